Context: an optimization exercise on an open-source flow, tuned for small area, a short achievable clock period and few clock cycles. The choices shown serve that exercise and are no tape-out recipe.
Function was checked by simulation only, so behaviour that the tests miss may differ from the original.
Order is by start time. A run may have started before the one above it ended, and the first run may already hold edits.
Not every run is shown, and edits may drop behaviour that the tests do not exercise.
Power is estimated from default activity; no workload was simulated.

### flow/run.sh
#!/bin/bash
# synth_recipe.tcl (not shown) runs the flow's synth.tcl, then flattens the netlist and writes it again
# the make line also repeats each setting of config.mk as NAME=value (left out here)
make -C /OpenROAD-flow-scripts/flow DESIGN_CONFIG=/design/flow/config.mk WORK_HOME=/design/flow/orfs CLKGATE_MAP_FILE= SYNTH_SCRIPT=/design/flow/synth_recipe.tcl finish
### flow/config.mk
export PLATFORM = sky130hd
export DESIGN_NAME = chunk_codec
export DESIGN_NICKNAME = chunk_codec
export VERILOG_FILES = /design/flow/design.v
export SDC_FILE = /design/flow/constraint.sdc
export NUM_CORES = 4
export LEC_CHECK = 0
export CAP_MARGIN = 20
export CORE_MARGIN = 2
export CORE_UTILIZATION = 40
export SLEW_MARGIN = 20
### flow/constraint.sdc
create_clock -name core_clock -period 10.0 [get_ports {clk}]
set_input_delay 2.0000 -clock core_clock [delete_from_list [all_inputs] [get_ports {clk}]]
set_output_delay 2.0000 -clock core_clock [all_outputs]
set_load 0.01 [all_outputs]
### flow/design.v
module cc_crc_byte (
    input  [31:0] crc_in,
    input  [7:0]  data,
    output [31:0] crc_out
);
    reg [31:0] x;
    integer k;
    always @* begin
        x = crc_in ^ {24'd0, data};
        for (k = 0; k < 8; k = k + 1)
            x = x[0] ? ((x >> 1) ^ 32'hEDB88320) : (x >> 1);
    end
    assign crc_out = x;
endmodule
module cc_utf8_step (
    input  [1:0] need,
    input  [2:0] kind,
    input  [7:0] b,
    output reg       bad,
    output reg [1:0] need_n,
    output reg [2:0] kind_n
);
    reg in_range;
    always @* begin
        bad    = 1'b0;
        need_n = 2'd0;
        kind_n = 3'd0;
        case (kind)
            3'd1:    in_range = (b >= 8'hA0) && (b <= 8'hBF);
            3'd2:    in_range = (b >= 8'h80) && (b <= 8'h9F);
            3'd3:    in_range = (b >= 8'h90) && (b <= 8'hBF);
            3'd4:    in_range = (b >= 8'h80) && (b <= 8'h8F);
            default: in_range = (b >= 8'h80) && (b <= 8'hBF);
        endcase
        if (need != 2'd0) begin
            if (in_range) need_n = need - 2'd1;
            else          bad = 1'b1;
        end else if (b <= 8'h7F) begin
            need_n = 2'd0;
        end else if (b >= 8'hC2 && b <= 8'hDF) begin
            need_n = 2'd1;
        end else if (b == 8'hE0) begin
            need_n = 2'd2; kind_n = 3'd1;
        end else if (b == 8'hED) begin
            need_n = 2'd2; kind_n = 3'd2;
        end else if (b >= 8'hE1 && b <= 8'hEF) begin
            need_n = 2'd2;
        end else if (b == 8'hF0) begin
            need_n = 2'd3; kind_n = 3'd3;
        end else if (b >= 8'hF1 && b <= 8'hF3) begin
            need_n = 2'd3;
        end else if (b == 8'hF4) begin
            need_n = 2'd3; kind_n = 3'd4;
        end else begin
            bad = 1'b1;
        end
    end
endmodule
module chunk_codec (
    input             clk,
    input             rst,         
    input             wr_en,
    input      [7:0]  wr_addr,
    input      [31:0] wr_data,
    input      [7:0]  rd_addr,
    output reg [31:0] rd_data,
    output            busy
);
    localparam [7:0] C_TYPE_FROM_BYTES = 8'h10, C_TYPE_FROM_TEXT = 8'h11,
                     C_RAW_BYTES = 8'h12, C_IS_VALID = 8'h13, C_IS_RSV_VALID = 8'h14,
                     C_IS_CRITICAL = 8'h15, C_IS_PUBLIC = 8'h16, C_IS_SAFE = 8'h17,
                     C_TYPE_TO_TEXT = 8'h18, C_CRC32 = 8'h20, C_CONSTRUCT = 8'h30,
                     C_PARSE = 8'h31, C_LENGTH = 8'h32, C_TYPE_CODE = 8'h33,
                     C_PAYLOAD = 8'h34, C_CHECKSUM = 8'h35, C_AS_TEXT = 8'h36,
                     C_SERIALIZE = 8'h37;
    localparam [3:0] E_EMPTY = 4'd1, E_TRUNC = 4'd2, E_CRC = 4'd3, E_LEN = 4'd4,
                     E_CHAR = 4'd5, E_UTF8 = 4'd6, E_NOVAL = 4'd8, E_ILLEGAL = 4'd10;
    localparam [2:0] S_IDLE = 3'd0, S_CRC = 3'd1, S_CONS = 3'd2, S_PARSE = 3'd3,
                     S_PAY = 3'd4, S_TEXT = 3'd5, S_T2T = 3'd6, S_SER = 3'd7;
    reg [7:0]  ib [0:31];
    reg [7:0]  pm [0:31];
    reg [7:0]  ob [0:43];
    reg [5:0]  ib_len;
    reg [5:0]  ob_len;
    reg [31:0] tin;
    reg [31:0] res;
    reg [31:0] err_exp;
    reg [31:0] err_found;
    reg [3:0]  err;
    reg        t_valid;
    reg [7:0]  t_bytes [0:3];
    reg        r_valid;
    reg [5:0]  r_len;
    reg [7:0]  r_type [0:3];
    reg [31:0] r_crc;
    reg [2:0]  state;
    reg [5:0]  pos;
    reg [5:0]  last;       
    reg [31:0] crc;
    reg [1:0]  u_need;
    reg [2:0]  u_kind;
    reg        u_bad;
    assign busy = (state != S_IDLE);
    wire issue = wr_en && (wr_addr == 8'h00) && (state == S_IDLE);
    wire [7:0] cmd = wr_data[7:0];
    wire [7:0] ib_at_pos = ib[pos[4:0]];
    wire [7:0] pm_at_pos = pm[pos[4:0]];
    wire [5:0] pos_m4    = pos - 6'd4;
    wire [5:0] pos_m8    = pos - 6'd8;
    wire [7:0] pm_at_m8  = pm[pos_m8[4:0]];
    wire [7:0] t_at_pos  = t_bytes[pos[1:0]];
    reg [7:0] crc_data;
    always @* begin
        case (state)
            S_CONS:  crc_data = (pos < 6'd4) ? t_at_pos : ib[pos_m4[4:0]];
            default: crc_data = ib_at_pos;
        endcase
    end
    wire [31:0] crc_next;
    cc_crc_byte u_crc (.crc_in(crc), .data(crc_data), .crc_out(crc_next));
    wire [7:0] utf_data = (state == S_T2T) ? t_at_pos : pm_at_pos;
    wire       u_bad_step;
    wire [1:0] u_need_n;
    wire [2:0] u_kind_n;
    cc_utf8_step u_utf8 (.need(u_need), .kind(u_kind), .b(utf_data),
                         .bad(u_bad_step), .need_n(u_need_n), .kind_n(u_kind_n));
    wire u_ok_after = !(u_bad || u_bad_step) && (u_need_n == 2'd0);
    reg [7:0] ser_byte;
    always @* begin
        if (pos < 6'd4)
            ser_byte = (pos == 6'd3) ? {2'b00, r_len} : 8'h00;
        else if (pos < 6'd8)
            ser_byte = r_type[pos[1:0]];
        else if (pos < 6'd8 + r_len)
            ser_byte = pm_at_m8;
        else begin
            case (pos - 6'd8 - r_len)
                6'd0:    ser_byte = r_crc[31:24];
                6'd1:    ser_byte = r_crc[23:16];
                6'd2:    ser_byte = r_crc[15:8];
                default: ser_byte = r_crc[7:0];
            endcase
        end
    end
    wire [31:0] p_len    = {ib[0], ib[1], ib[2], ib[3]};
    wire [5:0]  p_l6     = p_len[5:0];
    wire [5:0]  p_cs     = 6'd8 + p_l6;
    wire [31:0] p_stored = {ib[p_cs[4:0]], ib[p_cs[4:0] + 5'd1],
                            ib[p_cs[4:0] + 5'd2], ib[p_cs[4:0] + 5'd3]};
    reg text_letters;
    integer j;
    always @* begin
        text_letters = 1'b1;
        for (j = 0; j < 4; j = j + 1)
            if (!((ib[j] >= 8'h41 && ib[j] <= 8'h5A) || (ib[j] >= 8'h61 && ib[j] <= 8'h7A)))
                text_letters = 1'b0;
    end
    integer i;
    always @(posedge clk) begin
        if (rst) begin
            state     <= S_IDLE;
            ib_len    <= 6'd0;
            ob_len    <= 6'd0;
            tin       <= 32'd0;
            res       <= 32'd0;
            err_exp   <= 32'd0;
            err_found <= 32'd0;
            err       <= 4'd0;
            t_valid   <= 1'b0;
            r_valid   <= 1'b0;
        end else begin
            case (state)
            S_IDLE: begin
                if (wr_en) begin
                    if (wr_addr == 8'h05) ib_len <= wr_data[5:0];
                    if (wr_addr == 8'h07) tin <= wr_data;
                    if (wr_addr[7:3] == 5'b01000) begin
                        ib[{wr_addr[2:0], 2'd0}] <= wr_data[31:24];
                        ib[{wr_addr[2:0], 2'd1}] <= wr_data[23:16];
                        ib[{wr_addr[2:0], 2'd2}] <= wr_data[15:8];
                        ib[{wr_addr[2:0], 2'd3}] <= wr_data[7:0];
                    end
                end
                if (issue) begin
                    err       <= 4'd0;
                    err_exp   <= 32'd0;
                    err_found <= 32'd0;
                    res       <= 32'd0;
                    ob_len    <= 6'd0;
                    pos       <= 6'd0;
                    crc       <= 32'hFFFFFFFF;
                    u_need    <= 2'd0;
                    u_kind    <= 3'd0;
                    u_bad     <= 1'b0;
                    case (cmd)
                    C_TYPE_FROM_BYTES: begin
                        t_bytes[0] <= tin[31:24];
                        t_bytes[1] <= tin[23:16];
                        t_bytes[2] <= tin[15:8];
                        t_bytes[3] <= tin[7:0];
                        t_valid    <= 1'b1;
                    end
                    C_TYPE_FROM_TEXT: begin
                        if (ib_len != 6'd4) begin
                            t_valid <= 1'b0;
                            err     <= E_LEN;
                        end else if (!text_letters) begin
                            t_valid <= 1'b0;
                            err     <= E_CHAR;
                        end else begin
                            for (i = 0; i < 4; i = i + 1) t_bytes[i] <= ib[i];
                            t_valid <= 1'b1;
                        end
                    end
                    C_RAW_BYTES: begin
                        if (!t_valid) err <= E_NOVAL;
                        else begin
                            for (i = 0; i < 4; i = i + 1) ob[i] <= t_bytes[i];
                            ob_len <= 6'd4;
                        end
                    end
                    C_IS_VALID, C_IS_RSV_VALID: begin
                        if (!t_valid) err <= E_NOVAL;
                        else res <= {31'd0, ~t_bytes[2][5]};
                    end
                    C_IS_CRITICAL: begin
                        if (!t_valid) err <= E_NOVAL;
                        else res <= {31'd0, ~t_bytes[0][5]};
                    end
                    C_IS_PUBLIC: begin
                        if (!t_valid) err <= E_NOVAL;
                        else res <= {31'd0, ~t_bytes[1][5]};
                    end
                    C_IS_SAFE: begin
                        if (!t_valid) err <= E_NOVAL;
                        else res <= {31'd0, t_bytes[3][5]};
                    end
                    C_TYPE_TO_TEXT: begin
                        if (!t_valid) err <= E_NOVAL;
                        else begin
                            last  <= 6'd3;
                            state <= S_T2T;
                        end
                    end
                    C_CRC32: begin
                        state <= S_CRC;
                    end
                    C_CONSTRUCT: begin
                        r_valid <= 1'b0;
                        if (!t_valid) err <= E_NOVAL;
                        else begin
                            last  <= ib_len + 6'd3;
                            state <= S_CONS;
                        end
                    end
                    C_PARSE: begin
                        r_valid <= 1'b0;
                        if (ib_len == 6'd0) err <= E_EMPTY;
                        else if (ib_len < 6'd12) err <= E_TRUNC;
                        else if (p_len > {26'd0, ib_len - 6'd12}) err <= E_TRUNC;
                        else begin
                            pos   <= 6'd4;
                            last  <= 6'd7 + p_l6;
                            state <= S_PARSE;
                        end
                    end
                    C_LENGTH: begin
                        if (!r_valid) err <= E_NOVAL;
                        else res <= {26'd0, r_len};
                    end
                    C_TYPE_CODE: begin
                        t_valid <= 1'b0;
                        if (!r_valid) err <= E_NOVAL;
                        else begin
                            for (i = 0; i < 4; i = i + 1) t_bytes[i] <= r_type[i];
                            t_valid <= 1'b1;
                        end
                    end
                    C_PAYLOAD: begin
                        if (!r_valid) err <= E_NOVAL;
                        else if (r_len != 6'd0) begin
                            last  <= r_len - 6'd1;
                            state <= S_PAY;
                        end
                    end
                    C_CHECKSUM: begin
                        if (!r_valid) err <= E_NOVAL;
                        else res <= r_crc;
                    end
                    C_AS_TEXT: begin
                        if (!r_valid) err <= E_NOVAL;
                        else if (r_len != 6'd0) begin
                            last  <= r_len - 6'd1;
                            state <= S_TEXT;
                        end
                    end
                    C_SERIALIZE: begin
                        if (!r_valid) err <= E_NOVAL;
                        else begin
                            last  <= r_len + 6'd11;
                            state <= S_SER;
                        end
                    end
                    default: err <= E_ILLEGAL;
                    endcase
                end
            end
            S_CRC: begin
                if (pos == ib_len) begin
                    res   <= ~crc;
                    state <= S_IDLE;
                end else begin
                    crc <= crc_next;
                    pos <= pos + 6'd1;
                end
            end
            S_CONS: begin
                if (pos == last + 6'd1) begin
                    r_len   <= ib_len;
                    for (i = 0; i < 4; i = i + 1) r_type[i] <= t_bytes[i];
                    r_crc   <= ~crc;
                    r_valid <= 1'b1;
                    state   <= S_IDLE;
                end else begin
                    crc <= crc_next;
                    if (pos >= 6'd4) pm[pos_m4[4:0]] <= ib[pos_m4[4:0]];
                    pos <= pos + 6'd1;
                end
            end
            S_PARSE: begin
                crc <= crc_next;
                if (pos >= 6'd8) pm[pos_m8[4:0]] <= ib_at_pos;
                pos <= pos + 6'd1;
                if (pos == last) begin
                    if (~crc_next != p_stored) begin
                        err_exp   <= ~crc_next;
                        err_found <= p_stored;
                        err       <= E_CRC;
                    end else begin
                        r_len   <= p_l6;
                        for (i = 0; i < 4; i = i + 1) r_type[i] <= ib[4 + i];
                        r_crc   <= p_stored;
                        r_valid <= 1'b1;
                    end
                    state <= S_IDLE;
                end
            end
            S_PAY: begin
                ob[pos] <= pm_at_pos;
                pos <= pos + 6'd1;
                if (pos == last) begin
                    ob_len <= r_len;
                    state  <= S_IDLE;
                end
            end
            S_TEXT: begin
                ob[pos] <= pm_at_pos;
                u_need  <= u_need_n;
                u_kind  <= u_kind_n;
                u_bad   <= u_bad | u_bad_step;
                pos     <= pos + 6'd1;
                if (pos == last) begin
                    if (u_ok_after) ob_len <= r_len;
                    else            err    <= E_UTF8;
                    state <= S_IDLE;
                end
            end
            S_T2T: begin
                ob[pos] <= t_at_pos;
                u_need  <= u_need_n;
                u_kind  <= u_kind_n;
                u_bad   <= u_bad | u_bad_step;
                pos     <= pos + 6'd1;
                if (pos == last) begin
                    if (u_ok_after) ob_len <= 6'd4;
                    else            err    <= E_UTF8;
                    state <= S_IDLE;
                end
            end
            S_SER: begin
                ob[pos] <= ser_byte;
                pos <= pos + 6'd1;
                if (pos == last) begin
                    ob_len <= r_len + 6'd12;
                    state  <= S_IDLE;
                end
            end
            default: state <= S_IDLE;
            endcase
        end
    end
    always @* begin
        rd_data = 32'd0;
        if (rd_addr[7:3] == 5'b01000)
            rd_data = {ib[{rd_addr[2:0], 2'd0}], ib[{rd_addr[2:0], 2'd1}],
                       ib[{rd_addr[2:0], 2'd2}], ib[{rd_addr[2:0], 2'd3}]};
        else if (rd_addr[7:4] == 4'b1000 && rd_addr[3:0] < 4'd11)
            rd_data = {ob[{rd_addr[3:0], 2'd0}], ob[{rd_addr[3:0], 2'd1}],
                       ob[{rd_addr[3:0], 2'd2}], ob[{rd_addr[3:0], 2'd3}]};
        else begin
            case (rd_addr)
                8'h01: rd_data = {26'd0, r_valid, t_valid, err};
                8'h02: rd_data = res;
                8'h03: rd_data = err_exp;
                8'h04: rd_data = err_found;
                8'h05: rd_data = {26'd0, ib_len};
                8'h06: rd_data = {26'd0, ob_len};
                8'h07: rd_data = tin;
                default: rd_data = 32'd0;
            endcase
        end
    end
endmodule
==> impl_metrics.toml, run 1 <==
[detailed_routing]
first_pass_iters = 9
num_vias = 51100
routedWlPerCell_um = 37.8
drtIter0Drc = 8693
detail-route-antenna-nets = 0
vias_per_cell = 6.89
drc = 0
totalWireLength_um = 280000

[floorplanning]
io_pins = 84
row_count = 149
die_y_um = 411
start_util = 0.403
coreArea_um2 = 165000
die_area_um2 = 169000
fp.dieW_um = 411

[pwr]
seqPwrFrac = 0.501
p_clk_frac = 0.464
p_sw_frac = 0.230
switching_power_uw = 2410
p_int_uw = 8080
ir_worst_vdd_mv = 0.126
power_density_nw_per_um2 = 141
comb_power_share = 0.035
p_leak_uw = 0.0249

[sta]
drv_slew = 0
skew_ns = 0.0241
hold_viol = 0
fmax_mhz = 122
rsz0062_at_grt = "no"
setup_viol = 0
relSlewSlack = 0.123
post-route-period-util = 0.822
fin_setup_tns_ns = 0
min_period_ns = 8.22
tightestPinTransition_ns = 1.31

[outcome]
outcome = "complete, no violations"

[clock_tree]
postCtsSetupRepairBufs = 0
cts_buffer_depth = 3
clkTransAtPathRegs_ns = 0.07
hold_buffers = 0
clock-sinks = 1170
cts_tree = "done"
insertion_delay_ns = 0.80
root_buffer = "clkbuf_16"
ctsResizeCount = 0
htreeDepth = 4
cts_buffers = 132

[yosys]
synth_commonest_cells = "1016 x edfxtp_1, 470 x nand2_1, 449 x mux2i_1, 447 x mux4_2, 391 x nor2_1"
ys_types = 94
async_flop_share = 0
syn-num-nets = 5230
yosys_register_bits = 1170
synth_edf_count = 1016
synth_area_um2 = 66400
synth_area_per_cell_um2 = 12.9
synth-main-ff-cell = "edfxtp_1"
synthCells = 5128
yosysWarnings = 5
ys_seq_area_frac = 0.506
synthMostInstantiatedCell = "edfxtp_1"
synth_top_area_frac = 0.460
yosys.area.top_type = "edfxtp_1"
yosys-top-cells-area = "edfxtp_1 46%, mux4_2 15%, mux2i_1 6.8%"

[min_path]
hold_class = "flip-flop to flip-flop"

[flow_run]
drv_cap = 0

[global_route]
grt_max_degree = 146
grt_pass1_vias = 48100
antenna_found_initial = 16
overflow = 0
grt_pass1_wl_um = 387000
track_usage = 0.325

[worst_setup_path]
crit_path_frequent_cell = "xnor2_1"
crit_fanout = 37
worst-path-buf-inv = 4
critPathSlowestCell = "ha_1"
path_cells = "buf_12 -> inv_1 -> buf_4 -> ha_1 -> a222oi_1 -> mux2i_1 -> nor2_1 -> nor2_1 -> a32oi_1 -> xnor2_2 -> xnor2_1 -> xnor2_1 -> xnor2_1 -> xor2_1 -> a2111oi_2 -> a21oi_1 -> nand2_2 -> buf_4 -> a2bb2o_1"
cp_top_family = "XOR/XNOR gates"
path_class = "flip-flop to flip-flop"
cp.required_ns = 10.68
worstSetupEndpointType = "flip-flop"
worst_ep_arrival_time_ns = 8.90
cp-start-kind = "flip-flop"
slowest_delay_ns = 0.84

[placed_design]
port_buffers = 83
gp_congestion = 1.03
dp_hpwl_um = 196000
place_area_um2 = 70000

[finish]
top_register = "ob"
fin_area_um2 = 74400
syn_to_final_growth_pct = 12.2
final_nets = 5207
drive_above_1_share = 0.200
largest_reg_flops = 352
layout make-up:
| cell class | count | area (um^2) |
|---|---|---|
| well taps | 2189 | 2740 |
| diodes | 13 | 32.5 |
| multi-input cells | 3478 | 31200 |
| clock buffers | 168 | 3510 |
| flip-flops and latches | 1170 | 33600 |
| inverters | 50 | 188 |
| repair buffers | 273 | 2370 |
| fillers | 14600 | 90400 |
| clock inverters | 75 | 792 |
kinds of logic after synthesis:
| family | after synthesis | synth area share |
|---|---|---|
| simple gates | 1209 | 0.0807 |
| flops | 1170 | 0.506 |
| mux | 995 | 0.236 |
| fa+ha+maj | 51 | 0.00973 |
| xor+xnor | 156 | 0.0243 |
| compound gates | 1067 | 0.112 |
| buf+inv | 480 | 0.0310 |
final timing paths:
kind / start / to / slack, ns / cells after the start
hold / removal: err_found[19]$_SDFFE_PP0P_ / err_found[19]$_SDFFE_PP0P_ / 0.46 / 1
setup / recovery: pos[1]$_DFFE_PP_ / err_exp[18]$_SDFFE_PP0P_ / 1.78 / 19
hold reg to reg: err_found[19]$_SDFFE_PP0P_ / err_found[19]$_SDFFE_PP0P_ / 0.46 / 1
setup reg to reg: pos[1]$_DFFE_PP_ / err_exp[18]$_SDFFE_PP0P_ / 1.78 / 19
power groups by stage:
stage	Clock (uW)	Sequential, uW	Combinational, uW
after global routing	5090	5250	376
after CTS	4890	5250	358
after detailed placement	0	5360	358
final	4870	5250	369
after floorplan	0	5350	184
after global placement	0	5360	356
through the flow:
| stage | util | worst slack, ns | hold slack [ns] | std cells | total power, uW |
|---|---|---|---|---|---|
| CTS | 0.451 | 2.09 | 0.464 | 7402 | 10500 |
| detailed placement | 0.425 | 2.11 | 0.446 | 7159 | 5710 |
| finish | 0.452 | 1.78 | 0.463 | 7416 | 10500 |
| global route | 0.451 | 1.59 | 0.474 | 7403 | 10700 |
| floorplan | - | 1.04 | 0.427 | 5128 | 5540 |
| global placement | 0.425 | 2.04 | 0.444 | 7157 | 5710 |
layer usage:
layer	part of all wire	vias to the layer above	wire, um	global-route usage
li1	-	20300	-	-
met1	0.38	26000	106000	0.435
met2	0.43	4046	119000	0.469
met3	0.14	764	38700	0.113
met4	0.056	14	15700	0.156
met5	0.00097	-	273	0.00735
layout by cell type (no fill, tap or decap), types with 49 or more instances in the layout:
master           count
buf_4              183
a22oi_1            161
o2bb2ai_1           59
nand2b_1            52
clkbuf_16          132
mux2i_1            442
o21ai_0            161
a21oi_1            248
mux4_2             447
a211oi_1            64
xnor2_1             87
nand3_1             78
ha_1                49
mux2_2              95
nor2_1             359
clkdlybuf4s50_1     78
dfxtp_1            151
nand2_1            468
edfxtp_1          1016
Testbench counts, summed over its fixed seeds: cycles 32,202.
==> inputs of run 2 (changes only) <==
==> flow/design.v (replaced) <==
module chunk_codec (
    input             clk,
    input             rst,         
    input             wr_en,
    input      [7:0]  wr_addr,
    input      [31:0] wr_data,
    input      [7:0]  rd_addr,
    output reg [31:0] rd_data,
    output            busy
);
    localparam [7:0] C_TYPE_FROM_BYTES = 8'h10, C_TYPE_FROM_TEXT = 8'h11,
                     C_RAW_BYTES = 8'h12, C_IS_VALID = 8'h13, C_IS_RSV_VALID = 8'h14,
                     C_IS_CRITICAL = 8'h15, C_IS_PUBLIC = 8'h16, C_IS_SAFE = 8'h17,
                     C_TYPE_TO_TEXT = 8'h18, C_CRC32 = 8'h20, C_CONSTRUCT = 8'h30,
                     C_PARSE = 8'h31, C_LENGTH = 8'h32, C_TYPE_CODE = 8'h33,
                     C_PAYLOAD = 8'h34, C_CHECKSUM = 8'h35, C_AS_TEXT = 8'h36,
                     C_SERIALIZE = 8'h37;
    localparam [3:0] E_EMPTY = 4'd1, E_TRUNC = 4'd2, E_CRC = 4'd3, E_LEN = 4'd4,
                     E_CHAR = 4'd5, E_UTF8 = 4'd6, E_NOVAL = 4'd8, E_ILLEGAL = 4'd10;
    localparam [2:0] R_ZERO = 3'd0, R_BIT = 3'd1, R_LEN = 3'd2, R_SUM = 3'd3, R_CRC = 3'd4;
    localparam [1:0] O_NONE = 2'd0, O_TYPE = 2'd1, O_PAY = 2'd2, O_FRAME = 2'd3;
    localparam [1:0] J_CRC = 2'd0, J_CONS = 2'd1, J_PARSE = 2'd2;
    function [31:0] crc8;
        input [31:0] c;
        input [7:0]  b;
        integer k;
        begin
            crc8 = c ^ {24'd0, b};
            for (k = 0; k < 8; k = k + 1)
                crc8 = crc8[0] ? ((crc8 >> 1) ^ 32'hEDB88320) : (crc8 >> 1);
        end
    endfunction
    function [5:0] utf8;
        input [5:0] s;
        input [7:0] b;
        reg       bad, in_range;
        reg [1:0] need, need_n;
        reg [2:0] kind, kind_n;
        begin
            bad = s[5]; need = s[4:3]; kind = s[2:0];
            need_n = 2'd0; kind_n = 3'd0;
            case (kind)
                3'd1:    in_range = (b[7:5] == 3'b101);
                3'd2:    in_range = (b[7:5] == 3'b100);
                3'd3:    in_range = (b[7:6] == 2'b10) && (b[5:4] != 2'b00);
                3'd4:    in_range = (b[7:4] == 4'b1000);
                default: in_range = (b[7:6] == 2'b10);
            endcase
            if (need != 2'd0) begin
                if (in_range) need_n = need - 2'd1;
                else          bad = 1'b1;
            end else if (b <= 8'h7F) begin
                need_n = 2'd0;
            end else if (b >= 8'hC2 && b <= 8'hDF) begin
                need_n = 2'd1;
            end else if (b == 8'hE0) begin
                need_n = 2'd2; kind_n = 3'd1;
            end else if (b == 8'hED) begin
                need_n = 2'd2; kind_n = 3'd2;
            end else if (b >= 8'hE1 && b <= 8'hEF) begin
                need_n = 2'd2;
            end else if (b == 8'hF0) begin
                need_n = 2'd3; kind_n = 3'd3;
            end else if (b >= 8'hF1 && b <= 8'hF3) begin
                need_n = 2'd3;
            end else if (b == 8'hF4) begin
                need_n = 2'd3; kind_n = 3'd4;
            end else begin
                bad = 1'b1;
            end
            utf8 = {bad, need_n, kind_n};
        end
    endfunction
    function is_letter;
        input [7:0] b;
        begin
            is_letter = (b[7:5] == 3'b010 || b[7:5] == 3'b011) &&
                        (b[4:0] != 5'd0) && (b[4:0] <= 5'd26);
        end
    endfunction
    reg [31:0] ib [0:7];       
    reg [31:0] pm [0:7];       
    reg        pm_off;         
    reg [5:0]  ib_len;
    reg [31:0] tin;
    reg        t_valid;
    reg [31:0] t;
    reg        r_valid;
    reg [5:0]  r_len;
    reg [31:0] r_type;
    reg [31:0] r_crc;          
    reg        r_utf;          
    reg [3:0]  err;
    reg [2:0]  res_sel;
    reg        res_bit;
    reg [1:0]  ob_sel;
    reg        run;
    reg [1:0]  job;
    reg [2:0]  kp;             
    reg [5:0]  rem;            
    reg [31:0] acc;            
    reg [5:0]  us;             
    assign busy = run;
    wire issue = wr_en && (wr_addr == 8'h00) && !run;
    wire [7:0] cmd = wr_data[7:0];
    wire [31:0] e_word = run ? ib[kp] : t;
    wire [31:0] e_c0   = run ? acc : 32'hFFFFFFFF;
    wire [5:0]  e_u0   = run ? us : 6'd0;
    wire [31:0] e_c1 = crc8(e_c0, e_word[31:24]);
    wire [31:0] e_c2 = crc8(e_c1, e_word[23:16]);
    wire [31:0] e_c3 = crc8(e_c2, e_word[15:8]);
    wire [31:0] e_c4 = crc8(e_c3, e_word[7:0]);
    wire [5:0]  e_u1 = utf8(e_u0, e_word[31:24]);
    wire [5:0]  e_u2 = utf8(e_u1, e_word[23:16]);
    wire [5:0]  e_u3 = utf8(e_u2, e_word[15:8]);
    wire [5:0]  e_u4 = utf8(e_u3, e_word[7:0]);
    wire        last = (rem <= 6'd4);
    reg  [31:0] e_c;
    reg  [5:0]  e_u;
    always @* begin
        case (last ? rem[1:0] : 2'd0)
            2'd1:    begin e_c = e_c1; e_u = e_u1; end
            2'd2:    begin e_c = e_c2; e_u = e_u2; end
            2'd3:    begin e_c = e_c3; e_u = e_u3; end
            default: begin e_c = e_c4; e_u = e_u4; end
        endcase
    end
    wire u_ok4   = !e_u4[5] && (e_u4[4:3] == 2'd0);
    wire u_ok    = !e_u[5] && (e_u[4:3] == 2'd0);
    wire u_ok_r  = !us[5] && (us[4:3] == 2'd0);
    wire pay_wd  = (job == J_CONS) || (kp >= 3'd2);
    reg [31:0] stored;
    always @* begin
        case (r_len[1:0])
            2'd1:    stored = {r_crc[23:0], e_word[31:24]};
            2'd2:    stored = {r_crc[15:0], e_word[31:16]};
            2'd3:    stored = {r_crc[7:0],  e_word[31:8]};
            default: stored = e_word;
        endcase
    end
    wire [31:0] p_len  = ib[0];
    wire        p_fits = (p_len[31:6] == 26'd0) && (p_len[5:0] <= ib_len - 6'd12);
    wire letters = is_letter(ib[0][31:24]) && is_letter(ib[0][23:16]) &&
                   is_letter(ib[0][15:8])  && is_letter(ib[0][7:0]);
    integer i;
    always @(posedge clk) begin
        if (!rst && wr_en && !run && wr_addr[7:3] == 5'b01000)
            ib[wr_addr[2:0]] <= wr_data;
        if (!rst && issue && (cmd == C_CONSTRUCT || cmd == C_PARSE))
            for (i = 0; i < 8; i = i + 1) pm[i] <= ib[i];
    end
    always @(posedge clk) begin
        if (rst) begin
            run     <= 1'b0;
            ib_len  <= 6'd0;
            tin     <= 32'd0;
            t_valid <= 1'b0;
            r_valid <= 1'b0;
            err     <= 4'd0;
            res_sel <= R_ZERO;
            ob_sel  <= O_NONE;
        end else if (!run) begin
            if (wr_en) begin
                if (wr_addr == 8'h05) ib_len <= wr_data[5:0];
                if (wr_addr == 8'h07) tin <= wr_data;
            end
            if (issue) begin
                err     <= 4'd0;
                res_sel <= R_ZERO;
                ob_sel  <= O_NONE;
                acc     <= 32'hFFFFFFFF;
                us      <= 6'd0;
                kp      <= 3'd0;
                rem     <= ib_len;
                case (cmd)
                C_TYPE_FROM_BYTES: begin
                    t       <= tin;
                    t_valid <= 1'b1;
                end
                C_TYPE_FROM_TEXT: begin
                    if (ib_len != 6'd4) begin
                        t_valid <= 1'b0;
                        err     <= E_LEN;
                    end else if (!letters) begin
                        t_valid <= 1'b0;
                        err     <= E_CHAR;
                    end else begin
                        t       <= ib[0];
                        t_valid <= 1'b1;
                    end
                end
                C_RAW_BYTES: begin
                    if (!t_valid) err <= E_NOVAL;
                    else          ob_sel <= O_TYPE;
                end
                C_IS_VALID, C_IS_RSV_VALID, C_IS_CRITICAL, C_IS_PUBLIC, C_IS_SAFE: begin
                    if (!t_valid) err <= E_NOVAL;
                    else begin
                        res_sel <= R_BIT;
                        case (cmd[2:0])
                            3'd5:    res_bit <= ~t[29];
                            3'd6:    res_bit <= ~t[21];
                            3'd7:    res_bit <= t[5];
                            default: res_bit <= ~t[13];
                        endcase
                    end
                end
                C_TYPE_TO_TEXT: begin
                    if (!t_valid)   err <= E_NOVAL;
                    else if (!u_ok4) err <= E_UTF8;
                    else            ob_sel <= O_TYPE;
                end
                C_CRC32: begin
                    res_sel <= R_CRC;
                    job     <= J_CRC;
                    if (ib_len != 6'd0) run <= 1'b1;
                end
                C_CONSTRUCT: begin
                    r_valid <= 1'b0;
                    if (!t_valid) err <= E_NOVAL;
                    else begin
                        job    <= J_CONS;
                        pm_off <= 1'b0;
                        r_len  <= ib_len;
                        r_type <= t;
                        acc    <= e_c4;
                        if (ib_len != 6'd0) run <= 1'b1;
                        else begin
                            r_crc   <= ~e_c4;
                            r_utf   <= 1'b1;
                            r_valid <= 1'b1;
                        end
                    end
                end
                C_PARSE: begin
                    r_valid <= 1'b0;
                    if (ib_len == 6'd0)     err <= E_EMPTY;
                    else if (ib_len < 6'd12) err <= E_TRUNC;
                    else if (!p_fits)        err <= E_TRUNC;
                    else begin
                        job    <= J_PARSE;
                        pm_off <= 1'b1;
                        r_len  <= p_len[5:0];
                        r_type <= ib[1];
                        kp     <= 3'd1;
                        rem    <= p_len[5:0] + 6'd4;
                        run    <= 1'b1;
                    end
                end
                C_LENGTH: begin
                    if (!r_valid) err <= E_NOVAL;
                    else          res_sel <= R_LEN;
                end
                C_TYPE_CODE: begin
                    t_valid <= 1'b0;
                    if (!r_valid) err <= E_NOVAL;
                    else begin
                        t       <= r_type;
                        t_valid <= 1'b1;
                    end
                end
                C_PAYLOAD: begin
                    if (!r_valid) err <= E_NOVAL;
                    else          ob_sel <= O_PAY;
                end
                C_CHECKSUM: begin
                    if (!r_valid) err <= E_NOVAL;
                    else          res_sel <= R_SUM;
                end
                C_AS_TEXT: begin
                    if (!r_valid)   err <= E_NOVAL;
                    else if (!r_utf) err <= E_UTF8;
                    else            ob_sel <= O_PAY;
                end
                C_SERIALIZE: begin
                    if (!r_valid) err <= E_NOVAL;
                    else          ob_sel <= O_FRAME;
                end
                default: err <= E_ILLEGAL;
                endcase
            end
        end else begin
            kp <= kp + 3'd1;
            if (rem != 6'd0) begin
                acc <= e_c;
                rem <= last ? 6'd0 : rem - 6'd4;
                if (pay_wd) us <= e_u;
                if (job == J_PARSE) r_crc <= e_word;
                if (last && job == J_CRC) run <= 1'b0;
                if (last && job == J_CONS) begin
                    r_crc   <= ~e_c;
                    r_utf   <= u_ok;
                    r_valid <= 1'b1;
                    run     <= 1'b0;
                end
            end else begin
                r_crc <= stored;
                if (~acc != stored) err <= E_CRC;
                else begin
                    r_utf   <= u_ok_r;
                    r_valid <= 1'b1;
                end
                run <= 1'b0;
            end
        end
    end
    reg [31:0] res_v;
    always @* begin
        case (res_sel)
            R_BIT:   res_v = {31'd0, res_bit};
            R_LEN:   res_v = {26'd0, r_len};
            R_SUM:   res_v = r_crc;
            R_CRC:   res_v = ~acc;
            default: res_v = 32'd0;
        endcase
    end
    wire        e_crc = (err == E_CRC);
    reg  [5:0]  ob_len;
    always @* begin
        case (ob_sel)
            O_TYPE:  ob_len = 6'd4;
            O_PAY:   ob_len = r_len;
            O_FRAME: ob_len = r_len + 6'd12;
            default: ob_len = 6'd0;
        endcase
    end
    wire [3:0]  ob_k   = rd_addr[3:0];
    wire        frame  = ob_sel[0];
    wire [2:0]  pm_add = {frame & ~pm_off, frame ^ pm_off, 1'b0};    
    wire [31:0] pm_w   = pm[ob_k[2:0] + pm_add];
    reg  [31:0] crc_rot;
    always @* begin
        case (r_len[1:0])
            2'd1:    crc_rot = {r_crc[7:0],   r_crc[31:8]};
            2'd2:    crc_rot = {r_crc[15:0],  r_crc[31:16]};
            2'd3:    crc_rot = {r_crc[23:0],  r_crc[31:24]};
            default: crc_rot = r_crc;
        endcase
    end
    wire [3:0]  ob_j = ob_k - 4'd2;
    reg  [31:0] ob_v;
    always @* begin
        if (ob_sel == O_TYPE)
            ob_v = t;
        else if (ob_sel == O_PAY)
            ob_v = pm_w;
        else if (ob_k == 4'd0)
            ob_v = {26'd0, r_len};
        else if (ob_k == 4'd1)
            ob_v = r_type;
        else begin
            for (i = 0; i < 4; i = i + 1)
                ob_v[31 - 8 * i -: 8] =
                    ((ob_j < {1'b0, r_len[5:2]}) ||
                     (ob_j == {1'b0, r_len[5:2]} && i < r_len[1:0]))
                    ? pm_w[31 - 8 * i -: 8] : crc_rot[31 - 8 * i -: 8];
        end
    end
    always @* begin
        case (rd_addr[7:6])
            2'b01:   rd_data = ib[rd_addr[2:0]];
            2'b10:   rd_data = ob_v;
            default: begin
                case (rd_addr[2:0])
                    3'd1:    rd_data = {26'd0, r_valid, t_valid, err};
                    3'd2:    rd_data = res_v;
                    3'd3:    rd_data = e_crc ? ~acc : 32'd0;
                    3'd4:    rd_data = e_crc ? r_crc : 32'd0;
                    3'd5:    rd_data = {26'd0, ib_len};
                    3'd6:    rd_data = {26'd0, ob_len};
                    default: rd_data = tin;
                endcase
            end
        endcase
    end
endmodule
==> run 2 against run 1 <==
Total power down 36%. Maximum frequency down 5.4%. Clock skew up 0.028 ns. Global-route usage down 1.3 points. Largest cell class is now multi-input combinational cells. Largest power group unchanged. Highest routed layer unchanged.
==> impl_metrics.toml, run 2 <==
[outcome]
outcome = "complete, no violations"

[sta]
fmax_mhz = 115
drv_slew = 0
setup_ws_ns = 1.31
skew_ns = 0.0526
post-route-period-util = 0.869
min_period_ns = 8.69
hold_viol = 0
tightestPinTransition_ns = 1.23
relSlewSlack = 0.172
rsz0062_at_grt = "no"
setup_viol = 0
hold_ws_ns = 0.452

[worst_setup_path]
cp.required_ns = 8.00
r2r_cells = 17
crit_fanout = 32
path_class = "primary input to output pin"
r2r_slack_ns = 1.65
worstSetupEndpointType = "output pin"
r2r-end = "acc[19]$_DFFE_PP_"
cp-start-kind = "primary input"
worst_ep_arrival_time_ns = 6.69
crit_start = "rd_addr[1]"

[yosys]
ys_types = 98
synth_area_per_cell_um2 = 10.8
yosys.area.top_type = "edfxtp_1"
yosys_register_bits = 719
yosys-top-cells-area = "edfxtp_1 46%, mux4_2 5.9%, nand2_1 5.3%"
synthMostInstantiatedCell = "edfxtp_1"
synth_commonest_cells = "666 x edfxtp_1, 616 x nand2_1, 303 x a21oi_1, 261 x nor2_1, 250 x o21ai_0"
synthCells = 4046
ys_seq_area_frac = 0.483
synth_area_um2 = 43600
synth_edf_count = 666
async_flop_share = 0
yosysWarnings = 2
synth-main-ff-cell = "edfxtp_1"
synth_top_area_frac = 0.459
syn-num-nets = 4128

[global_route]
track_usage = 0.312
grt_max_degree = 115
overflow = 0
grt_pass1_vias = 34000
antenna_found_initial = 13
grt_pass1_wl_um = 250000

[detailed_routing]
first_pass_iters = 6
totalWireLength_um = 177000
routedWlPerCell_um = 32.0
drc = 0
drtIter0Drc = 5430
detail-route-antenna-nets = 0
vias_per_cell = 6.49
num_vias = 35900

[clock_tree]
clkTransAtPathRegs_ns = 0.06
cts_buffer_depth = 3
postCtsSetupRepairBufs = 0
root_buffer = "clkbuf_16"
htreeDepth = 3
hold_buffers = 0
insertion_delay_ns = 0.68
cts_buffers = 80
cts_tree = "done"
clock-sinks = 719
ctsResizeCount = 0

[placed_design]
dp_slack_ns = 1.58
dp_hpwl_um = 124000
place_area_um2 = 46300
gp_congestion = 1.02
port_buffers = 81

[finish]
final_nets = 4133
final_cell_mix = "666 x edfxtp_1, 614 x nand2_1, 301 x a21oi_1"
final_common_cell = "edfxtp_1"
final_util = 0.451
fin_area_um2 = 49000
drive_above_1_share = 0.122
syn_to_final_growth_pct = 12.3

[floorplanning]
coreArea_um2 = 109000
start_util = 0.402
fp.dieW_um = 334
row_count = 121
io_pins = 84
die_y_um = 334
die_area_um2 = 112000

[min_path]
min_from = "ib[7][31]$_DFFE_PP_"
holdPathEnd = "pm[7][31]$_DFFE_PP_"
hold_depth = 0
hold_class = "flip-flop to flip-flop"

[pwr]
p_clk_frac = 0.453
fin_total_pwr_uw = 6720
ir_worst_vdd_mv = 0.125
switching_power_uw = 1570
comb_power_share = 0.063
p_sw_frac = 0.234
power_density_nw_per_um2 = 137
seqPwrFrac = 0.484
p_int_uw = 5140
p_leak_uw = 0.0167

[flow_run]
drv_cap = 0
## run 2: cell count changes after synthesis, sizes merged, moves of 93 or more
| cell | change |
|---|---|
| xnor2 | +113 |
| nor2 | -130 |
| nand2 | +145 |
| mux4 | -333 |
| edfxtp | -350 |
| dfxtp | -101 |
| mux2i | -304 |
| o21ai | +93 |
## run 2: per-layer routing
layer	vias to the layer above	wire length, um	GRT usage
met5	-	32	0
met4	4	10500	0.154
met3	476	19900	0.0721
met2	2443	79500	0.487
met1	17700	67000	0.407
li1	15300	-	-
## run 2: worst max-delay path, stage by stage
cell             delay [ns]
buf_4                  0.43
inv_1                  0.35
ha_1                   0.38
inv_1                  0.04
ha_1                   0.28
o21ai_0                0.08
nand2b_1               0.07
a21oi_1                0.15
buf_4                  0.23
a211oi_1               0.88
a211oi_1               0.12
a21oi_1                0.17
nor2_1                 0.05
a21oi_1                0.20
mux2i_1                0.09
o21ai_0                0.16
a21oi_1                0.08
a211oi_1               0.23
a21oi_1                0.11
clkdlybuf4s50_1        0.54
## run 2: cells by family (layout without fill, tap and decap cells)
group	count (synthesis)	in the layout	share of synthesized area
fa+ha+maj	32	32	0.00912
compound gates	1127	1127	0.167
xor+xnor	360	360	0.0929
other cells	0	3	0
buf+inv	359	432	0.0328
mux	294	294	0.101
simple gates	1155	1155	0.114
flops	719	719	0.483
## run 2: worst max path at each step
stage | end | depth (start not counted)
after floorplan | pm[0][0]$_DFFE_PP_ | 5
after global placement | rd_data[31] | 17
after detailed placement | rd_data[31] | 17
after CTS | rd_data[31] | 17
after global routing | rd_data[31] | 17
final | rd_data[0] | 20
## run 2: final cells by class
class | instances | area [um^2]
fill | 10100 | 59500
multi-input combinational | 2968 | 21400
sequential | 719 | 21100
clock buffer | 114 | 2240
timing repair buffer | 212 | 1850
tap | 1414 | 1770
clock inverter | 36 | 425
inverter | 70 | 264
antenna | 3 | 7.51
## run 2: per-stage QoR
stage | setup TNS (ns) | std cells
after floorplan | -334.96 | 4046
after global placement | 0 | 5383
after detailed placement | 0 | 5383
after CTS | 0 | 5533
after global routing | 0 | 5534
final | 0 | 5536
## run 2: power by group through the flow
stage	Combinational [uW]	Sequential (uW)	Clock [uW]
6_report	422	3250	3040
5_1_grt	445	3250	3170
4_1_cts	415	3250	3050
3_5_place_dp	414	3320	0
3_3_place_gp	411	3320	0
2_1_floorplan	221	3320	0
Testbench counts for the RTL of run 2, summed over its fixed seeds: cycles 18,552.
==> inputs of run 3 (changes only) <==
--- a/flow/design.v
+++ b/flow/design.v
@@ -104,5 +104,7 @@
     wire issue = wr_en && (wr_addr == 8'h00) && !run;
     wire [7:0] cmd = wr_data[7:0];
-    wire [31:0] e_word = run ? ib[kp] : t;
+    wire [2:0]  ib_idx = run ? kp : rd_addr[2:0];
+    wire [31:0] ib_w   = ib[ib_idx];
+    wire [31:0] e_word = run ? ib_w : t;
     wire [31:0] e_c0   = run ? acc : 32'hFFFFFFFF;
     wire [5:0]  e_u0   = run ? us : 6'd0;
@@ -119,5 +121,5 @@
     reg  [5:0]  e_u;
     always @* begin
-        case (last ? rem[1:0] : 2'd0)
+        case ((run && last) ? rem[1:0] : 2'd0)
             2'd1:    begin e_c = e_c1; e_u = e_u1; end
             2'd2:    begin e_c = e_c2; e_u = e_u2; end
@@ -227,5 +229,5 @@
                         if (ib_len != 6'd0) run <= 1'b1;
                         else begin
-                            r_crc   <= ~e_c4;
+                            r_crc   <= ~e_c;
                             r_utf   <= 1'b1;
                             r_valid <= 1'b1;
@@ -359,5 +361,5 @@
     always @* begin
         case (rd_addr[7:6])
-            2'b01:   rd_data = ib[rd_addr[2:0]];
+            2'b01:   rd_data = ib_w;
             2'b10:   rd_data = ob_v;
             default: begin
--- a/flow/config.mk
+++ b/flow/config.mk
@@ -6,6 +6,8 @@
 export NUM_CORES = 4
 export LEC_CHECK = 0
+export ABC_AREA = 1
 export CAP_MARGIN = 20
 export CORE_MARGIN = 2
 export CORE_UTILIZATION = 40
+export SETUP_SLACK_MARGIN = 4
 export SLEW_MARGIN = 20
==> run 3 against run 2 <==
Die area decreased by 2.4%. Maximum frequency increased by 30%. Synthesized area shrank 2.4%. Cell area up 19%. Clock power fell by 3%. Global-route usage is 3.6 points higher. Sequential power about the same. Sequential share of layout area fell by 7.1 points. Worst hold slack got worse by 0.022 ns. Utilization grew 10 points. Critical path type unchanged. Critical endpoint is now rd_data[5]. Largest cell class unchanged. Largest power group unchanged.
==> impl_metrics.toml, run 3 <==
[outcome]
outcome = "complete, no violations"

[global_route]
antenna_found_initial = 3
grt_pass1_vias = 38300
overflow = 0
track_usage = 0.347
grt_pass1_wl_um = 272000
grt_max_degree = 124

[finish]
finalNonFillerCells = 6803
nFillCells = 9129
final_common_cell = "nand2_1"
final_cell_mix = "744 x nand2_1, 666 x edfxtp_1, 382 x buf_4"
syn_to_final_growth_pct = 37.5
fin_area_um2 = 58500
multiInputGateArea_um2 = 25200
seq_area_um2 = 21000
drive_above_1_share = 0.334
final_nets = 5426

[sta]
fin_setup_tns_ns = 0
post-route-period-util = 0.670
setup_ws_ns = 3.30
fmax_mhz = 149
hold_ws_ns = 0.430
skew_ns = 0.0352
drv_slew = 0
tightestPinTransition_ns = 1.20
rsz0062_at_grt = "yes"
relSlewSlack = 0.180
min_period_ns = 6.70
setup_viol = 0
hold_viol = 0

[detailed_routing]
met1_length_um = 77400
vias_per_cell = 6.30
routed-wl-met2_um = 88200
routedWlPerCell_um = 29.6
first_pass_iters = 27
drc = 0
detail-route-antenna-nets = 0
highest_layer = "met5"
num_vias = 42900
totalWireLength_um = 201000
drtIter0Drc = 5659
wl_met3_um = 24300

[yosys]
synth_edf_count = 666
yosys.area.top_type = "edfxtp_1"
synthMostInstantiatedCell = "nand2_1"
syn-num-nets = 4971
ys_seq_area_frac = 0.493
synth-main-ff-cell = "edfxtp_1"
synthCells = 4890
synth_commonest_cells = "1112 x nand2_1, 666 x edfxtp_1, 431 x inv_1, 417 x nand3_1, 359 x nor2_1"
ys_types = 65
yosys_register_bits = 716
synth_top_area_frac = 0.470
synth_area_per_cell_um2 = 8.70
synth_area_um2 = 42600
async_flop_share = 0
yosysWarnings = 2
yosys-top-cells-area = "edfxtp_1 47%, nand2_1 9.8%, nand3_1 4.9%"

[pwr]
ir_worst_vdd_mv = 0.131
power_density_nw_per_um2 = 117
p_leak_uw = 0.0221

[worst_setup_path]
cp.required_ns = 8.00
worstSetupEndpointType = "output pin"
r2r-end = "acc[18]$_DFFE_PP_"
crit_fanout = 9
r2r_cells = 40
path_class = "primary input to output pin"
worst_ep_arrival_time_ns = 4.70
cp-start-kind = "primary input"
r2r_slack_ns = 3.76
r2r_start = "run$_SDFF_PP0_"
crit_start = "rd_addr[1]"

[clock_tree]
cts_tree = "done"
clock-sinks = 716
root_buffer = "clkbuf_16"
clkTransAtPathRegs_ns = 0.06
cts_buffers = 79
htreeDepth = 3
insertion_delay_ns = 0.67
cts_buffer_depth = 3

[min_path]
hold_class = "flip-flop to flip-flop"
min_from = "ib[3][6]$_DFFE_PP_"
hold_depth = 0
holdPathEnd = "pm[3][6]$_DFFE_PP_"

[floorplanning]
coreArea_um2 = 105000
die_area_um2 = 109000
io_pins = 84
die_y_um = 330
fp.dieW_um = 330
start_util = 0.404
row_count = 119

[placed_design]
dp_hpwl_um = 130000
dp_slack_ns = 1.07
dp.cells = 6221
place_area_um2 = 45100
port_buffers = 81
gp_congestion = 0.981

[flow_run]
drv_cap = 0
## run 3: cell count changes in the layout (fill, tap and decap cells not counted), moves of 126 or more
| cell | before | now |
|---|---|---|
| a21oi_1 | 301 | 165 |
| buf_4 | 127 | 382 |
| mux2i_1 | 145 | 0 |
| inv_1 | 65 | 375 |
| a22oi_1 | 142 | 16 |
| xnor2_1 | 192 | 19 |
| nand3_1 | 56 | 243 |
| nand2_4 | 0 | 197 |
| nand2_2 | 2 | 245 |
| nand2_1 | 614 | 744 |
## run 3: area by class of cell
class,instances,share of cell area
Tap cell,1391,0.0298
Sequential cell,716,0.359
Multi-Input combinational cell,3466,0.431
Clock buffer,113,0.0388
Antenna cell,3,0.000128
Clock inverter,32,0.00507
Inverter,466,0.0334
Timing Repair inverter,1,0.0000856
Timing Repair Buffer,615,0.103
## run 3: per-stage QoR
step,total power [uW],utilization
3_5_place_dp,3790,0.428
6_report,6870,0.555
2_1_floorplan,3570,-
4_1_cts,6810,0.499
5_1_grt,7020,0.555
3_3_place_gp,3790,0.428
## run 3: cells by family after synthesis
kind of cell,share of synthesized area
compound gates,0.167
xor+xnor,0.0372
fa+ha+maj,0.00882
buf+inv,0.0688
flops,0.493
simple gates,0.224
## run 3: metal layers
metal | global-route usage | up-vias
li1 | - | 18300
met1 | 0.475 | 21200
met2 | 0.530 | 2822
met3 | 0.0820 | 615
met4 | 0.142 | 4
met5 | 0 | -
## run 3: worst max path at each step
stage,cells past startpoint,endpoint,slack (ns)
floorplan,9,pm[0][0]$_DFFE_PP_,2.90
global placement,39,err[2]$_SDFFE_PP0P_,1.10
global route,21,rd_data[0],3.19
CTS,17,rd_data[6],3.29
detailed placement,39,err[2]$_SDFFE_PP0P_,1.07
finish,19,rd_data[5],3.30
## run 3: timing repair
| item | CTS | global route |
|---|---|---|
| pin swaps | 196 | 392 |
| endpoints found under the setup margin | 110 | 109 |
| gates cloned | 17 | 3 |
| hold buffers | 0 | 0 |
| setup buffers | 205 | 209 |
| gates resized for setup | 767 | 935 |
## run 3: worst max-delay path, stage by stage
cell and delay [ns]:
buf_12 0.13, ha_4 0.16, or2_4 0.27, nand2_8 0.11
inv_12 0.04, nand2_4 0.05, clkinvlp_4 0.08, buf_12 0.16
a221oi_4 0.32, nand3_1 0.15, o21ai_2 0.13, nand2_1 0.13
o311ai_2 0.10, o21ai_1 0.11, o21ai_1 0.16, nand2_1 0.10
o2111ai_2 0.08, a31oi_2 0.17, buf_2 0.21
## run 3: power by group
group	total, uW	leakage [uW]	switching [uW]	internal [uW]
sequential	3240	0.00638	0.866	3240
clock	2950	0.00125	1280	1670
combinational	680	0.0145	422	258
total	6870	0.0221	1700	5170
Testbench counts for the RTL of run 3, summed over its fixed seeds: cycles 18,552.
==> inputs of run 4 (changes only) <==
--- a/flow/design.v
+++ b/flow/design.v
@@ -31,43 +31,29 @@
         end
     endfunction
-    function [5:0] utf8;
-        input [5:0] s;
+    function [7:0] utf8;
+        input [7:0] s;
         input [7:0] b;
-        reg       bad, in_range;
-        reg [1:0] need, need_n;
-        reg [2:0] kind, kind_n;
+        reg asc, c8, c9, ca, cn, l2, e0, e1, ed, f0, f13, f4;
         begin
-            bad = s[5]; need = s[4:3]; kind = s[2:0];
-            need_n = 2'd0; kind_n = 3'd0;
-            case (kind)
-                3'd1:    in_range = (b[7:5] == 3'b101);
-                3'd2:    in_range = (b[7:5] == 3'b100);
-                3'd3:    in_range = (b[7:6] == 2'b10) && (b[5:4] != 2'b00);
-                3'd4:    in_range = (b[7:4] == 4'b1000);
-                default: in_range = (b[7:6] == 2'b10);
-            endcase
-            if (need != 2'd0) begin
-                if (in_range) need_n = need - 2'd1;
-                else          bad = 1'b1;
-            end else if (b <= 8'h7F) begin
-                need_n = 2'd0;
-            end else if (b >= 8'hC2 && b <= 8'hDF) begin
-                need_n = 2'd1;
-            end else if (b == 8'hE0) begin
-                need_n = 2'd2; kind_n = 3'd1;
-            end else if (b == 8'hED) begin
-                need_n = 2'd2; kind_n = 3'd2;
-            end else if (b >= 8'hE1 && b <= 8'hEF) begin
-                need_n = 2'd2;
-            end else if (b == 8'hF0) begin
-                need_n = 2'd3; kind_n = 3'd3;
-            end else if (b >= 8'hF1 && b <= 8'hF3) begin
-                need_n = 2'd3;
-            end else if (b == 8'hF4) begin
-                need_n = 2'd3; kind_n = 3'd4;
-            end else begin
-                bad = 1'b1;
-            end
-            utf8 = {bad, need_n, kind_n};
+            asc = !b[7];
+            c8  = (b[7:4] == 4'h8);
+            c9  = (b[7:4] == 4'h9);
+            ca  = (b[7:5] == 3'b101);
+            cn  = (b[7:6] == 2'b10);
+            l2  = (b[7:5] == 3'b110) && (b[4:1] != 4'd0);
+            e0  = (b == 8'hE0);
+            ed  = (b == 8'hED);
+            e1  = (b[7:4] == 4'hE) && !e0 && !ed;
+            f0  = (b == 8'hF0);
+            f13 = (b[7:2] == 6'b111100) && (b[1:0] != 2'd0);
+            f4  = (b == 8'hF4);
+            utf8[0] = (s[0] & asc) | (s[1] & cn);
+            utf8[1] = (s[0] & l2) | (s[2] & cn) | (s[4] & ca) | (s[5] & (c8 | c9));
+            utf8[2] = (s[0] & e1) | (s[3] & cn) | (s[6] & (c9 | ca)) | (s[7] & c8);
+            utf8[3] = s[0] & f13;
+            utf8[4] = s[0] & e0;
+            utf8[5] = s[0] & ed;
+            utf8[6] = s[0] & f0;
+            utf8[7] = s[0] & f4;
         end
     endfunction
@@ -100,24 +86,22 @@
     reg [5:0]  rem;            
     reg [31:0] acc;            
-    reg [5:0]  us;             
+    reg [7:0]  us;             
     assign busy = run;
     wire issue = wr_en && (wr_addr == 8'h00) && !run;
     wire [7:0] cmd = wr_data[7:0];
-    wire [2:0]  ib_idx = run ? kp : rd_addr[2:0];
-    wire [31:0] ib_w   = ib[ib_idx];
-    wire [31:0] e_word = run ? ib_w : t;
+    wire [31:0] e_word = run ? ib[kp] : t;
     wire [31:0] e_c0   = run ? acc : 32'hFFFFFFFF;
-    wire [5:0]  e_u0   = run ? us : 6'd0;
+    wire [7:0]  e_u0   = run ? us : 8'd1;
     wire [31:0] e_c1 = crc8(e_c0, e_word[31:24]);
     wire [31:0] e_c2 = crc8(e_c1, e_word[23:16]);
     wire [31:0] e_c3 = crc8(e_c2, e_word[15:8]);
     wire [31:0] e_c4 = crc8(e_c3, e_word[7:0]);
-    wire [5:0]  e_u1 = utf8(e_u0, e_word[31:24]);
-    wire [5:0]  e_u2 = utf8(e_u1, e_word[23:16]);
-    wire [5:0]  e_u3 = utf8(e_u2, e_word[15:8]);
-    wire [5:0]  e_u4 = utf8(e_u3, e_word[7:0]);
+    wire [7:0]  e_u1 = utf8(e_u0, e_word[31:24]);
+    wire [7:0]  e_u2 = utf8(e_u1, e_word[23:16]);
+    wire [7:0]  e_u3 = utf8(e_u2, e_word[15:8]);
+    wire [7:0]  e_u4 = utf8(e_u3, e_word[7:0]);
     wire        last = (rem <= 6'd4);
     reg  [31:0] e_c;
-    reg  [5:0]  e_u;
+    reg  [7:0]  e_u;
     always @* begin
         case ((run && last) ? rem[1:0] : 2'd0)
@@ -128,7 +112,7 @@
         endcase
     end
-    wire u_ok4   = !e_u4[5] && (e_u4[4:3] == 2'd0);
-    wire u_ok    = !e_u[5] && (e_u[4:3] == 2'd0);
-    wire u_ok_r  = !us[5] && (us[4:3] == 2'd0);
+    wire u_ok4   = e_u4[0];
+    wire u_ok    = e_u[0];
+    wire u_ok_r  = us[0];
     wire pay_wd  = (job == J_CONS) || (kp >= 3'd2);
     reg [31:0] stored;
@@ -172,5 +156,5 @@
                 ob_sel  <= O_NONE;
                 acc     <= 32'hFFFFFFFF;
-                us      <= 6'd0;
+                us      <= 8'd1;
                 kp      <= 3'd0;
                 rem     <= ib_len;
@@ -327,8 +311,11 @@
         endcase
     end
-    wire [3:0]  ob_k   = rd_addr[3:0];
-    wire        frame  = ob_sel[0];
-    wire [2:0]  pm_add = {frame & ~pm_off, frame ^ pm_off, 1'b0};    
-    wire [31:0] pm_w   = pm[ob_k[2:0] + pm_add];
+    wire [3:0]  ob_k  = rd_addr[3:0];
+    wire        o_typ = (ob_sel == O_TYPE);
+    wire        o_pay = (ob_sel == O_PAY);
+    wire        o_frm = (ob_sel == O_FRAME);
+    wire [1:0]  pm_o  = {o_frm & ~pm_off, (o_pay & pm_off) | (o_frm & ~pm_off)};
+    wire [1:0]  pm_hi = ob_k[2:1] + pm_o;
+    wire [31:0] pm_w  = pm[{pm_hi, ob_k[0]}];
     reg  [31:0] crc_rot;
     always @* begin
@@ -340,39 +327,33 @@
         endcase
     end
-    wire [3:0]  ob_j = ob_k - 4'd2;
+    wire [3:0]  lw2   = {1'b0, r_len[5:2]} + 4'd2;
+    wire        k_in  = (ob_k < lw2);
+    wire        k_eq  = (ob_k == lw2);
+    wire        hdr   = o_typ || (o_frm && ob_k[3:1] == 3'd0);
+    wire [31:0] hdr_v = o_typ ? t : (ob_k[0] ? r_type : {26'd0, r_len});
     reg  [31:0] ob_v;
     always @* begin
-        if (ob_sel == O_TYPE)
-            ob_v = t;
-        else if (ob_sel == O_PAY)
-            ob_v = pm_w;
-        else if (ob_k == 4'd0)
-            ob_v = {26'd0, r_len};
-        else if (ob_k == 4'd1)
-            ob_v = r_type;
-        else begin
-            for (i = 0; i < 4; i = i + 1)
-                ob_v[31 - 8 * i -: 8] =
-                    ((ob_j < {1'b0, r_len[5:2]}) ||
-                     (ob_j == {1'b0, r_len[5:2]} && i < r_len[1:0]))
-                    ? pm_w[31 - 8 * i -: 8] : crc_rot[31 - 8 * i -: 8];
-        end
+        for (i = 0; i < 4; i = i + 1)
+            ob_v[31 - 8 * i -: 8] =
+                hdr ? hdr_v[31 - 8 * i -: 8] :
+                (o_pay || k_in || (k_eq && i < r_len[1:0])) ? pm_w[31 - 8 * i -: 8]
+                                                             : crc_rot[31 - 8 * i -: 8];
     end
+    reg [31:0] reg_v;
     always @* begin
-        case (rd_addr[7:6])
-            2'b01:   rd_data = ib_w;
-            2'b10:   rd_data = ob_v;
-            default: begin
-                case (rd_addr[2:0])
-                    3'd1:    rd_data = {26'd0, r_valid, t_valid, err};
-                    3'd2:    rd_data = res_v;
-                    3'd3:    rd_data = e_crc ? ~acc : 32'd0;
-                    3'd4:    rd_data = e_crc ? r_crc : 32'd0;
-                    3'd5:    rd_data = {26'd0, ib_len};
-                    3'd6:    rd_data = {26'd0, ob_len};
-                    default: rd_data = tin;
-                endcase
-            end
+        case (rd_addr[2:0])
+            3'd1:    reg_v = {26'd0, r_valid, t_valid, err};
+            3'd2:    reg_v = res_v;
+            3'd3:    reg_v = e_crc ? ~acc : 32'd0;
+            3'd4:    reg_v = e_crc ? r_crc : 32'd0;
+            3'd5:    reg_v = {26'd0, ib_len};
+            3'd6:    reg_v = {26'd0, ob_len};
+            default: reg_v = tin;
         endcase
     end
+    always @* begin
+        if (rd_addr[7])      rd_data = ob_v;
+        else if (rd_addr[6]) rd_data = ib[rd_addr[2:0]];
+        else                 rd_data = reg_v;
+    end
 endmodule
--- a/flow/config.mk
+++ b/flow/config.mk
@@ -9,5 +9,5 @@
 export CAP_MARGIN = 20
 export CORE_MARGIN = 2
-export CORE_UTILIZATION = 40
+export CORE_UTILIZATION = 60
 export SETUP_SLACK_MARGIN = 4
 export SLEW_MARGIN = 20
==> run 4 against run 3 <==
Still clean on timing, DRC and antenna. Synthesized cell count is 4.1% higher. Final cell count is 8.5% lower. Clock skew is 0.0015 ns higher. Worst setup slack better by 0.063 ns. Sequential share of layout area is 6.3 points higher. Worst hold slack better by 0.012 ns. Via count is 5.1% higher. Flip-flop and latch count is 5 higher. Register-to-register slack better by 0.24 ns. Routed wire length is 0.23% lower. Critical endpoint is now rd_data[22]. Largest power group unchanged.
==> impl_metrics.toml, run 4 <==
[floorplanning]
coreArea_um2 = 71700
die_area_um2 = 74800
io_pins = 84
start_util = 0.608
fp.dieW_um = 274
row_count = 98
die_y_um = 274

[outcome]
outcome = "complete, no violations"

[worst_setup_path]
worstSetupEndpointType = "output pin"
worst_ep_arrival_time_ns = 4.64
path_cells = "buf_12 -> ha_4 -> xor2_4 -> or2_4 -> nand2_8 -> clkinvlp_4 -> buf_6 -> nor2_4 -> buf_12 -> buf_12 -> buf_4 -> a22o_1 -> a221oi_2 -> nand4_1 -> o221ai_2 -> a32oi_2 -> buf_2"
path_class = "primary input to output pin"
slowest_delay_ns = 0.27
cp-start-kind = "primary input"
worst-path-buf-inv = 7
critPathSlowestCell = "a221oi_2"
cp.required_ns = 8.00
crit_fanout = 5
crit_path_frequent_cell = "buf_12"
cp_top_family = "buffers and inverters"

[detailed_routing]
drc = 0
drtIter0Drc = 9482
num_vias = 45100
first_pass_iters = 15
totalWireLength_um = 201000
vias_per_cell = 7.23
routedWlPerCell_um = 32.2
detail-route-antenna-nets = 0

[pwr]
p_clk_frac = 0.435
ir_worst_vdd_mv = 0.184
p_leak_uw = 0.0189
seqPwrFrac = 0.499
power_density_nw_per_um2 = 131
switching_power_uw = 1570
p_int_uw = 4970
fin_total_pwr_uw = 6540
p_sw_frac = 0.240
comb_power_share = 0.066

[global_route]
grt_max_degree = 160
grt_pass1_vias = 41200
overflow = 0
antenna_found_initial = 13
grt_pass1_wl_um = 280000
track_usage = 0.521

[flow_run]
drv_cap = 0

[finish]
final_nets = 5278
finalNonFillerCells = 6227
fin_area_um2 = 50100
syn_to_final_growth_pct = 14.9
drive_above_1_share = 0.142
final_cell_mix = "1171 x nand2_1, 668 x edfxtp_1, 458 x inv_1"
final_common_cell = "nand2_1"

[sta]
relSlewSlack = 0.202
post-route-period-util = 0.664
tightestPinTransition_ns = 1.18
fmax_mhz = 151
hold_viol = 0
skew_ns = 0.0367
rsz0062_at_grt = "yes"
drv_slew = 0
min_period_ns = 6.64
fin_setup_tns_ns = 0
setup_viol = 0

[yosys]
synth_edf_count = 668
ys_seq_area_frac = 0.485
synth_area_per_cell_um2 = 8.56
synth_area_um2 = 43600
syn-num-nets = 5165
synth_commonest_cells = "1185 x nand2_1, 668 x edfxtp_1, 472 x inv_1, 375 x nor2_1, 371 x nand3_1"
synth-main-ff-cell = "edfxtp_1"
synthCells = 5091
synth_top_area_frac = 0.460
yosys-top-cells-area = "edfxtp_1 46%, nand2_1 10%, nand3_1 4.3%"
async_flop_share = 0
yosys.area.top_type = "edfxtp_1"
yosysWarnings = 2
ys_types = 63
synthMostInstantiatedCell = "nand2_1"
yosys_register_bits = 721

[clock_tree]
hold_buffers = 0
cts_buffers = 77
cts_buffer_depth = 3
htreeDepth = 3
insertion_delay_ns = 0.68
clock-sinks = 721
root_buffer = "clkbuf_16"
cts_tree = "done"
clkTransAtPathRegs_ns = 0.06

[min_path]
hold_class = "flip-flop to flip-flop"

[placed_design]
place_area_um2 = 45600
dp.cells = 5976
gp_congestion = 1.09
port_buffers = 81
dp_hpwl_um = 133000
[run 4: changes by cell type after synthesis, sizes merged, moves of 33 or more]
cell	change
o21ai	-46
nand4	+46
clkbuf	+35
a211oi	+55
o211ai	-60
a22o	+33
nand2	+110
nand3	-51
inv	+35
[run 4: power by group through the flow]
stage,sequential [uW],combinational [uW],clock (uW)
after CTS,3260,373,2810
after detailed placement,3330,322,0
final,3260,431,2850
after floorplan,3330,151,0
after global routing,3260,430,2920
after global placement,3330,318,0
[run 4: cells by family (layout without fill, tap and decap cells)]
logic type               Yosys count  count (layout)  share of synthesized area
flip-flops                       721             721                      0.485
other                              0              10                          0
XOR/XNOR                         146             146                     0.0304
AO/OA/AOI/OAI                   1158            1158                      0.176
adder cells (fa/ha/maj)           23              23                    0.00660
buffers and inverters            756             931                     0.0686
AND/OR/NAND/NOR                 2287            2288                      0.234
[run 4: worst register-to-register path, cell delays in order (launching register included)]
cell	delay (ns)
dfxtp_2	0.38
inv_4	0.33
buf_4	0.48
o21ai_0	0.23
o211ai_1	0.34
nand3_1	0.16
o21ai_2	0.39
inv_1	0.41
nand2_1	0.19
nand2_2	0.18
nand2_1	0.16
nand3_1	0.08
nand2_1	0.27
nand2_1	0.09
nand2_1	0.15
inv_2	0.05
nand2_1	0.09
nand3_1	0.07
nand2_1	0.32
nand3_1	0.17
nand2_2	0.26
nand2_1	0.11
nand2_2	0.17
nand3_1	0.11
nand3_1	0.14
nand2_1	0.12
nand2_1	0.17
nand2_1	0.10
[run 4: worst paths after layout]
check | cells after the start | slack, ns | to | startpoint
worst min-delay path | 0 | 0.44 | pm[6][13]$_DFFE_PP_ | ib[6][13]$_DFFE_PP_
worst min register to register | 0 | 0.44 | pm[6][13]$_DFFE_PP_ | ib[6][13]$_DFFE_PP_
worst max-delay path | 17 | 3.36 | rd_data[22] | rd_addr[1]
worst max register to register | 27 | 4.00 | r_crc[19]$_DFFE_PP_ | flip-flop
[run 4: area by class of cell]
type | count | area (um^2)
fillers | 5444 | 21600
flip-flops and latches | 721 | 21100
multi-input cells | 3615 | 20600
repair buffers | 291 | 2820
clock buffers | 98 | 2030
inverters | 497 | 1910
well taps | 950 | 1190
clock inverters | 44 | 418
diodes | 10 | 25.0
repair inverters | 1 | 7.51
[run 4: repair_timing]
action,in CTS,in global routing
gates resized for setup,292,86
setup buffers,62,27
hold endpoints to repair,0,0
setup endpoints to repair,69,86
gates cloned,6,2
pin swaps,64,55
[run 4: metrics by stage]
| stage | setup slack (ns) | hold WS (ns) | utilization |
|---|---|---|---|
| finish | 3.36 | 0.442 | 0.699 |
| global route | 3.36 | 0.454 | 0.698 |
| CTS | 3.52 | 0.443 | 0.688 |
| detailed placement | 1.53 | 0.433 | 0.636 |
| global placement | 1.66 | 0.429 | 0.636 |
| floorplan | 2.91 | 0.426 | - |
[run 4: layer usage]
layer  vias to the layer above  GRT usage  share of wire
met4                        14      0.353          0.092
met1                     20800      0.642           0.33
met2                      4559      0.722           0.39
li1                      18400          -              -
met5                         -          0         0.0011
met3                      1269      0.247           0.18
Testbench counts for the RTL of run 4, summed over its fixed seeds: cycles 18,552.
==> inputs of run 5 (changes only) <==
--- a/flow/design.v
+++ b/flow/design.v
@@ -83,5 +83,5 @@
     reg        run;
     reg [1:0]  job;
-    reg [2:0]  kp;             
+    reg [7:0]  kh;             
     reg [5:0]  rem;            
     reg [31:0] acc;            
@@ -90,5 +90,10 @@
     wire issue = wr_en && (wr_addr == 8'h00) && !run;
     wire [7:0] cmd = wr_data[7:0];
-    wire [31:0] e_word = run ? ib[kp] : t;
+    reg  [31:0] e_word;
+    always @* begin
+        e_word = {32{!run}} & t;
+        for (j = 0; j < 8; j = j + 1)
+            e_word = e_word | ({32{kh[j]}} & ib[j]);
+    end
     wire [31:0] e_c0   = run ? acc : 32'hFFFFFFFF;
     wire [7:0]  e_u0   = run ? us : 8'd1;
@@ -115,5 +120,5 @@
     wire u_ok    = e_u[0];
     wire u_ok_r  = us[0];
-    wire pay_wd  = (job == J_CONS) || (kp >= 3'd2);
+    wire pay_wd  = (job == J_CONS) || !(kh[0] || kh[1]);
     reg [31:0] stored;
     always @* begin
@@ -129,5 +134,5 @@
     wire letters = is_letter(ib[0][31:24]) && is_letter(ib[0][23:16]) &&
                    is_letter(ib[0][15:8])  && is_letter(ib[0][7:0]);
-    integer i;
+    integer i, j;
     always @(posedge clk) begin
         if (!rst && wr_en && !run && wr_addr[7:3] == 5'b01000)
@@ -139,4 +144,5 @@
         if (rst) begin
             run     <= 1'b0;
+            kh      <= 8'd0;
             ib_len  <= 6'd0;
             tin     <= 32'd0;
@@ -157,5 +163,4 @@
                 acc     <= 32'hFFFFFFFF;
                 us      <= 8'd1;
-                kp      <= 3'd0;
                 rem     <= ib_len;
                 case (cmd)
@@ -200,5 +205,5 @@
                     res_sel <= R_CRC;
                     job     <= J_CRC;
-                    if (ib_len != 6'd0) run <= 1'b1;
+                    if (ib_len != 6'd0) begin run <= 1'b1; kh <= 8'd1; end
                 end
                 C_CONSTRUCT: begin
@@ -211,5 +216,5 @@
                         r_type <= t;
                         acc    <= e_c4;
-                        if (ib_len != 6'd0) run <= 1'b1;
+                        if (ib_len != 6'd0) begin run <= 1'b1; kh <= 8'd1; end
                         else begin
                             r_crc   <= ~e_c;
@@ -229,5 +234,5 @@
                         r_len  <= p_len[5:0];
                         r_type <= ib[1];
-                        kp     <= 3'd1;
+                        kh     <= 8'd2;
                         rem    <= p_len[5:0] + 6'd4;
                         run    <= 1'b1;
@@ -267,5 +272,5 @@
             end
         end else begin
-            kp <= kp + 3'd1;
+            kh <= {kh[6:0], 1'b0};
             if (rem != 6'd0) begin
                 acc <= e_c;
@@ -273,5 +278,5 @@
                 if (pay_wd) us <= e_u;
                 if (job == J_PARSE) r_crc <= e_word;
-                if (last && job == J_CRC) run <= 1'b0;
+                if (last && job == J_CRC) begin run <= 1'b0; kh <= 8'd0; end
                 if (last && job == J_CONS) begin
                     r_crc   <= ~e_c;
@@ -279,4 +284,5 @@
                     r_valid <= 1'b1;
                     run     <= 1'b0;
+                    kh      <= 8'd0;
                 end
             end else begin
@@ -288,4 +294,5 @@
                 end
                 run <= 1'b0;
+                kh  <= 8'd0;
             end
         end
@@ -312,10 +319,16 @@
     end
     wire [3:0]  ob_k  = rd_addr[3:0];
+    wire [7:0]  kd    = 8'd1 << rd_addr[2:0];
     wire        o_typ = (ob_sel == O_TYPE);
     wire        o_pay = (ob_sel == O_PAY);
     wire        o_frm = (ob_sel == O_FRAME);
-    wire [1:0]  pm_o  = {o_frm & ~pm_off, (o_pay & pm_off) | (o_frm & ~pm_off)};
-    wire [1:0]  pm_hi = ob_k[2:1] + pm_o;
-    wire [31:0] pm_w  = pm[{pm_hi, ob_k[0]}];
+    wire [7:0]  pd    = (o_pay && pm_off)  ? {kd[5:0], kd[7:6]} :
+                        (o_frm && !pm_off) ? {kd[1:0], kd[7:2]} : kd;
+    reg  [31:0] pm_w;
+    always @* begin
+        pm_w = 32'd0;
+        for (j = 0; j < 8; j = j + 1)
+            pm_w = pm_w | ({32{pd[j]}} & pm[j]);
+    end
     reg  [31:0] crc_rot;
     always @* begin
@@ -340,4 +353,10 @@
                                                              : crc_rot[31 - 8 * i -: 8];
     end
+    reg [31:0] ib_r;
+    always @* begin
+        ib_r = 32'd0;
+        for (j = 0; j < 8; j = j + 1)
+            ib_r = ib_r | ({32{kd[j]}} & ib[j]);
+    end
     reg [31:0] reg_v;
     always @* begin
@@ -354,5 +373,5 @@
     always @* begin
         if (rd_addr[7])      rd_data = ob_v;
-        else if (rd_addr[6]) rd_data = ib[rd_addr[2:0]];
+        else if (rd_addr[6]) rd_data = ib_r;
         else                 rd_data = reg_v;
     end
--- a/flow/config.mk
+++ b/flow/config.mk
@@ -6,5 +6,4 @@
 export NUM_CORES = 4
 export LEC_CHECK = 0
-export ABC_AREA = 1
 export CAP_MARGIN = 20
 export CORE_MARGIN = 2
==> run 5 against run 4 <==
Die area shrank 3.9%. Flip-flop and latch count grew 2. Global-route usage grew 1.7 points. Cell area shrank 1.5%. Clock skew grew 0.014 ns. Critical path depth shrank 2. Highest routed layer unchanged. Largest power group unchanged. Still clean.
==> impl_metrics.toml, run 5 <==
[outcome]
outcome = "complete, no violations"

[yosys]
synth_edf_count = 665
yosys-top-cells-area = "edfxtp_1 48%, nand2_1 4.0%, xnor2_1 3.9%"
yosys_register_bits = 723
synthCells = 3759
ys_seq_area_frac = 0.505
synthMostInstantiatedCell = "edfxtp_1"
synth_area_per_cell_um2 = 11.1
ys_types = 89
yosysWarnings = 2
synth_top_area_frac = 0.477
synth_area_um2 = 41900
yosys.area.top_type = "edfxtp_1"
syn-num-nets = 3831
async_flop_share = 0
synth-main-ff-cell = "edfxtp_1"
synth_commonest_cells = "665 x edfxtp_1, 451 x nand2_1, 298 x nor2_1, 234 x a21oi_1, 210 x o21ai_0"

[flow_run]
drv_cap = 0

[worst_setup_path]
worst_ep_arrival_time_ns = 4.81
path_cells = "buf_16 -> buf_12 -> clkinvlp_4 -> buf_4 -> nor3_2 -> a31o_2 -> a22o_4 -> buf_12 -> a21oi_1 -> a21oi_1 -> a211oi_1 -> a21oi_1 -> a222oi_1 -> mux2i_1 -> buf_2"
crit_path_frequent_cell = "a21oi_1"
path_class = "primary input to output pin"
critPathSlowestCell = "a22o_4"
r2r_slack_ns = 3.95
crit_fanout = 18
cp-start-kind = "primary input"
slowest_delay_ns = 0.35
worstSetupEndpointType = "output pin"
cp.required_ns = 8.00

[global_route]
antenna_found_initial = 21
track_usage = 0.538
grt_pass1_vias = 36600
grt_max_degree = 158
grt_pass1_wl_um = 268000
overflow = 0

[sta]
min_period_ns = 6.81
setup_viol = 0
rsz0062_at_grt = "yes"
drv_slew = 0
hold_ws_ns = 0.463
setup_ws_ns = 3.19
tightestPinTransition_ns = 1.29
skew_ns = 0.0502
relSlewSlack = 0.134
hold_viol = 0
fmax_mhz = 147
post-route-period-util = 0.681

[detailed_routing]
vias_per_cell = 7.94
detail-route-antenna-nets = 0
routedWlPerCell_um = 40.1
drtIter0Drc = 8730
met1_length_um = 61000
drc = 0
routed-wl-met2_um = 78000
wl_met3_um = 36700
totalWireLength_um = 197000
highest_layer = "met5"
num_vias = 39000
first_pass_iters = 14

[finish]
final_nets = 3981
final_cell_mix = "665 x edfxtp_1, 444 x nand2_1, 273 x nor2_1"
final_common_cell = "edfxtp_1"
syn_to_final_growth_pct = 18.0
multiInputGateArea_um2 = 20900
seq_area_um2 = 21200
final_util = 0.717
drive_above_1_share = 0.191
nFillCells = 4526

[clock_tree]
cts_buffer_depth = 3
clkTransAtPathRegs_ns = 0.06
htreeDepth = 3
insertion_delay_ns = 0.69
clock-sinks = 723
cts_tree = "done"
cts_buffers = 77
root_buffer = "clkbuf_16"

[floorplanning]
io_pins = 84
die_y_um = 268
coreArea_um2 = 68800
fp.dieW_um = 268
row_count = 96
start_util = 0.608
die_area_um2 = 71900

[pwr]
p_leak_uw = 0.0172
fin_total_pwr_uw = 6670
ir_worst_vdd_mv = 0.163
power_density_nw_per_um2 = 135

[placed_design]
gp_congestion = 1.09
dp_slack_ns = 1.95
port_buffers = 81
dp_hpwl_um = 121000

[min_path]
hold_class = "flip-flop to flip-flop"
run 5: report_power, final:
| part | switching [uW] | internal [uW] |
|---|---|---|
| Combinational | 313 | 184 |
| Clock | 1290 | 1620 |
| Sequential | 1.97 | 3270 |
| Total | 1600 | 5070 |
run 5: layer usage:
| layer | global-route usage | vias up |
|---|---|---|
| li1 | - | 14700 |
| met1 | 0.625 | 18200 |
| met2 | 0.742 | 4508 |
| met3 | 0.288 | 1570 |
| met4 | 0.406 | 24 |
| met5 | 0.0392 | - |
run 5: layout make-up:
| class | instances | area share |
|---|---|---|
| antenna | 11 | 0.000557 |
| inverter | 53 | 0.00492 |
| timing repair inverter | 2 | 0.000355 |
| timing repair buffer | 335 | 0.0684 |
| tap | 931 | 0.0236 |
| clock inverter | 43 | 0.00983 |
| sequential | 723 | 0.428 |
| multi-input combinational | 2717 | 0.423 |
| clock buffer | 94 | 0.0411 |
run 5: path summary, 6_finish.rpt:
path                            cells after the start                 from                   to
worst min-delay path                                2  tin[1]$_SDFFE_PP0P_  tin[1]$_SDFFE_PP0P_
worst min register to register                      2  tin[1]$_SDFFE_PP0P_  tin[1]$_SDFFE_PP0P_
worst max register to register                     15       run$_SDFF_PP0_  r_crc[17]$_DFFE_PP_
worst max-delay path                               15           rd_addr[1]          rd_data[31]
run 5: worst max-delay path, delay by kind of cell:
kind            cells  cell delay, ns
compound gates      7            1.53
buf+inv             6            0.94
mux                 1            0.24
simple gates        1            0.06
run 5: logic make-up after synthesis:
group           after synthesis  share of synthesized area
flops                       723                      0.505
mux                         171                     0.0510
fa+ha+maj                    21                    0.00628
buf+inv                     326                     0.0307
simple gates               1042                      0.109
xor+xnor                    382                      0.118
compound gates             1094                      0.180
run 5: stage by stage:
stage / cell area [um^2] / setup TNS, ns / cells
2_1_floorplan: 42300 / -363.58 / 3759
3_3_place_gp: 44000 / 0 / 4612
3_5_place_dp: 44000 / 0 / 4612
4_1_cts: 48400 / 0 / 4847
5_1_grt: 49400 / 0 / 4901
6_report: 49400 / 0 / 4909
run 5: repair_timing:
action                     CTS  global route
setup buffers               81            47
gates cloned                17             1
resized for setup          321            95
pin swaps                   71            72
setup endpoints to repair   96            67
hold buffers                 0             0
Testbench counts for the RTL of run 5, summed over its fixed seeds: cycles 18,552.

[separate check: timing with driven ports]
How much do the figures lean on ideal ports? The routed layouts below were timed once more, with nothing changed but the port constraints. Step 1, drivers: a clkbuf_16 drives clk and a buf_2 each remaining input, both assumed. Step 2 adds t to the input delays and takes it off the output delays; t is the mean of the earliest and latest rising clock arrival at the registers after step 1. Input paths then give back, and output paths get back, about the clock's delay inside the block. a / b / c = no drivers / after step 1 / after step 2; a / b = the first two.
run	t, ns	slack for setup (ns)	worst setup path at the end
run 1	0.883	1.783 / 1.783 / 1.783	register to register
run 2	0.726	1.311 / 1.286 / 1.286	input to output
run 3	0.726	3.298 / 3.245 / 2.950	input to register
run 4	0.732	3.362 / 3.286 / 3.286	input to output
run 5	0.738	3.194 / 3.048 / 3.048	input to output
After both steps every run listed still meets setup and hold. For run 3, which loses most, drivers alone change the setup slack by -0.053 ns; drivers and shift together by -0.348 ns.
